This is an optimization exercise on Yosys and OpenROAD, whose aim is small area, a short achievable clock period and few clock cycles, not a production implementation. Only simulation tests tie the RTL to the original design; equivalence was not proved. The runs stand in the order in which they began. Some may have run side by side, so a run need not build on the results above it, and the first need not be the original design. The series may have gaps, and a smaller design here may also do less where the tests do not look. Power figures rest on the tool's default switching activity, not on a simulated workload.

$ cat design/flow/run.sh
#!/bin/bash
# synth_recipe.tcl (not shown) runs the flow's synth.tcl, then flattens the netlist and writes it again
# the make line also repeats each setting of config.mk as NAME=value (left out here)
make -C /OpenROAD-flow-scripts/flow DESIGN_CONFIG=/design/flow/config.mk WORK_HOME=/design/flow/orfs CLKGATE_MAP_FILE= SYNTH_SCRIPT=/design/flow/synth_recipe.tcl finish
$ cat design/flow/config.mk
export PLATFORM = sky130hd
export DESIGN_NAME = kmpcodec
export DESIGN_NICKNAME = kmpcodec
export VERILOG_FILES = /design/flow/design.v
export SDC_FILE = /design/flow/constraint.sdc
export NUM_CORES = 4
export LEC_CHECK = 0
export CAP_MARGIN = 20
export CORE_MARGIN = 2
export CORE_UTILIZATION = 40
export PLACE_DENSITY = 0.6
export SLEW_MARGIN = 20
$ cat design/flow/constraint.sdc
create_clock -name core_clock -period 10.0 [get_ports {clk}]
set_input_delay 2.0000 -clock core_clock [delete_from_list [all_inputs] [get_ports {clk}]]
set_output_delay 2.0000 -clock core_clock [all_outputs]
set_load 0.01 [all_outputs]
$ cat design/flow/design.v
module kmpcodec (
    input  wire        clk,
    input  wire        reset,       
    input  wire        cmd_valid,
    input  wire [23:0] cmd_word,
    output wire [7:0]  status,
    input  wire [3:0]  reg_addr,
    input  wire [4:0]  reg_idx,
    output reg  [23:0] reg_rdata,
    input  wire [1:0]  buf_op,      
    input  wire        buf_sel,     
    input  wire [6:0]  buf_idx,
    input  wire [7:0]  buf_wdata,
    output wire [7:0]  buf_rdata
);
    localparam MSGCAP = 32;
    localparam RAWCAP = 66;
    localparam DECMAX = 31;         
    localparam MANTB  = 26;         
    localparam E_NONE     = 4'd0;
    localparam E_CHECKSUM = 4'd2;
    localparam E_PROTO    = 4'd3;
    localparam E_OVERFLOW = 4'd4;
    localparam E_DANGLING = 4'd5;
    localparam E_SHORT    = 4'd6;
    localparam E_MALFORM  = 4'd7;
    localparam E_ILLEGAL  = 4'd8;
    localparam OP_COMPUTE = 8'h01;
    localparam OP_GEN     = 8'h02;
    localparam OP_CHECK   = 8'h03;
    localparam OP_ENCODE  = 8'h04;
    localparam OP_DECODE  = 8'h05;
    localparam OP_REQ     = 8'h06;
    localparam OP_REPLY   = 8'h09;
    localparam OP_SETTO   = 8'h0A;
    localparam ST_IDLE  = 3'd0;
    localparam ST_CRC   = 3'd1;
    localparam ST_GENW  = 3'd2;
    localparam ST_ENC   = 3'd3;
    localparam ST_DEC   = 3'd4;
    localparam ST_REQH  = 3'd5;
    localparam ST_REPLY = 3'd6;
    localparam ST_DONE  = 3'd7;     
    function is_reserved(input [7:0] b);
        is_reserved = (b == 8'h06) || (b == 8'h0D) || (b == 8'h1B) ||
                      (b == 8'h40) || (b == 8'h80);
    endfunction
    reg [7:0] msg_mem [0:MSGCAP-1];
    reg [7:0] raw_mem [0:RAWCAP-1];
    reg [5:0] msglen;
    reg [6:0] rawlen;
    reg        busy, done;
    reg [3:0]  err;
    reg [4:0]  anomcnt;
    reg [15:0] crcout;
    reg [15:0] timeout;
    reg [15:0] vregid;
    reg        vneg, vexpneg, vvalid;
    reg [5:0]  vexpmag;
    reg [7:0]  vmantlen;
    reg [8*MANTB-1:0] vmant;
    reg [2:0]  state;
    reg [7:0]  op;
    reg [15:0] imm;
    reg [15:0] creg;
    reg [6:0]  i;               
    reg [6:0]  j;               
    reg [2:0]  bitk;
    reg [5:0]  crc_len;
    reg        phase;
    reg        esc_pend;
    reg [7:0]  mlen;            
    reg        msg_we;
    reg [4:0]  msg_wa;
    reg [7:0]  msg_wd;
    reg        raw_we;
    reg [6:0]  raw_wa;
    reg [7:0]  raw_wd;
    wire accept = cmd_valid && !busy;
    wire [7:0] msg_at_i  = msg_mem[i[4:0]];
    wire [7:0] raw_at_i  = raw_mem[i];
    wire [7:0] crc_byte  = (i < {1'b0, msglen}) ? msg_at_i : 8'h00;
    wire       crc_bit   = crc_byte[bitk];
    wire [15:0] creg_next = {creg[14:0], crc_bit} ^ (creg[15] ? 16'h1021 : 16'h0000);
    wire [7:0] mant_byte = msg_mem[6 + i[4:0]];
    always @(posedge clk) begin
        msg_we <= 1'b0;
        raw_we <= 1'b0;
        if (reset) begin
            state    <= ST_IDLE;
            busy     <= 1'b0;
            done     <= 1'b0;
            err      <= E_NONE;
            anomcnt  <= 5'd0;
            crcout   <= 16'h0000;
            timeout  <= 16'd1000;
            msglen   <= 6'd0;
            rawlen   <= 7'd0;
            vregid   <= 16'h0000;
            vneg     <= 1'b0;
            vexpneg  <= 1'b0;
            vexpmag  <= 6'd0;
            vmantlen <= 8'd0;
            vmant    <= {8*MANTB{1'b0}};
            vvalid   <= 1'b0;
            op       <= 8'h00;
            imm      <= 16'h0000;
            creg     <= 16'h0000;
            i        <= 7'd0;
            j        <= 7'd0;
            bitk     <= 3'd7;
            crc_len  <= 6'd0;
            phase    <= 1'b0;
            esc_pend <= 1'b0;
            mlen     <= 8'd0;
        end else begin
            if (buf_op == 2'd2 && !busy) begin
                if (buf_sel == 1'b0 && buf_idx <= MSGCAP) msglen <= buf_idx[5:0];
                if (buf_sel == 1'b1 && buf_idx <= RAWCAP) rawlen <= buf_idx;
            end
            case (state)
            ST_IDLE: begin
                if (accept) begin
                    busy    <= 1'b1;
                    done    <= 1'b0;
                    err     <= E_NONE;
                    anomcnt <= 5'd0;
                    op      <= cmd_word[23:16];
                    imm     <= cmd_word[15:0];
                    creg    <= 16'h0000;
                    i       <= 7'd0;
                    j       <= 7'd0;
                    bitk    <= 3'd7;
                    phase   <= 1'b0;
                    esc_pend <= 1'b0;
                    case (cmd_word[23:16])
                    OP_COMPUTE, OP_CHECK: begin
                        crc_len <= msglen;
                        state   <= ST_CRC;
                    end
                    OP_GEN: begin
                        if (msglen + 6'd2 > MSGCAP) begin
                            err  <= E_OVERFLOW;
                            busy <= 1'b0;
                            done <= 1'b1;
                        end else begin
                            crc_len <= msglen + 6'd2;
                            state   <= ST_CRC;
                        end
                    end
                    OP_ENCODE: begin
                        state <= ST_ENC;
                    end
                    OP_DECODE: begin
                        if (rawlen > DECMAX) begin
                            msglen <= 6'd0;
                            err    <= E_OVERFLOW;
                            busy   <= 1'b0;
                            done   <= 1'b1;
                        end else begin
                            state <= ST_DEC;
                        end
                    end
                    OP_REQ: begin
                        state <= ST_REQH;
                    end
                    OP_REPLY: begin
                        state <= ST_REPLY;
                    end
                    OP_SETTO: begin
                        timeout <= cmd_word[15:0];
                        busy    <= 1'b0;
                        done    <= 1'b1;
                    end
                    default: begin
                        err  <= E_ILLEGAL;
                        busy <= 1'b0;
                        done <= 1'b1;
                    end
                    endcase
                end
            end
            ST_REQH: begin
                msg_we <= 1'b1;
                msg_wa <= i[4:0];
                case (i[1:0])
                2'd0: msg_wd <= 8'h3F;
                2'd1: msg_wd <= 8'h10;
                2'd2: msg_wd <= imm[15:8];
                default: msg_wd <= imm[7:0];
                endcase
                if (i == 7'd3) begin
                    msglen  <= 6'd4;
                    crc_len <= 6'd6;
                    i       <= 7'd0;
                    state   <= ST_CRC;
                end else begin
                    i <= i + 7'd1;
                end
            end
            ST_CRC: begin
                if (i == {1'b0, crc_len}) begin
                    case (op)
                    OP_COMPUTE: begin
                        crcout <= creg;
                        busy   <= 1'b0;
                        done   <= 1'b1;
                        state  <= ST_IDLE;
                    end
                    OP_CHECK: begin
                        crcout <= creg;
                        if (creg != 16'h0000) err <= E_CHECKSUM;
                        busy   <= 1'b0;
                        done   <= 1'b1;
                        state  <= ST_IDLE;
                    end
                    OP_GEN, OP_REQ: begin
                        crcout <= creg;
                        phase  <= 1'b0;
                        state  <= ST_GENW;
                    end
                    default: begin  
                        crcout <= creg;
                        if (creg != 16'h0000) begin
                            err    <= E_CHECKSUM;
                            msglen <= 6'd0;
                        end else begin
                            msglen <= crc_len - 6'd2;
                        end
                        busy  <= 1'b0;
                        done  <= 1'b1;
                        state <= ST_IDLE;
                    end
                    endcase
                end else begin
                    creg <= creg_next;
                    if (bitk == 3'd0) begin
                        bitk <= 3'd7;
                        i    <= i + 7'd1;
                    end else begin
                        bitk <= bitk - 3'd1;
                    end
                end
            end
            ST_GENW: begin
                msg_we <= 1'b1;
                msg_wa <= msglen[4:0];
                if (phase == 1'b0) begin
                    msg_wd <= crcout[15:8];
                    msglen <= msglen + 6'd1;
                    phase  <= 1'b1;
                end else begin
                    msg_wd <= crcout[7:0];
                    msglen <= msglen + 6'd1;
                    phase  <= 1'b0;
                    if (op == OP_REQ) begin
                        i     <= 7'd0;
                        j     <= 7'd0;
                        state <= ST_ENC;
                    end else begin
                        state <= ST_DONE;
                    end
                end
            end
            ST_DONE: begin
                busy  <= 1'b0;
                done  <= 1'b1;
                state <= ST_IDLE;
            end
            ST_ENC: begin
                raw_we <= 1'b1;
                raw_wa <= j;
                j      <= j + 7'd1;
                if (j == 7'd0) begin
                    raw_wd <= 8'h80;
                end else if (phase) begin
                    raw_wd <= ~msg_at_i;
                    i      <= i + 7'd1;
                    phase  <= 1'b0;
                end else if (i == {1'b0, msglen}) begin
                    raw_wd <= 8'h0D;
                    rawlen <= j + 7'd1;
                    state  <= ST_DONE;
                end else if (is_reserved(msg_at_i)) begin
                    raw_wd <= 8'h1B;
                    phase  <= 1'b1;
                end else begin
                    raw_wd <= msg_at_i;
                    i      <= i + 7'd1;
                end
            end
            ST_DEC: begin
                if (i == rawlen) begin
                    if (esc_pend) begin
                        err    <= E_DANGLING;
                        msglen <= 6'd0;
                        busy   <= 1'b0;
                        done   <= 1'b1;
                        state  <= ST_IDLE;
                    end else if (j < 7'd6) begin
                        err    <= E_SHORT;
                        msglen <= 6'd0;
                        busy   <= 1'b0;
                        done   <= 1'b1;
                        state  <= ST_IDLE;
                    end else begin
                        msglen  <= j[5:0];
                        crc_len <= j[5:0];
                        i       <= 7'd0;
                        bitk    <= 3'd7;
                        creg    <= 16'h0000;
                        state   <= ST_CRC;
                    end
                end else begin
                    i <= i + 7'd1;
                    if (esc_pend) begin
                        msg_we   <= 1'b1;
                        msg_wa   <= j[4:0];
                        msg_wd   <= ~raw_at_i;
                        j        <= j + 7'd1;
                        esc_pend <= 1'b0;
                        if (!is_reserved(~raw_at_i)) anomcnt <= anomcnt + 5'd1;
                    end else if (raw_at_i == 8'h1B) begin
                        esc_pend <= 1'b1;
                    end else begin
                        msg_we <= 1'b1;
                        msg_wa <= j[4:0];
                        msg_wd <= raw_at_i;
                        j      <= j + 7'd1;
                    end
                end
            end
            ST_REPLY: begin
                if (phase == 1'b0) begin
                    if (msglen < 6'd4 || msg_mem[0] != 8'h3F || msg_mem[1] != 8'h10 ||
                        msg_mem[2] != imm[15:8] || msg_mem[3] != imm[7:0]) begin
                        err    <= E_PROTO;
                        vvalid <= 1'b0;
                        busy   <= 1'b0;
                        done   <= 1'b1;
                        state  <= ST_IDLE;
                    end else if (msglen < 6'd6 ||
                                 {3'b000, msglen} < 9'd6 + {1'b0, msg_mem[4]}) begin
                        err    <= E_MALFORM;
                        vvalid <= 1'b0;
                        busy   <= 1'b0;
                        done   <= 1'b1;
                        state  <= ST_IDLE;
                    end else begin
                        mlen  <= msg_mem[4];
                        vmant <= {8*MANTB{1'b0}};
                        i     <= 7'd0;
                        phase <= 1'b1;
                    end
                end else begin
                    if ({1'b0, i} == mlen) begin
                        vregid   <= imm;
                        vmantlen <= mlen;
                        vneg     <= msg_mem[5][7];
                        vexpneg  <= msg_mem[5][6];
                        vexpmag  <= msg_mem[5][5:0];
                        vvalid   <= 1'b1;
                        busy     <= 1'b0;
                        done     <= 1'b1;
                        state    <= ST_IDLE;
                    end else begin
                        vmant <= {vmant[8*MANTB-9:0], mant_byte};
                        i     <= i + 7'd1;
                    end
                end
            end
            endcase
        end
    end
    always @(posedge clk) begin
        if (msg_we)
            msg_mem[msg_wa] <= msg_wd;
        else if (buf_op == 2'd1 && buf_sel == 1'b0 && buf_idx < MSGCAP && !busy)
            msg_mem[buf_idx[4:0]] <= buf_wdata;
    end
    always @(posedge clk) begin
        if (raw_we)
            raw_mem[raw_wa] <= raw_wd;
        else if (buf_op == 2'd1 && buf_sel == 1'b1 && buf_idx < RAWCAP && !busy)
            raw_mem[buf_idx] <= buf_wdata;
    end
    assign status = {2'b00, 1'b0, vvalid, (anomcnt != 5'd0), (err != E_NONE), done, busy};
    assign buf_rdata = (buf_sel == 1'b0) ?
                           ((buf_idx < {1'b0, msglen}) ? msg_mem[buf_idx[4:0]] : 8'h00) :
                           ((buf_idx < rawlen) ? raw_mem[buf_idx] : 8'h00);
    always @(*) begin
        case (reg_addr)
        4'h1: reg_rdata = {16'h0000, status};
        4'h2: reg_rdata = {20'h00000, err};
        4'h3: reg_rdata = {8'h00, timeout};
        4'h7: reg_rdata = {19'h00000, anomcnt};
        4'h8: reg_rdata = {8'h00, crcout};
        4'h9: reg_rdata = {18'h00000, msglen};
        4'hA: reg_rdata = {17'h00000, rawlen};
        4'hB: reg_rdata = {8'h00, vregid};
        4'hC: reg_rdata = {22'h000000, vexpneg, vneg};
        4'hD: reg_rdata = {18'h00000, vexpmag};
        4'hE: reg_rdata = {16'h0000, vmantlen};
        4'hF: reg_rdata = (reg_idx < MANTB) ? {16'h0000, vmant[8*reg_idx +: 8]} : 24'h000000;
        default: reg_rdata = 24'h000000;    
        endcase
    end
endmodule
==> impl_metrics.toml, run 1 <==
[cells_and_area]
most-common-layout-cells = "edfxtp_1 (812), nor2_1 (468), mux4_2 (464)"
num-fill-cells = 13509
multi_input_area_sq_um = 26760
final_nets = 4787
fin_area_sq_um = 67420
seqCellArea_sq_um = 32060
layout-drive-gt1-share = 0.1993
syn2layout_area_growth_pct = 11.56
fin_cells = 6813
layout_commonest_cell = "edfxtp_1"

[synthesis]
syn_inst = 4750
syn-cell-area_sq_um = 60430
avgSynthCellArea_sq_um = 12.72
synth_seq_cells = 1194
synthAdderAreaFrac = 0.008075
synth_xor_area_frac = 0.01015
synth-async-reset-ratio = 0
yosysUniqueCellTypes = 89
yosysTopAreaCell = "edfxtp_1"
seq_area_frac_synth = 0.5301
ys_top_cells_by_area = "edfxtp_1 (40%), mux4_2 (17%), dfxtp_1 (13%)"
yosys_most_used_dff = "edfxtp_1"
synth_top_area_share = 0.4035
synth_compound_area_frac = 0.08974
synthMuxAreaShare = 0.2240
synth_simple_gate_area_share = 0.1062
yosys_warnings = 1
synth_edf_count = 812
synth_comb_area_leader = "multiplexers"

[clock_network]
clock_latency_ns = 0.76
htree_levels = 3
clk_path_buf_depth = 3
postCtsSetupBuffers = 0
cts_tree = "done"
cts_resized = 0
cts_hold_buf = 0
cts.sinks = 1194
clockRootBuffer = "clkbuf_16"
clkTransAtPathRegs_ns = 0.06
cts_made_buffers = 118

[setup_path]
critPathKind = "in -> out"
rrSetupSlack_ns = 4.63
cp_data_required_time_ns = 8.00
critPathMaxFanout = 44
reg2regPathDepth = 12
r2r-end = "anomcnt[4]$_SDFFE_PP0P_"
critPathLaunchType = "input pin"
critPathCaptureType = "output port"
critPathArrivalTime_ns = 6.25
startpoint = "buf_idx[1]"

[power_and_ir_drop]
peakVddDrop_mv = 0.1412
total_power_w = 0.01048
p_per_area_nw_per_um2 = 155.4
leakage_nw = 22.73

[global_routing]
grt_remaining_overflow = 0
grt_pass1_wl_mm = 277.9
grt_use_total = 0.2431
grt_max_degree = 135
antenna_found_initial = 6
grt_pass1_vias = 40610

[sta]
tightest_slew_ns = 1.182
fin_setup_tns_ns = 0
period_minus_slack_ns = 8.251
slew_violations = 0
fmax_mhz = 121.2
rsz0062_at_grt = "no"
fin_skew_ns = 0.03551
slew_headroom = 0.2092
whs_ns = 0.4587
hold_viol = 0
finalCritPeriodShare = 0.8251
finalSetupViolCount = 0

[hold_path]
whs_path_depth = 2
min_path_type = "reg -> reg"
hp-start = "timeout[12]$_SDFFE_PP0P_"
hold_path_end = "timeout[12]$_SDFFE_PP0P_"

[floorplanning]
start_util = 0.4030
core_area_sq_um = 150000
fp.dieH_microns = 392.7
die-area_sq_um = 154200
rows = 142
die-width_microns = 392.7
io_pins = 94

[placed_design]
io_buffers = 82
gp_congestion = 0.9297
place_hpwl_mm = 124.9
dp_cells = 6585
placed_area_sq_um = 63240

[outcome]
run_status = "no timing/DRC/antenna violations"

[routing]
drc = 0
ant_nets = 0
wl_per_cell_microns = 28.09
via_count = 43051
dr.pass1.iters = 6
drtIter0Drc = 5860
via_per_inst = 6.319
drt-total-wl_mm = 191.4

[job]
drv_cap = 0
==> worst max-delay path, cell delays in order <==
cell and delay, ns:
buf_6 0.43, nor2b_4 0.94, a21oi_1 0.17, o21ai_0 0.22
o22ai_1 0.16, o31ai_1 0.72, a222oi_1 0.31, o22ai_1 0.60
clkdlybuf4s50_1 0.66
==> worst max path at each step <==
stage / end / slack, ns / cells after the start
finish: buf_rdata[3] / 1.75 / 9
global route: buf_rdata[3] / 1.67 / 10
CTS: buf_rdata[1] / 1.96 / 11
detailed placement: buf_rdata[1] / 1.95 / 11
global placement: reg_rdata[7] / 1.56 / 6
floorplan: buf_rdata[4] / 3.09 / 9
==> metrics by stage <==
stage | setup WS (ns) | utilization
after floorplan | 3.093 | -
after global placement | 1.557 | 0.4209
after detailed placement | 1.953 | 0.4218
after CTS | 1.959 | 0.4488
after global routing | 1.671 | 0.4496
final | 1.749 | 0.4496
==> report_power, final <==
part	internal [W]	switching (W)	total (W)	leakage, nW
clock network	0.00266	0.00202	0.00468	1.95
registers	0.00523	0.0000199	0.00525	10.4
logic	0.000201	0.000341	0.000541	10.4
total	0.00810	0.00238	0.0105	22.7
==> cell families (layout without fill, tap and decap cells) <==
group           after synthesis  after routing
mux                         760            760
other cells                   1             12
flops                      1194           1194
fa+ha+maj                    39             39
simple gates               1366           1366
xor+xnor                     70             70
buf+inv                     441            477
compound gates              879            879
==> layout make-up <==
cell class              count  share of cell area
well taps                2016             0.03742
clock inverters            87             0.01370
diodes                      1          0.00003712
inverters                  53            0.002969
clock buffers             135             0.04642
flip-flops and latches   1194              0.4755
repair buffers            202             0.02706
multi-input cells        3125              0.3969
==> cells in the mapped netlist (34+ instances only) <==
cell / number
mux2_2: 59
o21ai_0: 101
buf_2: 40
clkbuf_1: 255
o221ai_1: 42
buf_1: 54
a21oi_1: 416
ha_1: 39
o22ai_1: 52
nand3_1: 55
nor2_1: 483
mux4_2: 464
xnor2_1: 36
nand2_1: 370
inv_1: 48
xor2_1: 34
a22oi_1: 79
mux2i_1: 234
dfxtp_1: 382
and3_1: 208
nor2b_1: 37
edfxtp_1: 812
==> flip-flops by register name, summed over array words and instances, names as in the netlist, 16 cells and up, named ones only <==
name	cells
vmant	208
msg_mem	256
vregid	16
timeout	16
creg	16
raw_mem	528
crcout	16
imm	16
==> metal layers <==
metal | routed length (microns) | track usage | vias up
met5 | 30 | 0 | -
li1 | - | - | 18311
met1 | 79380 | 0.3481 | 21975
met2 | 85430 | 0.3652 | 2433
met4 | 6214 | 0.08220 | 4
met3 | 20320 | 0.05331 | 328
Testbench counts, summed over its fixed seeds: cycles 102,231.
==> run 2, diff against run 1 <==
==> design/flow/design.v (replaced) <==
module kmpcodec (
    input  wire        clk,
    input  wire        reset,       
    input  wire        cmd_valid,
    input  wire [23:0] cmd_word,
    output wire [7:0]  status,
    input  wire [3:0]  reg_addr,
    input  wire [4:0]  reg_idx,
    output reg  [23:0] reg_rdata,
    input  wire [1:0]  buf_op,      
    input  wire        buf_sel,     
    input  wire [6:0]  buf_idx,
    input  wire [7:0]  buf_wdata,
    output wire [7:0]  buf_rdata
);
    localparam MSGCAP = 32;
    localparam RAWCAP = 66;
    localparam DECMAX = 31;
    localparam MANTB  = 26;
    localparam E_NONE     = 4'd0;
    localparam E_CHECKSUM = 4'd2;
    localparam E_PROTO    = 4'd3;
    localparam E_OVERFLOW = 4'd4;
    localparam E_DANGLING = 4'd5;
    localparam E_SHORT    = 4'd6;
    localparam E_MALFORM  = 4'd7;
    localparam E_ILLEGAL  = 4'd8;
    localparam OP_COMPUTE = 8'h01;
    localparam OP_GEN     = 8'h02;
    localparam OP_CHECK   = 8'h03;
    localparam OP_ENCODE  = 8'h04;
    localparam OP_DECODE  = 8'h05;
    localparam OP_REQ     = 8'h06;
    localparam OP_REPLY   = 8'h09;
    localparam OP_SETTO   = 8'h0A;
    localparam S_IDLE  = 3'd0;
    localparam S_MCRC  = 3'd1;    
    localparam S_DEC   = 3'd2;    
    localparam S_ENC   = 3'd3;    
    localparam S_REPLY = 3'd4;    
    function is_reserved(input [7:0] b);
        is_reserved = (b == 8'h06) || (b == 8'h0D) || (b == 8'h1B) ||
                      (b == 8'h40) || (b == 8'h80);
    endfunction
    function [15:0] crc_byte(input [15:0] c, input [7:0] b);
        integer k;
        reg [15:0] r;
        begin
            r = c;
            for (k = 7; k >= 0; k = k - 1)
                r = {r[14:0], b[k]} ^ (r[15] ? 16'h1021 : 16'h0000);
            crc_byte = r;
        end
    endfunction
    reg [7:0] msg_mem [0:MSGCAP-1];
    reg [7:0] raw_mem [0:RAWCAP-1];
    reg [5:0] msglen;
    reg [6:0] rawlen;
    reg        busy, done;
    reg [3:0]  err;
    reg [4:0]  anomcnt;
    reg [15:0] crcout;
    reg [15:0] timeout;
    reg [15:0] vregid;
    reg        vneg, vexpneg, vvalid;
    reg [5:0]  vexpmag;
    reg [7:0]  vmantlen;
    reg [8*MANTB-1:0] vraw;      
    reg [2:0]  state;
    reg [7:0]  op;
    reg [15:0] imm_r;           
    reg [6:0]  i;
    reg [6:0]  j;
    reg        phase;
    reg        virt;
    reg        mfree;
    reg [15:0] mc_crc;
    reg [5:0]  mc_cnt;
    reg        mc_ok;
    reg [15:0] ds_crc;
    reg [6:0]  ds_cnt;
    reg [5:0]  ds_j;
    reg        ds_esc;
    reg [4:0]  ds_anom;
    reg        ds_ok;
    wire [7:0]  cop  = cmd_word[23:16];
    wire [15:0] cimm = cmd_word[15:0];
    wire accept  = cmd_valid && !busy;
    wire idle    = !busy;
    wire host_wm = idle && buf_op == 2'd1 && buf_sel == 1'b0 && buf_idx < MSGCAP;
    wire host_wr = idle && buf_op == 2'd1 && buf_sel == 1'b1 && buf_idx < RAWCAP;
    wire host_lm = idle && buf_op == 2'd2 && buf_sel == 1'b0;
    wire host_lr = idle && buf_op == 2'd2 && buf_sel == 1'b1;
    wire mc_valid = mc_ok && (mc_cnt == msglen);
    wire ds_hit   = ds_ok && (ds_cnt == rawlen);
    wire [7:0] msg_at_i = msg_mem[i[4:0]];
    wire [7:0] raw_at_i = raw_mem[i[4:0]];
    wire [7:0] vpat [0:5];
    assign vpat[0] = 8'h3F;
    assign vpat[1] = 8'h10;
    assign vpat[2] = imm_r[15:8];
    assign vpat[3] = imm_r[7:0];
    assign vpat[4] = crcout[15:8];
    assign vpat[5] = crcout[7:0];
    wire [15:0] req_crc = crc_byte(crc_byte(crc_byte(crc_byte(crc_byte(crc_byte(
                              16'h0000, 8'h3F), 8'h10), cimm[15:8]), cimm[7:0]), 8'h00), 8'h00);
    wire [7:0] rb0 = cimm[15:8], rb1 = cimm[7:0], rb2 = req_crc[15:8], rb3 = req_crc[7:0];
    wire re0 = is_reserved(rb0), re1 = is_reserved(rb1);
    wire re2 = is_reserved(rb2), re3 = is_reserved(rb3);
    wire [3:0] rs1 = 4'd4 + re0;
    wire [3:0] rs2 = 4'd5 + re0 + re1;
    wire [3:0] rs3 = 4'd6 + re0 + re1 + re2;
    wire [3:0] rs4 = 4'd7 + re0 + re1 + re2 + re3;
    reg  [7:0] rframe [0:11];
    integer p;
    always @(*) begin
        rframe[0] = 8'h80;
        rframe[1] = 8'h3F;
        rframe[2] = 8'h10;
        for (p = 3; p < 12; p = p + 1) begin
            if (p == 3)                   rframe[p] = re0 ? 8'h1B : rb0;
            else if (p == 4 && re0)       rframe[p] = ~rb0;
            else if (p == rs1)            rframe[p] = re1 ? 8'h1B : rb1;
            else if (re1 && p == rs1 + 1) rframe[p] = ~rb1;
            else if (p == rs2)            rframe[p] = re2 ? 8'h1B : rb2;
            else if (re2 && p == rs2 + 1) rframe[p] = ~rb2;
            else if (p == rs3)            rframe[p] = re3 ? 8'h1B : rb3;
            else if (re3 && p == rs3 + 1) rframe[p] = ~rb3;
            else                          rframe[p] = 8'h0D;
        end
    end
    wire       ds_from_host = host_wr && mfree &&
                              (buf_idx == 7'd0 || (ds_ok && buf_idx == ds_cnt && ds_cnt < DECMAX));
    wire       ds_fresh     = host_wr && buf_idx == 7'd0;
    wire [7:0] ds_in        = busy ? raw_at_i : buf_wdata;
    wire       ds_esc0      = ds_fresh ? 1'b0 : ds_esc;
    wire [15:0] ds_crc0     = ds_fresh ? 16'h0000 : ds_crc;
    wire [5:0] ds_j0        = ds_fresh ? 6'd0 : ds_j;
    wire [4:0] ds_anom0     = ds_fresh ? 5'd0 : ds_anom;
    wire [7:0] ds_ub        = ds_esc0 ? ~ds_in : ds_in;
    wire       ds_emit      = ds_esc0 || ds_in != 8'h1B;
    wire [15:0] ds_crc_n    = ds_emit ? crc_byte(ds_crc0, ds_ub) : ds_crc0;
    wire       dec_step     = (state == S_DEC) && (i != rawlen);
    wire       ds_step      = ds_from_host || dec_step;
    wire [7:0] xop     = accept ? cop : op;
    wire       x_crc   = (accept && (cop == OP_COMPUTE || cop == OP_CHECK ||
                                     (cop == OP_GEN && msglen <= 6'd30)) && mc_valid) ||
                         (state == S_MCRC && mc_cnt == msglen);
    wire       x_dec   = (accept && cop == OP_DECODE && rawlen <= DECMAX && ds_hit) ||
                         (state == S_DEC && i == rawlen);
    wire       x_reply = (accept && cop == OP_REPLY && !virt) || state == S_REPLY;
    wire [15:0] x_imm  = accept ? cimm : imm_r;
    wire       mat     = virt && ((accept && cop != OP_REQ && cop != OP_DECODE) || host_wm || host_lm);
    wire       x_gen   = x_crc && xop == OP_GEN;
    wire [15:0] gen_crc = crc_byte(crc_byte(mc_crc, 8'h00), 8'h00);
    wire       dx_fail = ds_esc || ds_j < 6'd6 || ds_crc != 16'h0000;
    wire       rp_hdr  = msglen >= 6'd4 && msg_mem[0] == 8'h3F && msg_mem[1] == 8'h10 &&
                         msg_mem[2] == x_imm[15:8] && msg_mem[3] == x_imm[7:0];
    wire       rp_len  = msglen >= 6'd6 && {3'b000, msglen} >= 9'd6 + {1'b0, msg_mem[4]};
    reg        enc_we;
    reg [7:0]  enc_d;
    always @(*) begin
        enc_we = state == S_ENC;
        if (phase)                         enc_d = ~msg_at_i;
        else if (i == {1'b0, msglen})      enc_d = 8'h0D;
        else if (is_reserved(msg_at_i))    enc_d = 8'h1B;
        else                               enc_d = msg_at_i;
    end
    reg        mw_en;       
    reg        mw_two;
    reg [4:0]  mw_a;
    reg [7:0]  mw_d1, mw_d2;
    always @(*) begin
        mw_en  = 1'b0;
        mw_two = 1'b0;
        mw_a   = buf_idx[4:0];
        mw_d1  = buf_wdata;
        mw_d2  = gen_crc[7:0];
        if (x_gen) begin
            mw_en  = 1'b1;
            mw_two = 1'b1;
            mw_a   = msglen[4:0];
            mw_d1  = gen_crc[15:8];
        end else if (ds_step) begin
            mw_en  = ds_emit;
            mw_a   = ds_j0[4:0];
            mw_d1  = ds_ub;
        end else if (host_wm) begin
            mw_en  = 1'b1;
        end
    end
    wire [4:0] mw_a2 = mw_a + 5'd1;
    wire [7:0] mlane0 = mw_a[0] ? mw_d2 : mw_d1;
    wire [7:0] mlane1 = mw_a[0] ? mw_d1 : mw_d2;
    integer q;
    always @(posedge clk) begin
        for (q = 0; q < MSGCAP; q = q + 1) begin
            if (mw_en && (mw_a == q || (mw_two && mw_a2 == q)))
                msg_mem[q] <= q[0] ? mlane1 : mlane0;
            else if (q < 6 && mat)
                msg_mem[q] <= vpat[q];
        end
    end
    wire       rq_w   = accept && cop == OP_REQ;
    wire       r0_w   = rq_w || (accept && cop == OP_ENCODE);
    wire       rw_en  = enc_we || host_wr;
    wire [6:0] rw_a   = busy ? j : buf_idx;
    wire [7:0] rw_d   = busy ? enc_d : buf_wdata;
    always @(posedge clk) begin
        for (q = 0; q < RAWCAP; q = q + 1) begin
            if ((q == 0 && r0_w) || (q < 12 && rq_w))
                raw_mem[q] <= rframe[q < 12 ? q : 0];
            else if (rw_en && rw_a == q)
                raw_mem[q] <= rw_d;
        end
    end
    always @(posedge clk) begin
        if (reset) begin
            state    <= S_IDLE;
            busy     <= 1'b0;
            done     <= 1'b0;
            err      <= E_NONE;
            anomcnt  <= 5'd0;
            crcout   <= 16'h0000;
            timeout  <= 16'd1000;
            msglen   <= 6'd0;
            rawlen   <= 7'd0;
            vregid   <= 16'h0000;
            vneg     <= 1'b0;
            vexpneg  <= 1'b0;
            vexpmag  <= 6'd0;
            vmantlen <= 8'd0;
            vraw     <= {8*MANTB{1'b0}};
            vvalid   <= 1'b0;
            op       <= 8'h00;
            imm_r    <= 16'h0000;
            i        <= 7'd0;
            j        <= 7'd0;
            phase    <= 1'b0;
            virt     <= 1'b0;
            mfree    <= 1'b1;
            mc_crc   <= 16'h0000;
            mc_cnt   <= 6'd0;
            mc_ok    <= 1'b1;
            ds_crc   <= 16'h0000;
            ds_cnt   <= 7'd0;
            ds_j     <= 6'd0;
            ds_esc   <= 1'b0;
            ds_anom  <= 5'd0;
            ds_ok    <= 1'b0;
        end else begin
            if (host_lm && buf_idx <= MSGCAP) msglen <= buf_idx[5:0];
            if (host_lr && buf_idx <= RAWCAP) rawlen <= buf_idx;
            if (mat) virt <= 1'b0;
            if (mat || host_wm || host_lm) mfree <= 1'b0;
            if (host_wm) begin
                if (buf_idx == 7'd0) begin
                    mc_crc <= crc_byte(16'h0000, buf_wdata);
                    mc_cnt <= 6'd1;
                    mc_ok  <= 1'b1;
                end else if (buf_idx[5:0] == mc_cnt) begin
                    mc_crc <= crc_byte(mc_crc, buf_wdata);
                    mc_cnt <= mc_cnt + 6'd1;
                end else if (buf_idx[5:0] < mc_cnt) begin
                    mc_ok  <= 1'b0;
                end
            end
            if (host_wm || host_lm) ds_ok <= 1'b0;
            if (host_wr && !ds_from_host && (buf_idx == 7'd0 || buf_idx < ds_cnt)) ds_ok <= 1'b0;
            if (ds_step) begin
                ds_crc  <= ds_crc_n;
                ds_esc  <= !ds_esc0 && ds_in == 8'h1B;
                ds_j    <= ds_j0 + ds_emit;
                ds_anom <= ds_anom0 + (ds_esc0 && !is_reserved(ds_ub));
            end
            if (ds_from_host) begin
                ds_cnt <= ds_fresh ? 7'd1 : ds_cnt + 7'd1;
                ds_ok  <= 1'b1;
            end
            if (accept) begin
                busy    <= 1'b0;
                done    <= 1'b1;
                err     <= E_NONE;
                anomcnt <= 5'd0;
                op      <= cop;
                ds_ok   <= 1'b0;
                case (cop)
                OP_COMPUTE, OP_CHECK: begin
                    if (!mc_valid) begin
                        busy   <= 1'b1;
                        done   <= 1'b0;
                        state  <= S_MCRC;
                        i      <= 7'd0;
                        mc_crc <= 16'h0000;
                        mc_cnt <= 6'd0;
                        mc_ok  <= 1'b1;
                    end
                end
                OP_GEN: begin
                    if (msglen > 6'd30) begin
                        err <= E_OVERFLOW;
                    end else if (!mc_valid) begin
                        busy   <= 1'b1;
                        done   <= 1'b0;
                        state  <= S_MCRC;
                        i      <= 7'd0;
                        mc_crc <= 16'h0000;
                        mc_cnt <= 6'd0;
                        mc_ok  <= 1'b1;
                    end
                end
                OP_ENCODE: begin
                    busy  <= 1'b1;
                    done  <= 1'b0;
                    state <= S_ENC;
                    i     <= 7'd0;
                    j     <= 7'd1;
                    phase <= 1'b0;
                end
                OP_DECODE: begin
                    if (rawlen > DECMAX) begin
                        msglen <= 6'd0;
                        err    <= E_OVERFLOW;
                        mfree  <= 1'b1;
                    end else if (!ds_hit) begin
                        busy    <= 1'b1;
                        done    <= 1'b0;
                        state   <= S_DEC;
                        i       <= 7'd0;
                        virt    <= 1'b0;
                        mfree   <= 1'b0;
                        ds_crc  <= 16'h0000;
                        ds_j    <= 6'd0;
                        ds_esc  <= 1'b0;
                        ds_anom <= 5'd0;
                    end
                end
                OP_REQ: begin
                    virt   <= 1'b1;
                    mfree  <= 1'b1;
                    imm_r  <= cimm;
                    msglen <= 6'd6;
                    crcout <= req_crc;
                    rawlen <= {3'b000, rs4} + 7'd1;
                    mc_crc <= 16'h0000;
                    mc_cnt <= 6'd6;
                    mc_ok  <= 1'b1;
                end
                OP_REPLY: begin
                    if (virt) begin
                        busy  <= 1'b1;
                        done  <= 1'b0;
                        state <= S_REPLY;
                        imm_r <= cimm;
                    end
                end
                OP_SETTO: begin
                    timeout <= cimm;
                end
                default: begin
                    err <= E_ILLEGAL;
                end
                endcase
            end
            if (state == S_MCRC && mc_cnt != msglen) begin
                mc_crc <= crc_byte(mc_crc, msg_at_i);
                mc_cnt <= mc_cnt + 6'd1;
                i      <= i + 7'd1;
            end
            if (x_crc) begin
                state <= S_IDLE;
                busy  <= 1'b0;
                done  <= 1'b1;
                case (xop)
                OP_GEN: begin
                    crcout <= gen_crc;
                    msglen <= msglen + 6'd2;
                    mfree  <= 1'b0;
                    mc_crc <= 16'h0000;
                    mc_cnt <= msglen + 6'd2;
                    mc_ok  <= 1'b1;
                end
                OP_CHECK: begin
                    crcout <= mc_crc;
                    if (mc_crc != 16'h0000) err <= E_CHECKSUM;
                end
                default: begin
                    crcout <= mc_crc;
                end
                endcase
            end
            if (dec_step) i <= i + 7'd1;
            if (x_dec) begin
                state   <= S_IDLE;
                busy    <= 1'b0;
                done    <= 1'b1;
                virt    <= 1'b0;
                anomcnt <= ds_anom;
                mfree   <= dx_fail;
                mc_crc  <= 16'h0000;
                mc_cnt  <= 6'd0;
                mc_ok   <= dx_fail;
                if (ds_esc) begin
                    err    <= E_DANGLING;
                    msglen <= 6'd0;
                end else if (ds_j < 6'd6) begin
                    err    <= E_SHORT;
                    msglen <= 6'd0;
                end else begin
                    crcout <= ds_crc;
                    if (ds_crc != 16'h0000) begin
                        err    <= E_CHECKSUM;
                        msglen <= 6'd0;
                    end else begin
                        msglen <= ds_j - 6'd2;
                    end
                end
            end
            if (state == S_ENC) begin
                j <= j + 7'd1;
                if (phase) begin
                    i     <= i + 7'd1;
                    phase <= 1'b0;
                end else if (i == {1'b0, msglen}) begin
                    rawlen <= j + 7'd1;
                    state  <= S_IDLE;
                    busy   <= 1'b0;
                    done   <= 1'b1;
                end else if (is_reserved(msg_at_i)) begin
                    phase <= 1'b1;
                end else begin
                    i <= i + 7'd1;
                end
            end
            if (x_reply) begin
                state <= S_IDLE;
                busy  <= 1'b0;
                done  <= 1'b1;
                if (!rp_hdr) begin
                    err    <= E_PROTO;
                    vvalid <= 1'b0;
                end else if (!rp_len) begin
                    err    <= E_MALFORM;
                    vvalid <= 1'b0;
                end else begin
                    vregid   <= x_imm;
                    vmantlen <= msg_mem[4];
                    vneg     <= msg_mem[5][7];
                    vexpneg  <= msg_mem[5][6];
                    vexpmag  <= msg_mem[5][5:0];
                    vvalid   <= 1'b1;
                    for (q = 0; q < MANTB; q = q + 1)
                        vraw[8*q +: 8] <= msg_mem[6 + q];
                end
            end
        end
    end
    assign status = {2'b00, 1'b0, vvalid, (anomcnt != 5'd0), (err != E_NONE), done, busy};
    wire [7:0] msg_rd = (virt && buf_idx < 7'd6) ? vpat[buf_idx[2:0]] : msg_mem[buf_idx[4:0]];
    assign buf_rdata = (buf_sel == 1'b0) ?
                           ((buf_idx < {1'b0, msglen}) ? msg_rd : 8'h00) :
                           ((buf_idx < rawlen) ? raw_mem[buf_idx] : 8'h00);
    wire [4:0] vm_q  = vmantlen[4:0] - 5'd1 - reg_idx;
    wire [7:0] vm_b  = ({3'b000, reg_idx} < vmantlen) ? vraw[8*vm_q +: 8] : 8'h00;
    always @(*) begin
        case (reg_addr)
        4'h1: reg_rdata = {16'h0000, status};
        4'h2: reg_rdata = {20'h00000, err};
        4'h3: reg_rdata = {8'h00, timeout};
        4'h7: reg_rdata = {19'h00000, anomcnt};
        4'h8: reg_rdata = {8'h00, crcout};
        4'h9: reg_rdata = {18'h00000, msglen};
        4'hA: reg_rdata = {17'h00000, rawlen};
        4'hB: reg_rdata = {8'h00, vregid};
        4'hC: reg_rdata = {22'h000000, vexpneg, vneg};
        4'hD: reg_rdata = {18'h00000, vexpmag};
        4'hE: reg_rdata = {16'h0000, vmantlen};
        4'hF: reg_rdata = {16'h0000, vm_b};
        default: reg_rdata = 24'h000000;
        endcase
    end
endmodule
==> run 2 against run 1 <==
Final cell count grew 21%. Power grew 8.4%. Hold slack lost 0.014 ns. Die area grew 1.1%. Still clean. Critical path type unchanged. Critical endpoint unchanged.
==> impl_metrics.toml, run 2 <==
[floorplanning]
die-area_sq_um = 155900
rows = 143
die-width_microns = 394.8
io_pins = 94
core_area_sq_um = 151900
start_util = 0.4022
fp.dieH_microns = 394.8

[cells_and_area]
fin_area_sq_um = 70230
multi_input_area_sq_um = 27840
most-common-layout-cells = "edfxtp_1 (760), nand2_1 (733), a21oi_1 (474)"
fin_cells = 8222
largest_register_ffs = 528
layout-drive-gt1-share = 0.1300
post-route-util = 0.4623
layout_commonest_cell = "edfxtp_1"
reg.largest.list = "raw_mem: 528 flops, msg_mem: 256 flops, vraw: 208 flops"
syn2layout_area_growth_pct = 14.93
seqCellArea_sq_um = 31320
final_nets = 6180
regMostFlops = "raw_mem"
num-fill-cells = 14283

[global_routing]
met3_usage = 0.1468
grt_pass1_wl_mm = 475.6
antenna_found_initial = 36
grt_use_total = 0.4475
grt_busiest_layer = "met2"
use_met2 = 0.6441
use_met1 = 0.5637
grt_remaining_overflow = 0
grt_max_degree = 194
grt_pass1_vias = 52742

[clock_network]
cts_hold_buf = 0
clk_path_buf_depth = 3
cts_made_buffers = 138
clkTransAtPathRegs_ns = 0.05
htree_levels = 4
postCtsSetupBuffers = 0
cts_tree = "done"
clockRootBuffer = "clkbuf_16"
cts.sinks = 1184
clock_latency_ns = 0.80
cts_resized = 0

[placed_design]
placed_area_sq_um = 65510
gp_congestion = 1.112
dp_cells = 7945
place_hpwl_mm = 268.7
io_buffers = 82

[power_and_ir_drop]
p_int_w = 0.008455
p_comb_frac = 0.079
peakVddDrop_mv = 0.1444
clkPwrFrac = 0.459
p_per_area_nw_per_um2 = 161.7
power_switching_share = 0.2555
total_power_w = 0.01136
leakage_nw = 23.14
seqPwrFrac = 0.462
power.switching_w = 0.002902

[synthesis]
synth_seq_cells = 1184
seq_area_frac_synth = 0.5124
synth_edf_count = 760
yosys_most_used_dff = "edfxtp_1"
yosysMostFrequentCell = "edfxtp_1"
yosysTopAreaCell = "edfxtp_1"
yosysUniqueCellTypes = 123
ys_top_cells_by_area = "edfxtp_1 (37%), dfxtp_1 (14%), nand2_1 (4.5%)"
avgSynthCellArea_sq_um = 10.35
synth_top_area_share = 0.3735
synth_commonest_cells = "edfxtp_1 (760), nand2_1 (734), a21oi_1 (476)"
syn_inst = 5903
yosys_warnings = 4
syn-cell-area_sq_um = 61100
synth-async-reset-ratio = 0

[routing]
drt-total-wl_mm = 359.4
drtIter0Drc = 9304
via_per_inst = 6.986
wl_per_cell_microns = 43.71
drc = 0
via_count = 57442
ant_nets = 0
dr.pass1.iters = 6

[sta]
slew_violations = 0
fin_skew_ns = 0.04922
finalSetupViolCount = 0
finalCritPeriodShare = 0.9126
fin_setup_tns_ns = 0
tightest_slew_ns = 1.259
hold_viol = 0
rsz0062_at_grt = "no"
period_minus_slack_ns = 9.126
slew_headroom = 0.1438
fmax_mhz = 109.6

[setup_path]
critPathCaptureType = "output port"
critPathLaunchType = "input pin"
critPathMaxFanout = 19
critPathArrivalTime_ns = 7.13
critPathKind = "in -> out"
cp_data_required_time_ns = 8.00

[outcome]
run_status = "no timing/DRC/antenna violations"

[job]
drv_cap = 0

[hold_path]
min_path_type = "reg -> reg"
## run 2: worst paths after layout
check,slack [ns],endpoint,start,depth (start not counted)
setup / recovery,0.87,buf_rdata[3],buf_idx[2],11
hold reg to reg,0.45,vraw[98]$_SDFFE_PP0P_,vraw[98]$_SDFFE_PP0P_,2
hold / removal,0.45,vraw[98]$_SDFFE_PP0P_,vraw[98]$_SDFFE_PP0P_,2
setup reg to reg,2.33,ds_anom[4]$_SDFF_PP0_,i[1]$_SDFF_PP0_,17
## run 2: per-layer routing
metal  vias up  share of wire
li1      22850              -
met1     28761           0.37
met2      4521           0.41
met3      1272           0.12
met4        38          0.090
met5         -        0.00070
## run 2: per-stage QoR
step	setup slack [ns]	hold slack, ns
final	0.8742	0.4450
after global routing	0.9980	0.4621
after CTS	1.159	0.4473
after detailed placement	1.182	0.4416
after global placement	1.113	0.4355
after floorplan	3.166	0.4287
## run 2: area by class of cell
| type | instances | share of cell area |
|---|---|---|
| Timing Repair Buffer | 420 | 0.04819 |
| Multi-Input combinational cell | 4185 | 0.3964 |
| Antenna cell | 25 | 0.0008908 |
| Sequential cell | 1184 | 0.4460 |
| Inverter | 127 | 0.006788 |
| Clock inverter | 71 | 0.01144 |
| Tap cell | 2030 | 0.03617 |
| Clock buffer | 180 | 0.05406 |
## run 2: cell families (layout without fill, tap and decap cells)
| family | Yosys count | after routing | synth area share |
|---|---|---|---|
| fa+ha+maj | 70 | 70 | 0.01470 |
| mux | 300 | 300 | 0.06246 |
| buf+inv | 544 | 798 | 0.03925 |
| other cells | 1 | 36 | 0.00006137 |
| compound gates | 1650 | 1650 | 0.1874 |
| xor+xnor | 197 | 197 | 0.03102 |
| simple gates | 1957 | 1957 | 0.1526 |
| flops | 1184 | 1184 | 0.5124 |
## run 2: critical path: stages
cell and delay, ns:
clkdlybuf4s50_1 0.68, buf_4 0.34, nand3_1 0.64, nor2_1 1.21
a22o_1 0.25, a221oi_1 0.05, nand4_1 0.17, o32a_1 0.30
o22ai_1 0.28, o22ai_1 0.51, clkdlybuf4s50_1 0.64
## run 2: power by group through the flow
stage / Sequential (W) / Combinational (W) / Clock [W]
floorplan: 0.00533 / 0.000475 / 0
global placement: 0.00535 / 0.000852 / 0
detailed placement: 0.00535 / 0.000855 / 0
CTS: 0.00524 / 0.000857 / 0.00522
global route: 0.00524 / 0.000918 / 0.00542
finish: 0.00525 / 0.000894 / 0.00522
Testbench counts for the RTL of run 2, summed over its fixed seeds: cycles 11,820.
==> run 3, diff against run 2 <==
--- a/design/flow/design.v
+++ b/design/flow/design.v
@@ -72,5 +72,4 @@
     reg [6:0]  i;
     reg [6:0]  j;
-    reg        phase;
     reg        virt;
     reg        mfree;
@@ -94,5 +93,7 @@
     wire mc_valid = mc_ok && (mc_cnt == msglen);
     wire ds_hit   = ds_ok && (ds_cnt == rawlen);
-    wire [7:0] msg_at_i = msg_mem[i[4:0]];
+    wire [7:0] pb0      = msg_mem[{i[4:1], 1'b0}];
+    wire [7:0] pb1      = msg_mem[{i[4:1], 1'b1}];
+    wire [7:0] msg_at_i = i[0] ? pb1 : pb0;
     wire [7:0] raw_at_i = raw_mem[i[4:0]];
     wire [7:0] vpat [0:5];
@@ -158,13 +159,19 @@
                          msg_mem[2] == x_imm[15:8] && msg_mem[3] == x_imm[7:0];
     wire       rp_len  = msglen >= 6'd6 && {3'b000, msglen} >= 9'd6 + {1'b0, msg_mem[4]};
-    reg        enc_we;
-    reg [7:0]  enc_d;
-    always @(*) begin
-        enc_we = state == S_ENC;
-        if (phase)                         enc_d = ~msg_at_i;
-        else if (i == {1'b0, msglen})      enc_d = 8'h0D;
-        else if (is_reserved(msg_at_i))    enc_d = 8'h1B;
-        else                               enc_d = msg_at_i;
-    end
+    wire       ev0   = i < {1'b0, msglen};
+    wire       ev1   = i + 7'd1 < {1'b0, msglen};
+    wire       eend  = !(i + 7'd2 < {1'b0, msglen});
+    wire       ee0   = is_reserved(pb0);
+    wire       ee1   = is_reserved(pb1);
+    wire [2:0] ek    = (ev0 ? (ee0 ? 3'd2 : 3'd1) : 3'd0) + (ev1 ? (ee1 ? 3'd2 : 3'd1) : 3'd0);
+    wire       efit  = eend && ek <= 3'd3;
+    wire [2:0] ecnt  = ek + efit;
+    wire [7:0] eb0   = ee0 ? 8'h1B : pb0;
+    wire [7:0] eb1   = ee1 ? 8'h1B : pb1;
+    wire [7:0] es0   = ev0 ? eb0 : 8'h0D;
+    wire [7:0] es1   = (ev0 && ee0) ? ~pb0 : (ev1 ? eb1 : 8'h0D);
+    wire [7:0] es2   = (ev0 && ee0) ? (ev1 ? eb1 : 8'h0D) : ((ev1 && ee1) ? ~pb1 : 8'h0D);
+    wire [7:0] es3   = (ev0 && ee0 && ev1 && ee1) ? ~pb1 : 8'h0D;
+    wire       enc_we = state == S_ENC;
     reg        mw_en;       
     reg        mw_two;
@@ -206,11 +213,31 @@
     wire       rw_en  = enc_we || host_wr;
     wire [6:0] rw_a   = busy ? j : buf_idx;
-    wire [7:0] rw_d   = busy ? enc_d : buf_wdata;
+    wire [2:0] rw_n   = busy ? ecnt : 3'd1;
+    reg  [7:0] rlane [0:3];
+    always @(*) begin
+        case (j[1:0])
+        2'd0: begin rlane[0] = es0; rlane[1] = es1; rlane[2] = es2; rlane[3] = es3; end
+        2'd1: begin rlane[1] = es0; rlane[2] = es1; rlane[3] = es2; rlane[0] = es3; end
+        2'd2: begin rlane[2] = es0; rlane[3] = es1; rlane[0] = es2; rlane[1] = es3; end
+        default: begin rlane[3] = es0; rlane[0] = es1; rlane[1] = es2; rlane[2] = es3; end
+        endcase
+        if (!busy) begin
+            rlane[0] = buf_wdata; rlane[1] = buf_wdata; rlane[2] = buf_wdata; rlane[3] = buf_wdata;
+        end
+    end
+    reg  [RAWCAP-1:0] rw_hit;
+    always @(*) begin
+        for (q = 0; q < RAWCAP; q = q + 1)
+            rw_hit[q] = rw_en && ((rw_a == q) ||
+                                  (rw_n >= 3'd2 && rw_a == q - 1) ||
+                                  (rw_n >= 3'd3 && rw_a == q - 2) ||
+                                  (rw_n >= 3'd4 && rw_a == q - 3));
+    end
     always @(posedge clk) begin
         for (q = 0; q < RAWCAP; q = q + 1) begin
             if ((q == 0 && r0_w) || (q < 12 && rq_w))
                 raw_mem[q] <= rframe[q < 12 ? q : 0];
-            else if (rw_en && rw_a == q)
-                raw_mem[q] <= rw_d;
+            else if (rw_hit[q])
+                raw_mem[q] <= rlane[q % 4];
         end
     end
@@ -237,5 +264,4 @@
             i        <= 7'd0;
             j        <= 7'd0;
-            phase    <= 1'b0;
             virt     <= 1'b0;
             mfree    <= 1'b1;
@@ -316,5 +342,4 @@
                     i     <= 7'd0;
                     j     <= 7'd1;
-                    phase <= 1'b0;
                 end
                 OP_DECODE: begin
@@ -418,17 +443,11 @@
             end
             if (state == S_ENC) begin
-                j <= j + 7'd1;
-                if (phase) begin
-                    i     <= i + 7'd1;
-                    phase <= 1'b0;
-                end else if (i == {1'b0, msglen}) begin
-                    rawlen <= j + 7'd1;
+                j <= j + {4'd0, ecnt};
+                i <= i + 7'd2;
+                if (efit) begin
+                    rawlen <= j + {4'd0, ecnt};
                     state  <= S_IDLE;
                     busy   <= 1'b0;
                     done   <= 1'b1;
-                end else if (is_reserved(msg_at_i)) begin
-                    phase <= 1'b1;
-                end else begin
-                    i <= i + 7'd1;
                 end
             end
--- a/design/flow/config.mk
+++ b/design/flow/config.mk
@@ -6,7 +6,9 @@
 export NUM_CORES = 4
 export LEC_CHECK = 0
+export ABC_CLOCK_PERIOD_IN_PS = 5000
 export CAP_MARGIN = 20
 export CORE_MARGIN = 2
 export CORE_UTILIZATION = 40
 export PLACE_DENSITY = 0.6
+export SETUP_SLACK_MARGIN = 4
 export SLEW_MARGIN = 20
==> run 3 against run 2 <==
Via count up 11%. Critical path type unchanged. Worst setup slack better by 2.3 ns. Maximum frequency up 34%. Register-to-register slack better by 1.5 ns. Power up 3.4%. Still clean. Clock power up 2%. First-iteration DRC count up 23%. Largest power group is now the clock network. Critical endpoint is now reg_rdata[2]. Combinational power up 33%. Hold slack better by 0.0027 ns. Final cell count up 9.5%.
==> impl_metrics.toml, run 3 <==
[cells_and_area]
most-common-layout-cells = "nand2_1 (818), edfxtp_1 (760), a21oi_1 (511)"
largest_register_ffs = 528
final_nets = 6939
reg.largest.list = "raw_mem: 528 flops, msg_mem: 256 flops, vraw: 208 flops"
fin_area_sq_um = 80260
syn2layout_area_growth_pct = 27.48
regMostFlops = "raw_mem"
layout_commonest_cell = "nand2_1"
num-fill-cells = 14107
layout-drive-gt1-share = 0.2425
fin_cells = 9005

[global_routing]
grt_use_total = 0.4686
grt_max_degree = 136
grt_pass1_wl_mm = 512.4
grt_pass1_vias = 57115
antenna_found_initial = 52
grt_remaining_overflow = 0

[job]
drv_cap = 0

[synthesis]
synth_seq_cells = 1183
synth_top_area_share = 0.3625
seq_area_frac_synth = 0.4970
yosysTopAreaCell = "edfxtp_1"
ys_top_cells_by_area = "edfxtp_1 (36%), dfxtp_1 (13%), nand2_1 (5.2%)"
yosysUniqueCellTypes = 118
synth_edf_count = 760
syn_inst = 6306
yosys_warnings = 5
avgSynthCellArea_sq_um = 9.984
yosys_most_used_dff = "edfxtp_1"
syn-cell-area_sq_um = 62960
yosysMostFrequentCell = "nand2_1"
synth_commonest_cells = "nand2_1 (865), edfxtp_1 (760), nor2_1 (554)"
synth-async-reset-ratio = 0

[placed_design]
io_buffers = 82
gp_congestion = 1.117
placed_area_sq_um = 67920
dp_cells = 8381
place_hpwl_mm = 286.2

[clock_network]
cts_tree = "done"
clockRootBuffer = "clkbuf_16"
cts_hold_buf = 0
clk_path_buf_depth = 3
htree_levels = 4
cts.sinks = 1183
clock_latency_ns = 0.83
clkTransAtPathRegs_ns = 0.06
cts_made_buffers = 136

[routing]
drt-total-wl_mm = 393.1
drc = 0
via_per_inst = 7.101
drtIter0Drc = 11479
ant_nets = 0
wl_per_cell_microns = 43.65
dr.pass1.iters = 13
via_count = 63946

[floorplanning]
fp.dieH_microns = 400.7
io_pins = 94
start_util = 0.4031
rows = 145
core_area_sq_um = 156200
die-width_microns = 400.7
die-area_sq_um = 160600

[outcome]
run_status = "no timing/DRC/antenna violations"

[setup_path]
critPathKind = "in -> out"
r2r_start = "i[1]$_SDFFE_PP0P_"
critPathMaxFanout = 6
critPathArrivalTime_ns = 4.82
startpoint = "reg_idx[0]"
critPathLaunchType = "input pin"
cp_data_required_time_ns = 8.00
critPathCaptureType = "output port"

[power_and_ir_drop]
p_per_area_nw_per_um2 = 146.3
peakVddDrop_mv = 0.1928
leakage_nw = 27.17

[sta]
finalCritPeriodShare = 0.6823
finalSetupViolCount = 0
period_minus_slack_ns = 6.823
tightest_slew_ns = 1.347
rsz0062_at_grt = "yes"
fmax_mhz = 146.6
whs_ns = 0.4478
slew_headroom = 0.09561
slew_violations = 0
fin_setup_tns_ns = 0
fin_skew_ns = 0.05632
hold_viol = 0

[hold_path]
min_path_type = "reg -> reg"
hp-start = "vraw[136]$_SDFFE_PP0P_"
[run 3: layout make-up]
| cell class | instances | area, sq um | area share |
|---|---|---|---|
| Multi-Input combinational cell | 4586 | 33260 | 0.4144 |
| Tap cell | 2058 | 2575 | 0.03208 |
| Sequential cell | 1183 | 31310 | 0.3901 |
| Clock inverter | 70 | 934.6 | 0.01164 |
| Inverter | 108 | 447.9 | 0.005581 |
| Clock buffer | 182 | 3737 | 0.04656 |
| Timing Repair Buffer | 777 | 7895 | 0.09837 |
| Antenna cell | 41 | 102.6 | 0.001278 |
[run 3: layer usage]
metal | GRT usage | wire length, microns | part of all wire
met3 | 0.1955 | 56690 | 0.14
met5 | 0.008921 | 481 | 0.0012
met2 | 0.6773 | 161100 | 0.41
met1 | 0.5788 | 141900 | 0.36
met4 | 0.2862 | 32820 | 0.083
[run 3: cells by family after synthesis]
kind of cell,share of synthesized area
simple gates,0.1526
compound gates,0.2052
flops,0.4970
buf+inv,0.03726
mux,0.05773
xor+xnor,0.03106
fa+ha+maj,0.01908
other cells,0.00005956
[run 3: power breakdown]
group	internal, W	total, W	switching (W)
registers	0.00520	0.00523	0.0000325
clock network	0.00304	0.00532	0.00229
logic	0.000391	0.00119	0.000795
total	0.00863	0.0117	0.00311
[run 3: worst max-delay path, cell delays in order]
cell and delay [ns]:
buf_6 0.09, inv_4 0.05, ha_4 0.13, inv_2 0.03, fa_2 0.54, buf_12 0.13
buf_12 0.15, buf_8 0.13, mux4_2 0.30, mux4_2 0.51, o21ai_4 0.36, o211ai_1 0.19
buf_2 0.18
[run 3: worst paths after layout]
| path | endpoint | slack [ns] | cells after the start |
|---|---|---|---|
| max | reg_rdata[2] | 3.18 | 13 |
| min | vraw[136]$_SDFFE_PP0P_ | 0.45 | 2 |
| max reg2reg | raw_mem[42][3]$_DFFE_PP_ | 3.88 | 18 |
| min reg2reg | vraw[136]$_SDFFE_PP0P_ | 0.45 | 2 |
[run 3: metrics by stage]
step	worst slack (ns)	total power, W	utilization
final	3.177	0.01174	0.5138
after global routing	3.173	0.01192	0.5132
after CTS	3.098	0.01161	0.4928
after detailed placement	1.301	0.006241	0.4348
after global placement	1.228	0.006239	0.4346
after floorplan	3.994	0.005784	-
[run 3: repair_timing]
item	CTS	global route
endpoints found under the setup margin	1606	1084
hold endpoints to repair	0	0
pin swaps	129	205
setup buffers	170	143
cloned	8	10
gates resized for setup	642	394
Testbench counts for the RTL of run 3, summed over its fixed seeds: cycles 10,011.
==> run 4, diff against run 3 <==
--- a/design/flow/design.v
+++ b/design/flow/design.v
@@ -67,4 +67,6 @@
     reg [7:0]  vmantlen;
     reg [8*MANTB-1:0] vraw;      
+    reg [4:0]  vlm1;            
+    reg        vlz;             
     reg [2:0]  state;
     reg [7:0]  op;
@@ -72,4 +74,9 @@
     reg [6:0]  i;
     reg [6:0]  j;
+    reg [3:0]  pidx;            
+    reg [5:0]  er;              
+    reg [7:0]  pd0, pd1;        
+    reg [7:0]  rb;              
+    reg        rbv;
     reg        virt;
     reg        mfree;
@@ -83,4 +90,5 @@
     reg [4:0]  ds_anom;
     reg        ds_ok;
+    integer q;
     wire [7:0]  cop  = cmd_word[23:16];
     wire [15:0] cimm = cmd_word[15:0];
@@ -93,8 +101,4 @@
     wire mc_valid = mc_ok && (mc_cnt == msglen);
     wire ds_hit   = ds_ok && (ds_cnt == rawlen);
-    wire [7:0] pb0      = msg_mem[{i[4:1], 1'b0}];
-    wire [7:0] pb1      = msg_mem[{i[4:1], 1'b1}];
-    wire [7:0] msg_at_i = i[0] ? pb1 : pb0;
-    wire [7:0] raw_at_i = raw_mem[i[4:0]];
     wire [7:0] vpat [0:5];
     assign vpat[0] = 8'h3F;
@@ -104,4 +108,31 @@
     assign vpat[4] = crcout[15:8];
     assign vpat[5] = crcout[7:0];
+    reg [7:0] mview [0:MSGCAP-1];
+    always @(*) begin
+        for (q = 0; q < MSGCAP; q = q + 1)
+            mview[q] = (q < 6 && virt) ? vpat[q < 6 ? q : 0] : msg_mem[q];
+    end
+    reg [MSGCAP-1:0] msel;
+    reg [RAWCAP-1:0] rsel;
+    always @(*) begin
+        for (q = 0; q < MSGCAP; q = q + 1)
+            msel[q] = !buf_sel && buf_idx == q && q < msglen;
+        for (q = 0; q < RAWCAP; q = q + 1)
+            rsel[q] = busy ? (q < DECMAX && i[4:0] == q) :
+                             (buf_sel && buf_idx == q && q < rawlen);
+    end
+    reg [7:0] mrd, rrd;
+    always @(*) begin
+        mrd = 8'h00;
+        for (q = 0; q < MSGCAP; q = q + 1)
+            mrd = mrd | (mview[q] & {8{msel[q]}});
+        rrd = 8'h00;
+        for (q = 0; q < RAWCAP; q = q + 1)
+            rrd = rrd | (raw_mem[q] & {8{rsel[q]}});
+    end
+    assign buf_rdata = mrd | rrd;
+    wire [3:0] pra = busy ? pidx : 4'd0;
+    wire [7:0] pb0 = mview[{pra, 1'b0}];
+    wire [7:0] pb1 = mview[{pra, 1'b1}];
     wire [15:0] req_crc = crc_byte(crc_byte(crc_byte(crc_byte(crc_byte(crc_byte(
                               16'h0000, 8'h3F), 8'h10), cimm[15:8]), cimm[7:0]), 8'h00), 8'h00);
@@ -134,5 +165,5 @@
                               (buf_idx == 7'd0 || (ds_ok && buf_idx == ds_cnt && ds_cnt < DECMAX));
     wire       ds_fresh     = host_wr && buf_idx == 7'd0;
-    wire [7:0] ds_in        = busy ? raw_at_i : buf_wdata;
+    wire [7:0] ds_in        = busy ? rb : buf_wdata;
     wire       ds_esc0      = ds_fresh ? 1'b0 : ds_esc;
     wire [15:0] ds_crc0     = ds_fresh ? 16'h0000 : ds_crc;
@@ -142,5 +173,5 @@
     wire       ds_emit      = ds_esc0 || ds_in != 8'h1B;
     wire [15:0] ds_crc_n    = ds_emit ? crc_byte(ds_crc0, ds_ub) : ds_crc0;
-    wire       dec_step     = (state == S_DEC) && (i != rawlen);
+    wire       dec_step     = (state == S_DEC) && rbv;
     wire       ds_step      = ds_from_host || dec_step;
     wire [7:0] xop     = accept ? cop : op;
@@ -149,28 +180,27 @@
                          (state == S_MCRC && mc_cnt == msglen);
     wire       x_dec   = (accept && cop == OP_DECODE && rawlen <= DECMAX && ds_hit) ||
-                         (state == S_DEC && i == rawlen);
+                         (state == S_DEC && !rbv && i == rawlen);
     wire       x_reply = (accept && cop == OP_REPLY && !virt) || state == S_REPLY;
-    wire [15:0] x_imm  = accept ? cimm : imm_r;
+    wire [15:0] x_imm  = busy ? imm_r : cimm;
     wire       mat     = virt && ((accept && cop != OP_REQ && cop != OP_DECODE) || host_wm || host_lm);
     wire       x_gen   = x_crc && xop == OP_GEN;
     wire [15:0] gen_crc = crc_byte(crc_byte(mc_crc, 8'h00), 8'h00);
-    wire       dx_fail = ds_esc || ds_j < 6'd6 || ds_crc != 16'h0000;
     wire       rp_hdr  = msglen >= 6'd4 && msg_mem[0] == 8'h3F && msg_mem[1] == 8'h10 &&
                          msg_mem[2] == x_imm[15:8] && msg_mem[3] == x_imm[7:0];
     wire       rp_len  = msglen >= 6'd6 && {3'b000, msglen} >= 9'd6 + {1'b0, msg_mem[4]};
-    wire       ev0   = i < {1'b0, msglen};
-    wire       ev1   = i + 7'd1 < {1'b0, msglen};
-    wire       eend  = !(i + 7'd2 < {1'b0, msglen});
-    wire       ee0   = is_reserved(pb0);
-    wire       ee1   = is_reserved(pb1);
+    wire       ev0   = er != 6'd0;
+    wire       ev1   = er[5:1] != 5'd0;
+    wire       eend  = er <= 6'd2;
+    wire       ee0   = is_reserved(pd0);
+    wire       ee1   = is_reserved(pd1);
     wire [2:0] ek    = (ev0 ? (ee0 ? 3'd2 : 3'd1) : 3'd0) + (ev1 ? (ee1 ? 3'd2 : 3'd1) : 3'd0);
     wire       efit  = eend && ek <= 3'd3;
     wire [2:0] ecnt  = ek + efit;
-    wire [7:0] eb0   = ee0 ? 8'h1B : pb0;
-    wire [7:0] eb1   = ee1 ? 8'h1B : pb1;
+    wire [7:0] eb0   = ee0 ? 8'h1B : pd0;
+    wire [7:0] eb1   = ee1 ? 8'h1B : pd1;
     wire [7:0] es0   = ev0 ? eb0 : 8'h0D;
-    wire [7:0] es1   = (ev0 && ee0) ? ~pb0 : (ev1 ? eb1 : 8'h0D);
-    wire [7:0] es2   = (ev0 && ee0) ? (ev1 ? eb1 : 8'h0D) : ((ev1 && ee1) ? ~pb1 : 8'h0D);
-    wire [7:0] es3   = (ev0 && ee0 && ev1 && ee1) ? ~pb1 : 8'h0D;
+    wire [7:0] es1   = (ev0 && ee0) ? ~pd0 : (ev1 ? eb1 : 8'h0D);
+    wire [7:0] es2   = (ev0 && ee0) ? (ev1 ? eb1 : 8'h0D) : ((ev1 && ee1) ? ~pd1 : 8'h0D);
+    wire [7:0] es3   = (ev0 && ee0 && ev1 && ee1) ? ~pd1 : 8'h0D;
     wire       enc_we = state == S_ENC;
     reg        mw_en;       
@@ -200,5 +230,4 @@
     wire [7:0] mlane0 = mw_a[0] ? mw_d2 : mw_d1;
     wire [7:0] mlane1 = mw_a[0] ? mw_d1 : mw_d2;
-    integer q;
     always @(posedge clk) begin
         for (q = 0; q < MSGCAP; q = q + 1) begin
@@ -206,5 +235,5 @@
                 msg_mem[q] <= q[0] ? mlane1 : mlane0;
             else if (q < 6 && mat)
-                msg_mem[q] <= vpat[q];
+                msg_mem[q] <= vpat[q < 6 ? q : 0];
         end
     end
@@ -213,5 +242,5 @@
     wire       rw_en  = enc_we || host_wr;
     wire [6:0] rw_a   = busy ? j : buf_idx;
-    wire [2:0] rw_n   = busy ? ecnt : 3'd1;
+    wire [3:0] rw_m   = busy ? {ecnt >= 3'd4, ecnt >= 3'd3, ecnt >= 3'd2, ecnt >= 3'd1} : 4'b0001;
     reg  [7:0] rlane [0:3];
     always @(*) begin
@@ -226,11 +255,14 @@
         end
     end
+    reg  [RAWCAP+2:0] rw_dec;
     reg  [RAWCAP-1:0] rw_hit;
     always @(*) begin
+        for (q = 0; q < RAWCAP + 3; q = q + 1)
+            rw_dec[q] = rw_en && rw_a == q - 3;    
         for (q = 0; q < RAWCAP; q = q + 1)
-            rw_hit[q] = rw_en && ((rw_a == q) ||
-                                  (rw_n >= 3'd2 && rw_a == q - 1) ||
-                                  (rw_n >= 3'd3 && rw_a == q - 2) ||
-                                  (rw_n >= 3'd4 && rw_a == q - 3));
+            rw_hit[q] = (rw_dec[q + 3] & rw_m[0]) |
+                        ((q >= 1) && rw_dec[q + 2] & rw_m[1]) |
+                        ((q >= 2) && rw_dec[q + 1] & rw_m[2]) |
+                        ((q >= 3) && rw_dec[q] & rw_m[3]);
     end
     always @(posedge clk) begin
@@ -258,5 +290,6 @@
             vexpmag  <= 6'd0;
             vmantlen <= 8'd0;
-            vraw     <= {8*MANTB{1'b0}};
+            vlm1     <= 5'd0;
+            vlz      <= 1'b1;
             vvalid   <= 1'b0;
             op       <= 8'h00;
@@ -264,4 +297,10 @@
             i        <= 7'd0;
             j        <= 7'd0;
+            pidx     <= 4'd0;
+            er       <= 6'd0;
+            pd0      <= 8'h00;
+            pd1      <= 8'h00;
+            rb       <= 8'h00;
+            rbv      <= 1'b0;
             virt     <= 1'b0;
             mfree    <= 1'b1;
@@ -311,4 +350,9 @@
                 op      <= cop;
                 ds_ok   <= 1'b0;
+                pd0     <= pb0;
+                pd1     <= pb1;
+                pidx    <= 4'd1;
+                i       <= 7'd0;
+                rbv     <= 1'b0;
                 case (cop)
                 OP_COMPUTE, OP_CHECK: begin
@@ -317,5 +361,4 @@
                         done   <= 1'b0;
                         state  <= S_MCRC;
-                        i      <= 7'd0;
                         mc_crc <= 16'h0000;
                         mc_cnt <= 6'd0;
@@ -330,5 +373,4 @@
                         done   <= 1'b0;
                         state  <= S_MCRC;
-                        i      <= 7'd0;
                         mc_crc <= 16'h0000;
                         mc_cnt <= 6'd0;
@@ -340,6 +382,6 @@
                     done  <= 1'b0;
                     state <= S_ENC;
-                    i     <= 7'd0;
                     j     <= 7'd1;
+                    er    <= msglen;
                 end
                 OP_DECODE: begin
@@ -352,5 +394,4 @@
                         done    <= 1'b0;
                         state   <= S_DEC;
-                        i       <= 7'd0;
                         virt    <= 1'b0;
                         mfree   <= 1'b0;
@@ -389,7 +430,11 @@
             end
             if (state == S_MCRC && mc_cnt != msglen) begin
-                mc_crc <= crc_byte(mc_crc, msg_at_i);
+                mc_crc <= crc_byte(mc_crc, mc_cnt[0] ? pd1 : pd0);
                 mc_cnt <= mc_cnt + 6'd1;
-                i      <= i + 7'd1;
+                if (mc_cnt[0]) begin
+                    pd0  <= pb0;
+                    pd1  <= pb1;
+                    pidx <= pidx + 4'd1;
+                end
             end
             if (x_crc) begin
@@ -415,5 +460,13 @@
                 endcase
             end
-            if (dec_step) i <= i + 7'd1;
+            if (state == S_DEC) begin
+                rb <= rrd;
+                if (i != rawlen) begin
+                    rbv <= 1'b1;
+                    i   <= i + 7'd1;
+                end else begin
+                    rbv <= 1'b0;
+                end
+            end
             if (x_dec) begin
                 state   <= S_IDLE;
@@ -422,8 +475,4 @@
                 virt    <= 1'b0;
                 anomcnt <= ds_anom;
-                mfree   <= dx_fail;
-                mc_crc  <= 16'h0000;
-                mc_cnt  <= 6'd0;
-                mc_ok   <= dx_fail;
                 if (ds_esc) begin
                     err    <= E_DANGLING;
@@ -441,8 +490,20 @@
                     end
                 end
+                if (ds_esc || ds_j < 6'd6 || ds_crc != 16'h0000) begin
+                    mfree  <= 1'b1;
+                    mc_crc <= 16'h0000;
+                    mc_cnt <= 6'd0;
+                    mc_ok  <= 1'b1;
+                end else begin
+                    mfree  <= 1'b0;
+                    mc_ok  <= 1'b0;
+                end
             end
             if (state == S_ENC) begin
-                j <= j + {4'd0, ecnt};
-                i <= i + 7'd2;
+                j    <= j + {4'd0, ecnt};
+                er   <= er - 6'd2;
+                pd0  <= pb0;
+                pd1  <= pb1;
+                pidx <= pidx + 4'd1;
                 if (efit) begin
                     rawlen <= j + {4'd0, ecnt};
@@ -465,4 +526,6 @@
                     vregid   <= x_imm;
                     vmantlen <= msg_mem[4];
+                    vlm1     <= msg_mem[4][4:0] - 5'd1;
+                    vlz      <= msg_mem[4] == 8'h00;
                     vneg     <= msg_mem[5][7];
                     vexpneg  <= msg_mem[5][6];
@@ -476,10 +539,14 @@
     end
     assign status = {2'b00, 1'b0, vvalid, (anomcnt != 5'd0), (err != E_NONE), done, busy};
-    wire [7:0] msg_rd = (virt && buf_idx < 7'd6) ? vpat[buf_idx[2:0]] : msg_mem[buf_idx[4:0]];
-    assign buf_rdata = (buf_sel == 1'b0) ?
-                           ((buf_idx < {1'b0, msglen}) ? msg_rd : 8'h00) :
-                           ((buf_idx < rawlen) ? raw_mem[buf_idx] : 8'h00);
-    wire [4:0] vm_q  = vmantlen[4:0] - 5'd1 - reg_idx;
-    wire [7:0] vm_b  = ({3'b000, reg_idx} < vmantlen) ? vraw[8*vm_q +: 8] : 8'h00;
+    reg [4:0] vm_k [0:MANTB-1];
+    reg [7:0] vm_b;
+    always @(*) begin
+        vm_b = 8'h00;
+        for (q = 0; q < MANTB; q = q + 1) begin
+            vm_k[q] = vlm1 - q;
+            if (!vlz && q <= vlm1 && reg_idx == vm_k[q])
+                vm_b = vm_b | vraw[8*q +: 8];
+        end
+    end
     always @(*) begin
         case (reg_addr)
--- a/design/flow/config.mk
+++ b/design/flow/config.mk
@@ -6,5 +6,4 @@
 export NUM_CORES = 4
 export LEC_CHECK = 0
-export ABC_CLOCK_PERIOD_IN_PS = 5000
 export CAP_MARGIN = 20
 export CORE_MARGIN = 2
==> run 4 against run 3 <==
Combinational power down 23%. Cell area down 4.2%. Worst setup slack worse by 0.72 ns. Critical endpoint is now buf_rdata[6]. Non-clock buffer count down 149.
==> impl_metrics.toml, run 4 <==
[hold_path]
min_path_type = "reg -> reg"

[sta]
slew_violations = 0
setup_slack_ns = 2.454
fin_skew_ns = 0.04406
tightest_slew_ns = 1.242
rsz0062_at_grt = "yes"
whs_ns = 0.4559
fin_setup_tns_ns = 0
hold_viol = 0
slew_headroom = 0.1487
period_minus_slack_ns = 7.546
finalCritPeriodShare = 0.7546
fmax_mhz = 132.5
finalSetupViolCount = 0

[synthesis]
yosysMostFrequentCell = "edfxtp_1"
synth-async-reset-ratio = 0
seq_area_frac_synth = 0.5489
avgSynthCellArea_sq_um = 10.99
syn_inst = 5666
synth_commonest_cells = "edfxtp_1 (968), nor2_1 (490), nand2_1 (467)"
syn-cell-area_sq_um = 62290
synth_seq_cells = 1224
synth_top_area_share = 0.4666
yosysUniqueCellTypes = 128
yosys_warnings = 7
yosysTopAreaCell = "edfxtp_1"
synth_edf_count = 968
ys_top_cells_by_area = "edfxtp_1 (47%), dfxtp_1 (8.2%), a22oi_1 (3.7%)"
yosys_most_used_dff = "edfxtp_1"

[global_routing]
antenna_found_initial = 36
grt_use_total = 0.4488
grt_remaining_overflow = 0
grt_pass1_wl_mm = 481.9
grt_pass1_vias = 53860
grt_max_degree = 120

[floorplanning]
rows = 144
core_area_sq_um = 154400
start_util = 0.4034
io_pins = 94
die-width_microns = 398.6
die-area_sq_um = 158900
fp.dieH_microns = 398.6

[power_and_ir_drop]
p_int_w = 0.008862
p_comb_frac = 0.078
leakage_nw = 25.93
power.switching_w = 0.002918
total_power_w = 0.01178
clkPwrFrac = 0.454
power_switching_share = 0.2477
seqPwrFrac = 0.468
peakVddDrop_mv = 0.1594
p_per_area_nw_per_um2 = 153.2

[setup_path]
critPathCaptureType = "output port"
critPathMaxFanout = 5
cp_common_cell = "buf_6"
cp_cell_sequence = "buf_6, buf_12, or3b_4, or3_4, buf_6, a211oi_4, buf_6, buf_12, a222oi_1, nand4_1, nor4_4, buf_4, nand4_1, buf_2"
cpLargestDelayFamily = "simple AND/OR/NAND/NOR gates"
path_buf_inv = 7
cp_data_required_time_ns = 8.00
critPathArrivalTime_ns = 5.55
slowest_stage = "a222oi_1"
max_stage_delay_ns = 0.80
critPathLaunchType = "input pin"
critPathKind = "in -> out"
rrSetupSlack_ns = 4.08

[placed_design]
io_buffers = 82
gp_congestion = 1.113
place_hpwl_mm = 269.3
placed_area_sq_um = 68090
dp_slack_ns = 0.3967

[routing]
wl_per_cell_microns = 44.00
highest_layer = "met5"
wl_met2_mm = 159.7
via_count = 58415
drc = 0
drt-total-wl_mm = 363.3
ant_nets = 0
via_per_inst = 7.075
wl_met3_mm = 40.39
dr.pass1.iters = 10
drtIter0Drc = 9718
wl_met1_mm = 123.0

[clock_network]
clk_path_buf_depth = 3
cts_tree = "done"
cts.sinks = 1224
clkTransAtPathRegs_ns = 0.05
clock_latency_ns = 0.80
htree_levels = 4
cts_made_buffers = 140
clockRootBuffer = "clkbuf_16"

[cells_and_area]
fin_area_sq_um = 76890
regMostFlops = "raw_mem"
most-common-layout-cells = "edfxtp_1 (968), nor2_1 (458), nand2_1 (448)"
num-fill-cells = 13811
largest_register_ffs = 528
syn2layout_area_growth_pct = 23.44
final_nets = 6208
layout-drive-gt1-share = 0.2144
reg.largest.list = "raw_mem: 528 flops, msg_mem: 256 flops, vraw: 208 flops"
layout_commonest_cell = "edfxtp_1"

[job]
drv_cap = 0

[outcome]
run_status = "no timing/DRC/antenna violations"
[run 4: changes by cell type after synthesis, moves of 62 or more]
| cell | previous run | this run |
|---|---|---|
| a21oi_1 | 536 | 292 |
| dfxtp_1 | 423 | 256 |
| edfxtp_1 | 760 | 968 |
| mux4_2 | 62 | 0 |
| nand2_1 | 865 | 467 |
| nor2_1 | 554 | 490 |
[run 4: worst min-delay path: stages (launching register included)]
cell	delay [ns]
dfxtp_1	0.31
nand2_1	0.05
a21oi_1	0.05
[run 4: cell type report]
cell class                      instances  area (sq um)  share of cell area
Antenna cell                           19         47.55           0.0006183
Clock buffer                          191          3852             0.05010
Clock inverter                         67         843.3             0.01097
Inverter                               90         342.8            0.004459
Multi-Input combinational cell       3994         29330              0.3814
Sequential cell                      1224         34200              0.4448
Tap cell                             2044          2557             0.03326
Timing Repair Buffer                  628          5717             0.07435
[run 4: repair_timing]
item	CTS	global route
setup buffers	165	61
setup endpoints to repair	1072	740
gates resized for setup	498	101
pin swaps	148	105
cloned	7	2
hold buffers	0	0
[run 4: cell families after synthesis]
family	synth area share
simple gates	0.1400
compound gates	0.1984
flops	0.5489
buf+inv	0.03021
xor+xnor	0.03613
mux	0.03045
fa+ha+maj	0.01575
other cells	0.00006020
[run 4: path summary, 6_finish.rpt]
path | from | end | depth (start not counted)
worst max-delay path | buf_sel | buf_rdata[6] | 14
worst min-delay path | op[4]$_SDFF_PP0_ | op[4]$_SDFF_PP0_ | 2
worst max register to register | busy$_SDFF_PP0_ | raw_mem[24][3]$_DFFE_PP_ | 10
worst min register to register | op[4]$_SDFF_PP0_ | op[4]$_SDFF_PP0_ | 2
[run 4: metal layers]
metal / global-route usage / vias up
li1: - / 23087
met2: 0.6857 / 4940
met1: 0.5176 / 28841
met3: 0.1248 / 1541
met5: 0.004843 / -
met4: 0.3927 / 6
[run 4: through the flow]
step / utilization / instances
final: 0.4980 / 8257
after global placement: 0.4406 / 7741
after CTS: 0.4912 / 8172
after detailed placement: 0.4410 / 7742
after floorplan: - / 5676
after global routing: 0.4977 / 8239
[run 4: power by group through the flow]
stage          clock [W]  combinational [W]  sequential, W
2_1_floorplan          0           0.000415        0.00560
3_3_place_gp           0           0.000800        0.00562
3_5_place_dp           0           0.000801        0.00562
4_1_cts          0.00536           0.000859        0.00551
5_1_grt          0.00555           0.000934        0.00551
6_report         0.00535           0.000918        0.00551
Testbench counts for the RTL of run 4, summed over its fixed seeds: cycles 10,011.
==> run 5, diff against run 4 <==
--- a/design/flow/config.mk
+++ b/design/flow/config.mk
@@ -8,6 +8,6 @@
 export CAP_MARGIN = 20
 export CORE_MARGIN = 2
-export CORE_UTILIZATION = 40
-export PLACE_DENSITY = 0.6
-export SETUP_SLACK_MARGIN = 4
+export CORE_UTILIZATION = 55
+export PLACE_DENSITY = 0.7
+export SETUP_SLACK_MARGIN = 5
 export SLEW_MARGIN = 20
==> run 5 against run 4 <==
Still clean on timing, DRC and antenna. Clock skew is 0.011 ns lower. Critical path depth shrank 1. Global-route usage rose by 10 points. Hold slack got worse by 0.0039 ns. Die area shrank 27%. Clock power down 5.2%.
==> impl_metrics.toml, run 5 <==
[placed_design]
io_buffers = 82
dp_cells = 7118
gp_congestion = 1.125
place_hpwl_mm = 227.0

[setup_path]
critPathKind = "reg -> out"
critPathMaxFanout = 13
critPathLaunchType = "flip-flop"
cp_data_required_time_ns = 8.00
cp_common_cell = "buf_6"
max_stage_delay_ns = 1.02
critPathCaptureType = "output port"
slowest_stage = "o21ai_1"
cp_cell_sequence = "buf_4, o21ai_1, a211oi_4, buf_12, buf_6, a22o_1, a221oi_4, nand3_2, or3_4, nor4_4, buf_6, nand4_1, buf_2"
critPathArrivalTime_ns = 5.10

[routing]
highest_layer = "met5"
dr.pass1.iters = 15
wl_met3_mm = 61.06
ant_nets = 0
wl_met1_mm = 107.7
via_count = 61258
wl_met2_mm = 130.1
drtIter0Drc = 13820
drc = 0
via_per_inst = 7.874
wl_per_cell_microns = 42.48
drt-total-wl_mm = 330.5

[synthesis]
syn-cell-area_sq_um = 62290
ys_top_cells_by_area = "edfxtp_1 (47%), dfxtp_1 (8.2%), a22oi_1 (3.7%)"
synth_seq_cells = 1224
yosys_most_used_dff = "edfxtp_1"
synth-async-reset-ratio = 0
yosysTopAreaCell = "edfxtp_1"
synth_top_area_share = 0.4666
yosys_warnings = 7
syn_inst = 5666
seq_area_frac_synth = 0.5489
synth_edf_count = 968
synth_commonest_cells = "edfxtp_1 (968), nor2_1 (490), nand2_1 (467)"
yosysMostFrequentCell = "edfxtp_1"
yosysUniqueCellTypes = 128
avgSynthCellArea_sq_um = 10.99

[floorplanning]
rows = 123
die-area_sq_um = 116000
io_pins = 94
core_area_sq_um = 112300
die-width_microns = 340.5
start_util = 0.5545
fp.dieH_microns = 340.5

[sta]
finalSetupViolCount = 0
fin_skew_ns = 0.03321
fmax_mhz = 140.8
tightest_slew_ns = 1.306
finalCritPeriodShare = 0.7101
fin_setup_tns_ns = 0
slew_headroom = 0.1235
hold_viol = 0
rsz0062_at_grt = "yes"
period_minus_slack_ns = 7.101
whs_ns = 0.4520
slew_violations = 0

[global_routing]
grt_use_total = 0.5493
grt_remaining_overflow = 0
grt_pass1_vias = 55739
grt_max_degree = 81
antenna_found_initial = 27
grt_pass1_wl_mm = 443.0

[job]
drv_cap = 0

[power_and_ir_drop]
p_per_area_nw_per_um2 = 147.0
leakage_nw = 26.72
peakVddDrop_mv = 0.1563

[cells_and_area]
fin_cells = 7780
largest_register_ffs = 528
num-fill-cells = 7843
final_nets = 6293
reg.largest.list = "raw_mem: 528 flops, msg_mem: 256 flops, vraw: 208 flops"
most-common-layout-cells = "edfxtp_1 (968), buf_4 (462), nand2_1 (443)"
regMostFlops = "raw_mem"
layout_commonest_cell = "edfxtp_1"
syn2layout_area_growth_pct = 26.22
layout-drive-gt1-share = 0.2508

[outcome]
run_status = "no timing/DRC/antenna violations"

[clock_network]
cts.sinks = 1224
clkTransAtPathRegs_ns = 0.07
cts_tree = "done"
clockRootBuffer = "clkbuf_16"
cts_hold_buf = 0
cts_made_buffers = 132
clk_path_buf_depth = 3
clock_latency_ns = 0.79
htree_levels = 4

[hold_path]
min_path_type = "reg -> reg"
run 5: cell counts after synthesis:
No cell type changed its count.
run 5: critical path: cells and delay by family (launching register included):
| family | cells | cell delay (ns) |
|---|---|---|
| AOI/OAI and AO/OA | 4 | 1.61 |
| DFF | 1 | 0.45 |
| buffers and inverters | 5 | 1.05 |
| and+or+nand+nor | 4 | 1.20 |
run 5: power by group:
part           switching, W  internal, W
sequential        0.0000283      0.00548
clock               0.00223      0.00284
combinational      0.000662     0.000318
total               0.00292      0.00865
run 5: per-stage QoR:
step | area, sq um | total power, W | utilization | setup WS, ns
final | 78630 | 0.01156 | 0.6999 | 2.899
after CTS | 77370 | 0.01138 | 0.6887 | 3.132
after global routing | 78600 | 0.01169 | 0.6996 | 2.985
after floorplan | 64370 | 0.006032 | - | 3.297
after global placement | 67320 | 0.006355 | 0.5992 | 1.200
after detailed placement | 67380 | 0.006366 | 0.5998 | 1.101
run 5: timing repair:
item / 4_1_cts / 5_1_grt
pin swaps: 235 / 120
gates resized for setup: 739 / 159
cloned: 16 / 1
setup buffers: 341 / 53
endpoints found under the setup margin: 1361 / 1072
run 5: final timing paths:
| kind | startpoint | endpoint | slack [ns] | depth (start not counted) |
|---|---|---|---|---|
| worst max-delay path | rawlen[0]$_SDFF_PP0_ | buf_rdata[0] | 2.90 | 13 |
| worst min-delay path | op[1]$_SDFF_PP0_ | op[1]$_SDFF_PP0_ | 0.45 | 2 |
| worst max register to register | busy$_SDFF_PP0_ | msg_mem[5][3]$_DFFE_PP_ | 4.94 | 16 |
| worst min register to register | op[1]$_SDFF_PP0_ | op[1]$_SDFF_PP0_ | 0.45 | 2 |
run 5: cell families (layout without fill, tap and decap cells):
family,Yosys count,after routing,share of synthesized area
fa+ha+maj,76,76,0.01575
flops,1224,1224,0.5489
other cells,1,23,0.00006020
xor+xnor,240,240,0.03613
simple gates,1778,1780,0.1400
compound gates,1702,1705,0.1984
mux,183,183,0.03045
buf+inv,462,1049,0.03021
run 5: layout make-up:
cell class	instances	area [sq um]	share of cell area
tap	1500	1877	0.02387
sequential	1224	34210	0.4351
antenna	12	30.03	0.0003819
clock buffer	159	3498	0.04449
clock inverter	80	865.8	0.01101
inverter	90	362.8	0.004615
multi-input combinational	3995	30560	0.3887
timing repair buffer	719	7218	0.09180
timing repair inverter	1	5.005	0.00006365
run 5: per-layer routing:
| layer | up-vias | global-route usage |
|---|---|---|
| li1 | 23219 | - |
| met1 | 29212 | 0.6862 |
| met2 | 6998 | 0.7541 |
| met3 | 1805 | 0.2547 |
| met4 | 24 | 0.3757 |
| met5 | - | 0.007761 |
==> run 6, diff against run 5 <==
--- a/design/flow/design.v
+++ b/design/flow/design.v
@@ -113,23 +113,8 @@
             mview[q] = (q < 6 && virt) ? vpat[q < 6 ? q : 0] : msg_mem[q];
     end
-    reg [MSGCAP-1:0] msel;
-    reg [RAWCAP-1:0] rsel;
-    always @(*) begin
-        for (q = 0; q < MSGCAP; q = q + 1)
-            msel[q] = !buf_sel && buf_idx == q && q < msglen;
-        for (q = 0; q < RAWCAP; q = q + 1)
-            rsel[q] = busy ? (q < DECMAX && i[4:0] == q) :
-                             (buf_sel && buf_idx == q && q < rawlen);
-    end
-    reg [7:0] mrd, rrd;
-    always @(*) begin
-        mrd = 8'h00;
-        for (q = 0; q < MSGCAP; q = q + 1)
-            mrd = mrd | (mview[q] & {8{msel[q]}});
-        rrd = 8'h00;
-        for (q = 0; q < RAWCAP; q = q + 1)
-            rrd = rrd | (raw_mem[q] & {8{rsel[q]}});
-    end
-    assign buf_rdata = mrd | rrd;
+    wire [7:0] mrd = (buf_idx < {1'b0, msglen}) ? mview[buf_idx[4:0]] : 8'h00;
+    wire [7:0] rrd = (buf_idx < rawlen) ? raw_mem[buf_idx] : 8'h00;
+    assign buf_rdata = buf_sel ? rrd : mrd;
+    wire [7:0] raw_at_i = raw_mem[i[4:0]];
     wire [3:0] pra = busy ? pidx : 4'd0;
     wire [7:0] pb0 = mview[{pra, 1'b0}];
@@ -140,10 +125,29 @@
     wire re0 = is_reserved(rb0), re1 = is_reserved(rb1);
     wire re2 = is_reserved(rb2), re3 = is_reserved(rb3);
-    wire [3:0] rs1 = 4'd4 + re0;
-    wire [3:0] rs2 = 4'd5 + re0 + re1;
-    wire [3:0] rs3 = 4'd6 + re0 + re1 + re2;
-    wire [3:0] rs4 = 4'd7 + re0 + re1 + re2 + re3;
+    wire [3:0] rese = {re3, re2, re1, re0};
+    wire [31:0] rbs = {rb3, rb2, rb1, rb0};
+    function integer fpos(input integer c, input integer k);
+        integer t;
+        begin
+            fpos = 3 + k;
+            for (t = 0; t < k; t = t + 1)
+                if ((c >> t) & 1) fpos = fpos + 1;
+        end
+    endfunction
+    function [7:0] fbyte(input integer c, input integer p, input [31:0] b);
+        integer k;
+        begin
+            fbyte = 8'h0D;
+            for (k = 0; k < 4; k = k + 1) begin
+                if (p == fpos(c, k))
+                    fbyte = ((c >> k) & 1) ? 8'h1B : b[8*k +: 8];
+                if (((c >> k) & 1) && p == fpos(c, k) + 1)
+                    fbyte = ~b[8*k +: 8];
+            end
+        end
+    endfunction
     reg  [7:0] rframe [0:11];
-    integer p;
+    reg  [3:0] rflen;
+    integer p, c;
     always @(*) begin
         rframe[0] = 8'h80;
@@ -151,14 +155,11 @@
         rframe[2] = 8'h10;
         for (p = 3; p < 12; p = p + 1) begin
-            if (p == 3)                   rframe[p] = re0 ? 8'h1B : rb0;
-            else if (p == 4 && re0)       rframe[p] = ~rb0;
-            else if (p == rs1)            rframe[p] = re1 ? 8'h1B : rb1;
-            else if (re1 && p == rs1 + 1) rframe[p] = ~rb1;
-            else if (p == rs2)            rframe[p] = re2 ? 8'h1B : rb2;
-            else if (re2 && p == rs2 + 1) rframe[p] = ~rb2;
-            else if (p == rs3)            rframe[p] = re3 ? 8'h1B : rb3;
-            else if (re3 && p == rs3 + 1) rframe[p] = ~rb3;
-            else                          rframe[p] = 8'h0D;
+            rframe[p] = 8'h0D;
+            for (c = 0; c < 16; c = c + 1)
+                if (rese == c) rframe[p] = fbyte(c, p, rbs);
         end
+        rflen = 4'd8;
+        for (c = 0; c < 16; c = c + 1)
+            if (rese == c) rflen = fpos(c, 4) + 1;
     end
     wire       ds_from_host = host_wr && mfree &&
@@ -194,7 +195,10 @@
     wire       ee0   = is_reserved(pd0);
     wire       ee1   = is_reserved(pd1);
-    wire [2:0] ek    = (ev0 ? (ee0 ? 3'd2 : 3'd1) : 3'd0) + (ev1 ? (ee1 ? 3'd2 : 3'd1) : 3'd0);
-    wire       efit  = eend && ek <= 3'd3;
-    wire [2:0] ecnt  = ek + efit;
+    wire       efit  = eend && !(ev1 && ee0 && ee1);
+    wire       em2   = ev0;
+    wire       em3   = (ev1 && (ee0 || ee1)) ||
+                       (eend && ((ev0 && ee0 && !ev1) || (ev1 && !ee0 && !ee1)));
+    wire       em4   = (ev1 && ee0 && ee1) || (eend && ev1 && (ee0 ^ ee1));
+    wire [2:0] ecnt  = em4 ? 3'd4 : em3 ? 3'd3 : em2 ? 3'd2 : 3'd1;
     wire [7:0] eb0   = ee0 ? 8'h1B : pd0;
     wire [7:0] eb1   = ee1 ? 8'h1B : pd1;
@@ -242,5 +246,5 @@
     wire       rw_en  = enc_we || host_wr;
     wire [6:0] rw_a   = busy ? j : buf_idx;
-    wire [3:0] rw_m   = busy ? {ecnt >= 3'd4, ecnt >= 3'd3, ecnt >= 3'd2, ecnt >= 3'd1} : 4'b0001;
+    wire [3:0] rw_m   = busy ? {em4, em3, em2, 1'b1} : 4'b0001;
     reg  [7:0] rlane [0:3];
     always @(*) begin
@@ -408,5 +412,5 @@
                     msglen <= 6'd6;
                     crcout <= req_crc;
-                    rawlen <= {3'b000, rs4} + 7'd1;
+                    rawlen <= {3'b000, rflen};
                     mc_crc <= 16'h0000;
                     mc_cnt <= 6'd6;
@@ -461,5 +465,5 @@
             end
             if (state == S_DEC) begin
-                rb <= rrd;
+                rb <= raw_at_i;
                 if (i != rawlen) begin
                     rbv <= 1'b1;
--- a/design/flow/config.mk
+++ b/design/flow/config.mk
@@ -12,2 +12,3 @@
 export SETUP_SLACK_MARGIN = 5
 export SLEW_MARGIN = 20
+export TNS_END_PERCENT = 0
==> run 6 against run 5 <==
Sequential power about the same. Maximum frequency increased by 2.1%. Count of clock-buffer cells in the layout increased by 13. Combinational power increased by 2%. Sequential cell count unchanged. Via count increased by 3.4%. Critical path depth decreased by 3.
==> impl_metrics.toml, run 6 <==
[sta]
rsz0062_at_grt = "yes"
slew_violations = 0
fmax_mhz = 143.8
finalCritPeriodShare = 0.6956
tightest_slew_ns = 1.339
period_minus_slack_ns = 6.956
hold_viol = 0
setup_slack_ns = 3.044
fin_skew_ns = 0.05722
whs_ns = 0.4535
slew_headroom = 0.1074
finalSetupViolCount = 0

[placed_design]
placed_area_sq_um = 67670
dp_slack_ns = 1.198
place_hpwl_mm = 248.9
gp_congestion = 1.142
io_buffers = 82

[clock_network]
clkTransAtPathRegs_ns = 0.06
cts_tree = "done"
clockRootBuffer = "clkbuf_16"
cts_made_buffers = 132
cts.sinks = 1224
clk_path_buf_depth = 3
htree_levels = 4
cts_hold_buf = 0
clock_latency_ns = 0.83

[setup_path]
critPathMaxFanout = 29
cp_cell_sequence = "buf_4, mux2i_1, nor2_1, a21oi_1, nand4_1, nor3_1, nand4_1, o221ai_1, o21ai_2, clkdlybuf4s15_1"
path_buf_inv = 2
cp_data_required_time_ns = 8.00
critPathKind = "reg -> out"
rrSetupSlack_ns = 4.31
max_stage_delay_ns = 1.00
critPathCaptureType = "output port"
cp_common_cell = "nand4_1"
critPathLaunchType = "flip-flop"
cpLargestDelayFamily = "multiplexers"
critPathArrivalTime_ns = 4.96
slowest_stage = "mux2i_1"

[global_routing]
grt_max_degree = 188
grt_remaining_overflow = 0
grt_pass1_vias = 57367
antenna_found_initial = 25
grt_pass1_wl_mm = 470.3
grt_use_total = 0.5695

[routing]
drt-total-wl_mm = 349.0
wl_per_cell_microns = 44.32
via_count = 63359
drtIter0Drc = 14831
dr.pass1.iters = 21
drc = 0
ant_nets = 0
via_per_inst = 8.046

[synthesis]
ys_top_cells_by_area = "edfxtp_1 (45%), dfxtp_1 (8.3%), a22oi_1 (4.8%)"
yosys_most_used_dff = "edfxtp_1"
synth_top_area_share = 0.4504
yosysUniqueCellTypes = 114
yosys_warnings = 7
syn-cell-area_sq_um = 64000
yosysTopAreaCell = "edfxtp_1"
synth_seq_cells = 1224
synth-async-reset-ratio = 0
seq_area_frac_synth = 0.5330
syn_inst = 6051
synth_edf_count = 960
yosysMostFrequentCell = "edfxtp_1"
synth_commonest_cells = "edfxtp_1 (960), nand2_1 (562), nor2_1 (482)"
avgSynthCellArea_sq_um = 10.58

[floorplanning]
fp.dieH_microns = 345.1
die-area_sq_um = 119100
rows = 125
die-width_microns = 345.1
start_util = 0.5530
core_area_sq_um = 115700
io_pins = 94

[cells_and_area]
post-route-util = 0.6455
fin_area_sq_um = 74710
reg.largest.list = "raw_mem: 528 flops, msg_mem: 256 flops, vraw: 208 flops"
syn2layout_area_growth_pct = 16.73
layout_commonest_cell = "edfxtp_1"
most-common-layout-cells = "edfxtp_1 (960), nand2_1 (553), nor2_1 (427)"
seqCellArea_sq_um = 34120
num-fill-cells = 8851
regMostFlops = "raw_mem"
final_nets = 6351
multi_input_area_sq_um = 29400
layout-drive-gt1-share = 0.1537
largest_register_ffs = 528

[power_and_ir_drop]
power.switching_w = 0.003031
power_switching_share = 0.2586
clkPwrFrac = 0.443
p_comb_frac = 0.085
p_int_w = 0.008691
seqPwrFrac = 0.472
peakVddDrop_mv = 0.2088
p_per_area_nw_per_um2 = 156.9
leakage_nw = 24.99

[outcome]
run_status = "no timing/DRC/antenna violations"

[job]
drv_cap = 0

[hold_path]
min_path_type = "reg -> reg"
[run 6: repair_timing]
item / in CTS / in global routing
setup buffers: 88 / 12
pin swaps: 80 / 9
gates resized for setup: 366 / 30
setup endpoints to repair: 1375 / 1352
cloned: 6 / 1
[run 6: logic make-up after synthesis]
kind of cell / share of synthesized area
AO/OA/AOI/OAI: 0.2147
AND/OR/NAND/NOR: 0.1383
flip-flops: 0.5330
buffers and inverters: 0.03353
XOR/XNOR: 0.03615
multiplexers: 0.02817
adder cells (fa/ha/maj): 0.01609
other: 0.00005859
[run 6: tightest hold or removal path, delay by kind of cell (launching register included)]
family	cells	cell delay, ns
flops	1	0.31
compound gates	1	0.05
simple gates	1	0.05
[run 6: power by group through the flow]
stage	clock network (W)	logic, W	registers [W]
finish	0.00519	0.000999	0.00553
global route	0.00534	0.00100	0.00552
CTS	0.00513	0.000913	0.00552
detailed placement	0	0.000851	0.00563
global placement	0	0.000839	0.00563
floorplan	0	0.000495	0.00560
[run 6: final timing paths]
path	from	endpoint	cells after the start
worst max-delay path	virt$_SDFF_PP0_	buf_rdata[6]	10
worst min-delay path	op[2]$_SDFF_PP0_	op[2]$_SDFF_PP0_	2
worst max register to register	busy$_SDFF_PP0_	msg_mem[5][0]$_DFFE_PP_	12
worst min register to register	op[2]$_SDFF_PP0_	op[2]$_SDFF_PP0_	2
[run 6: stage by stage]
step                power [W]  instances  TNS [ns]
floorplan            0.006092       6061    -15.97
global placement     0.006471       7498         0
detailed placement   0.006482       7498         0
CTS                   0.01156       7834         0
global route          0.01186       7856         0
finish                0.01172       7875         0
[run 6: routing by layer]
| metal | up-vias | routed length [microns] | share of wire | global-route usage |
|---|---|---|---|---|
| met5 | - | 267 | 0.00076 | 0.008804 |
| met4 | 24 | 42180 | 0.12 | 0.5050 |
| met3 | 2169 | 60550 | 0.17 | 0.2760 |
| met2 | 7234 | 137800 | 0.39 | 0.7881 |
| met1 | 29904 | 108300 | 0.31 | 0.6506 |
| li1 | 24028 | - | - | - |
[run 6: final cells by class]
class                   count  area share
flip-flops and latches   1224      0.4568
clock buffers             172     0.04830
repair buffers            472     0.05720
clock inverters            70     0.01303
diodes                     22   0.0007369
well taps                1524     0.02552
multi-input cells        4297      0.3936
inverters                  94    0.004857
Testbench counts for the RTL of run 6, summed over its fixed seeds: cycles 10,011.
==> run 7, diff against run 6 <==
--- a/design/flow/config.mk
+++ b/design/flow/config.mk
@@ -8,6 +8,6 @@
 export CAP_MARGIN = 20
 export CORE_MARGIN = 2
-export CORE_UTILIZATION = 55
-export PLACE_DENSITY = 0.7
+export CORE_UTILIZATION = 40
+export PLACE_DENSITY = 0.6
 export SETUP_SLACK_MARGIN = 5
 export SLEW_MARGIN = 20
==> run 7 against run 6 <==
Still clean. Sequential share of layout area shrank 0.39 points. Die area rose by 37%. Non-clock buffer count rose by 18. Largest cell class unchanged.
==> impl_metrics.toml, run 7 <==
[synthesis]
seq_area_frac_synth = 0.5330
syn-cell-area_sq_um = 64000
synth-async-reset-ratio = 0
yosysUniqueCellTypes = 114
synth_edf_count = 960
synth_top_area_share = 0.4504
syn_inst = 6051
yosysMostFrequentCell = "edfxtp_1"
yosysTopAreaCell = "edfxtp_1"
yosys_warnings = 7
ys_top_cells_by_area = "edfxtp_1 (45%), dfxtp_1 (8.3%), a22oi_1 (4.8%)"
yosys_most_used_dff = "edfxtp_1"
avgSynthCellArea_sq_um = 10.58
synth_seq_cells = 1224
synth_commonest_cells = "edfxtp_1 (960), nand2_1 (562), nor2_1 (482)"

[cells_and_area]
final_nets = 6373
syn2layout_area_growth_pct = 17.75
most-common-layout-cells = "edfxtp_1 (960), nand2_1 (556), nor2_1 (426)"
fin_area_sq_um = 75360
layout_commonest_cell = "edfxtp_1"
num-fill-cells = 14593
regMostFlops = "raw_mem"
fin_cells = 8455
reg.largest.list = "raw_mem: 528 flops, msg_mem: 256 flops, vraw: 208 flops"
layout-drive-gt1-share = 0.1507
multi_input_area_sq_um = 29340
largest_register_ffs = 528
seqCellArea_sq_um = 34130

[placed_design]
io_buffers = 82
gp_congestion = 1.128
dp_cells = 8088
placed_area_sq_um = 68760
place_hpwl_mm = 282.0

[setup_path]
critPathKind = "in -> out"
cp_data_required_time_ns = 8.00
critPathCaptureType = "output port"
critPathArrivalTime_ns = 5.16
critPathMaxFanout = 8
critPathLaunchType = "input pin"

[routing]
dr.pass1.iters = 8
via_count = 60865
ant_nets = 0
via_per_inst = 7.199
drc = 0
drt-total-wl_mm = 378.5
wl_per_cell_microns = 44.76
drtIter0Drc = 10936

[clock_network]
clkTransAtPathRegs_ns = 0.05
cts.sinks = 1224
htree_levels = 4
cts_made_buffers = 138
clk_path_buf_depth = 3
clockRootBuffer = "clkbuf_16"
cts_tree = "done"
clock_latency_ns = 0.83

[sta]
slew_violations = 0
finalSetupViolCount = 0
period_minus_slack_ns = 7.164
finalCritPeriodShare = 0.7164
slew_headroom = 0.08898
fmax_mhz = 139.6
tightest_slew_ns = 1.354
hold_viol = 0
rsz0062_at_grt = "yes"
fin_skew_ns = 0.03416

[job]
drv_cap = 0

[floorplanning]
core_area_sq_um = 158600
die-area_sq_um = 163200
rows = 146
die-width_microns = 404.0
fp.dieH_microns = 404.0
io_pins = 94
start_util = 0.4036

[global_routing]
antenna_found_initial = 45
grt_max_degree = 160
grt_pass1_wl_mm = 501.9
grt_use_total = 0.4536
grt_remaining_overflow = 0
grt_pass1_vias = 56156

[power_and_ir_drop]
peakVddDrop_mv = 0.1850
leakage_nw = 25.03
p_per_area_nw_per_um2 = 157.1

[outcome]
run_status = "no timing/DRC/antenna violations"

[hold_path]
min_path_type = "reg -> reg"
run 7: changes by cell type in the layout (fill, tap and decap cells not counted), sizes merged, moves of 2 or more:
cell | previous run | this run
clkdlybuf4s15 | 8 | 2
clkdlybuf4s50 | 52 | 56
buf | 404 | 419
inv | 93 | 99
diode | 22 | 26
clkinvlp | 8 | 6
clkinv | 51 | 49
clkbuf | 174 | 186
bufinv | 12 | 10
dlygate4sd2 | 3 | 6
run 7: power breakdown:
part / internal (W) / switching (W) / total (W)
sequential: 0.00548 / 0.0000457 / 0.00553
combinational: 0.000295 / 0.000715 / 0.00101
clock: 0.00299 / 0.00231 / 0.00530
total: 0.00877 / 0.00307 / 0.0118
run 7: metrics by stage:
step           hold slack [ns]  setup slack [ns]  setup TNS [ns]    util  total power (W)
2_1_floorplan           0.4308          -0.07678          -15.97       -         0.006092
3_3_place_gp            0.4398             1.034               0  0.4334         0.006529
3_5_place_dp            0.4451             1.002               0  0.4336         0.006534
4_1_cts                 0.4524             2.943               0  0.4724          0.01176
5_1_grt                 0.4655             2.781               0  0.4749          0.01204
6_report                0.4502             2.836               0  0.4753          0.01184
run 7: worst max-delay path: stages:
cell      delay, ns
buf_6          0.09
buf_6          0.11
xnor2_2        0.13
buf_6          0.15
buf_6          0.12
xor2_1         0.15
nand2_1        0.09
a21oi_2        0.05
buf_6          0.14
a222oi_1       0.72
nand3_1        0.39
a221oi_2       0.35
a31oi_4        0.17
a311o_1        0.34
buf_2          0.15
run 7: final timing paths:
kind	start	endpoint	slack (ns)	depth (start not counted)
worst max-delay path	reg_idx[4]	reg_rdata[5]	2.84	15
worst min-delay path	op[1]$_SDFF_PP0_	op[1]$_SDFF_PP0_	0.45	2
worst max register to register	busy$_SDFF_PP0_	msg_mem[25][7]$_DFFE_PP_	4.10	13
worst min register to register	op[1]$_SDFF_PP0_	op[1]$_SDFF_PP0_	0.45	2
run 7: metal layers:
layer / track usage / share of wire / vias to the layer above
met1: 0.5498 / 0.36 / 30188
li1: - / - / 24115
met5: 0 / 0.00071 / -
met3: 0.1393 / 0.12 / 1410
met4: 0.3317 / 0.093 / 40
met2: 0.6820 / 0.43 / 5112
run 7: repair_timing:
action,in CTS,in global routing
setup endpoints to repair,1334,1326
setup buffers,64,16
pin swaps,53,27
resized for setup,265,43
hold buffers,0,0
hold endpoints to repair,0,0
gates cloned,3,2
run 7: kinds of logic (layout without fill, tap and decap cells):
| group | after synthesis | in the layout | share of synthesized area |
|---|---|---|---|
| AO/OA/AOI/OAI | 1939 | 1939 | 0.2147 |
| other | 1 | 37 | 0.00005859 |
| multiplexers | 168 | 168 | 0.02817 |
| buffers and inverters | 542 | 838 | 0.03353 |
| AND/OR/NAND/NOR | 1852 | 1852 | 0.1383 |
| adder cells (fa/ha/maj) | 83 | 83 | 0.01609 |
| flip-flops | 1224 | 1224 | 0.5330 |
| XOR/XNOR | 242 | 242 | 0.03615 |
run 7: area by class of cell:
class                      instances  share of cell area
tap                             2072             0.03440
clock buffer                     184             0.05074
antenna                           26           0.0008634
inverter                          94            0.004732
timing repair buffer             490             0.05597
multi-input combinational       4295              0.3893
sequential                      1224              0.4529
clock inverter                    70             0.01114
==> run 8, diff against run 7 <==
--- a/design/flow/design.v
+++ b/design/flow/design.v
@@ -231,10 +231,10 @@
         end
     end
-    wire [4:0] mw_a2 = mw_a + 5'd1;
+    wire [4:0] mw_a2 = msglen[4:0] + 5'd1;
     wire [7:0] mlane0 = mw_a[0] ? mw_d2 : mw_d1;
     wire [7:0] mlane1 = mw_a[0] ? mw_d1 : mw_d2;
     always @(posedge clk) begin
         for (q = 0; q < MSGCAP; q = q + 1) begin
-            if (mw_en && (mw_a == q || (mw_two && mw_a2 == q)))
+            if ((mw_en && mw_a == q) || (mw_two && mw_a2 == q))
                 msg_mem[q] <= q[0] ? mlane1 : mlane0;
             else if (q < 6 && mat)
==> run 8 against run 7 <==
Critical path type unchanged. Clock power grew 2%. Die area grew 0.57%. Still clean on timing, DRC and antenna. Sequential power is essentially flat. Largest power group unchanged. Register-to-register slack gained 0.32 ns.
==> impl_metrics.toml, run 8 <==
[synthesis]
synth_seq_cells = 1224
avgSynthCellArea_sq_um = 10.53
yosysUniqueCellTypes = 123
synth_edf_count = 960
yosys_most_used_dff = "edfxtp_1"
seq_area_frac_synth = 0.5300
synth_commonest_cells = "edfxtp_1 (960), nand2_1 (603), nor2_1 (530)"
yosysMostFrequentCell = "edfxtp_1"
yosysTopAreaCell = "edfxtp_1"
syn-cell-area_sq_um = 64370
synth_top_area_share = 0.4478
synth-async-reset-ratio = 0
yosys_warnings = 7
syn_inst = 6115
ys_top_cells_by_area = "edfxtp_1 (45%), dfxtp_1 (8.2%), a22oi_1 (5.3%)"

[setup_path]
critPathMaxFanout = 10
critPathLaunchType = "input pin"
reg2regPathDepth = 11
cp_data_required_time_ns = 8.00
r2r-end = "msg_mem[0][6]$_SDFFCE_PN0P_"
rrSetupSlack_ns = 4.42
critPathCaptureType = "output port"
critPathArrivalTime_ns = 4.83
r2r_start = "busy$_SDFF_PP0_"
critPathKind = "in -> out"

[placed_design]
place_hpwl_mm = 269.9
io_buffers = 82
gp_congestion = 1.129

[routing]
drt-total-wl_mm = 372.2
wl_per_cell_microns = 43.19
dr.pass1.iters = 9
drc = 0
ant_nets = 0
via_count = 61667
drtIter0Drc = 12446
via_per_inst = 7.156

[clock_network]
cts_tree = "done"
cts_made_buffers = 138
cts.sinks = 1224
htree_levels = 4
clockRootBuffer = "clkbuf_16"
clk_path_buf_depth = 3
clock_latency_ns = 0.81
clkTransAtPathRegs_ns = 0.06

[cells_and_area]
layout_commonest_cell = "edfxtp_1"
num-fill-cells = 14610
reg.largest.list = "raw_mem: 528 flops, msg_mem: 256 flops, vraw: 208 flops"
regMostFlops = "raw_mem"
layout-drive-gt1-share = 0.1648
post-route-util = 0.4750
most-common-layout-cells = "edfxtp_1 (960), nand2_1 (597), nor2_1 (472)"
final_nets = 6449
largest_register_ffs = 528
syn2layout_area_growth_pct = 18.21

[hold_path]
hp-start = "timeout[15]$_SDFFE_PP0P_"
hold_path_end = "timeout[15]$_SDFFE_PP0P_"
min_path_type = "reg -> reg"
whs_path_depth = 2

[power_and_ir_drop]
total_power_w = 0.01199
p_comb_frac = 0.089
p_per_area_nw_per_um2 = 157.5
power.switching_w = 0.003070
p_int_w = 0.008918
peakVddDrop_mv = 0.2079
clkPwrFrac = 0.450
power_switching_share = 0.2561
seqPwrFrac = 0.460
leakage_nw = 25.51

[global_routing]
grt_max_degree = 199
grt_use_total = 0.4442
antenna_found_initial = 47
grt_pass1_wl_mm = 494.9
grt_remaining_overflow = 0
grt_pass1_vias = 55927

[job]
drv_cap = 0

[sta]
fin_setup_tns_ns = 0
fin_skew_ns = 0.03334
period_minus_slack_ns = 6.828
slew_headroom = 0.1223
finalSetupViolCount = 0
finalCritPeriodShare = 0.6828
slew_violations = 0
hold_viol = 0
rsz0062_at_grt = "yes"
tightest_slew_ns = 1.315
fmax_mhz = 146.5

[floorplanning]
rows = 147
die-width_microns = 405.2
core_area_sq_um = 160200
start_util = 0.4018
io_pins = 94
fp.dieH_microns = 405.2
die-area_sq_um = 164100

[outcome]
run_status = "no timing/DRC/antenna violations"
-- run 8: routing by layer --
metal / vias up / wire, microns / global-route usage
met1: 30444 / 131500 / 0.5440
met3: 1426 / 50110 / 0.1545
met5: - / 213 / 0
met2: 5591 / 155700 / 0.6450
li1: 24180 / - / -
met4: 26 / 34750 / 0.3295
-- run 8: layout make-up --
cell class	instances	area, sq um	area share
tap	2160	2703	0.03552
timing repair buffer	511	4506	0.05921
clock inverter	84	984.7	0.01294
multi-input combinational	4329	29530	0.3881
clock buffer	168	3732	0.04905
sequential	1224	34130	0.4485
antenna	25	62.56	0.0008222
inverter	117	446.7	0.005870
-- run 8: power groups by stage --
| stage | combinational [W] | sequential (W) | clock (W) |
|---|---|---|---|
| 3_3_place_gp | 0.000925 | 0.00563 | 0 |
| 5_1_grt | 0.00109 | 0.00552 | 0.00557 |
| 2_1_floorplan | 0.000490 | 0.00560 | 0 |
| 6_report | 0.00107 | 0.00552 | 0.00540 |
| 3_5_place_dp | 0.000932 | 0.00562 | 0 |
| 4_1_cts | 0.000999 | 0.00552 | 0.00537 |
-- run 8: per-stage QoR --
step	worst slack [ns]	hold WS [ns]	std cells	area, sq um
finish	3.172	0.4556	8618	76090
global route	3.229	0.4748	8596	76030
CTS	3.174	0.4504	8567	75590
detailed placement	1.239	0.4424	8202	68740
global placement	1.320	0.4370	8202	68740
floorplan	3.112	0.4268	6125	64440
-- run 8: worst max-delay path by stage --
stage,to,cells after the start,slack [ns],startpoint
final,reg_rdata[5],14,3.17,reg_idx[3]
after global routing,reg_rdata[5],13,3.23,reg_idx[4]
after CTS,reg_rdata[5],12,3.17,reg_idx[2]
after detailed placement,buf_rdata[4],14,1.24,buf_idx[0]
after global placement,buf_rdata[4],14,1.32,buf_idx[0]
after floorplan,vraw[0]$_DFFE_PP_,6,3.11,cmd_word[21]
-- run 8: worst max-delay path, stage by stage --
cell      delay (ns)
buf_12          0.11
xor2_4          0.20
buf_6           0.18
nand2_2         0.07
nor2_1          0.05
o21ai_1         0.21
a211oi_2        0.09
buf_6           0.15
a222oi_1        0.82
nand4_1         0.20
a211oi_2        0.27
buf_4           0.21
o211ai_1        0.09
buf_2           0.16
-- run 8: logic make-up (layout without fill, tap and decap cells) --
logic type | count (synthesis) | after routing | synth area share
adders and majority gates | 78 | 78 | 0.01512
DFF | 1224 | 1224 | 0.5300
xor gates and xnor gates | 237 | 237 | 0.03582
AOI/OAI and AO/OA | 1920 | 1920 | 0.2114
other | 1 | 36 | 0.00005826
buffers and inverters | 573 | 880 | 0.03641
and+or+nand+nor | 1900 | 1901 | 0.1404
muxes | 182 | 182 | 0.03079
-- run 8: what timing repair did --
action                     4_1_cts  5_1_grt
setup buffers                  105       19
gates resized for setup        320       74
cloned                           8        0
hold buffers                     0        0
setup endpoints to repair     1382     1399
pin swaps                       90       63
Testbench counts for the RTL of run 8, summed over its fixed seeds: cycles 10,011.
==> run 9, diff against run 8 <==
--- a/design/flow/config.mk
+++ b/design/flow/config.mk
@@ -12,3 +12,3 @@
 export SETUP_SLACK_MARGIN = 5
 export SLEW_MARGIN = 20
-export TNS_END_PERCENT = 0
+export TNS_END_PERCENT = 10
==> run 9 against run 8 <==
Still clean on timing, DRC and antenna. Final cell count rose by 2.1%. Critical path depth is 2 lower. Worst setup slack improved by 0.0044 ns. Routed wire length increased by 7.4%.
==> impl_metrics.toml, run 9 <==
[setup_path]
critPathArrivalTime_ns = 4.82
r2r_start = "busy$_SDFF_PP0_"
rrSetupSlack_ns = 4.73
critPathCaptureType = "output port"
critPathMaxFanout = 8
critPathLaunchType = "input pin"
critPathKind = "in -> out"
cp_data_required_time_ns = 8.00
startpoint = "reg_idx[3]"

[cells_and_area]
syn2layout_area_growth_pct = 23.62
layout_commonest_cell = "edfxtp_1"
regMostFlops = "raw_mem"
reg.largest.list = "raw_mem: 528 flops, msg_mem: 256 flops, vraw: 208 flops"
layout-drive-gt1-share = 0.2112
largest_register_ffs = 528
fin_cells = 8797
most-common-layout-cells = "edfxtp_1 (960), nand2_1 (586), nor2_1 (458)"
final_nets = 6628

[hold_path]
min_path_type = "reg -> reg"
hp-start = "op[6]$_SDFF_PP0_"

[global_routing]
grt_max_degree = 144
antenna_found_initial = 38
grt_use_total = 0.4747
grt_pass1_vias = 57607
grt_pass1_wl_mm = 523.0
grt_remaining_overflow = 0

[floorplanning]
start_util = 0.4018
io_pins = 94
core_area_sq_um = 160200
fp.dieH_microns = 405.2
die-width_microns = 405.2
die-area_sq_um = 164100
rows = 147

[placed_design]
gp_congestion = 1.088
dp_slack_ns = 1.340
dp_cells = 8207
io_buffers = 82
place_hpwl_mm = 290.6

[synthesis]
yosysTopAreaCell = "edfxtp_1"
yosys_most_used_dff = "edfxtp_1"
yosys_warnings = 7
synth-async-reset-ratio = 0
avgSynthCellArea_sq_um = 10.53
yosysUniqueCellTypes = 123
seq_area_frac_synth = 0.5300
synth_commonest_cells = "edfxtp_1 (960), nand2_1 (603), nor2_1 (530)"
synth_top_area_share = 0.4478
syn_inst = 6115
syn-cell-area_sq_um = 64370
yosysMostFrequentCell = "edfxtp_1"
synth_seq_cells = 1224
synth_edf_count = 960
ys_top_cells_by_area = "edfxtp_1 (45%), dfxtp_1 (8.2%), a22oi_1 (5.3%)"

[power_and_ir_drop]
leakage_nw = 27.01
total_power_w = 0.01223
p_per_area_nw_per_um2 = 153.7
peakVddDrop_mv = 0.2027

[clock_network]
cts.sinks = 1224
clkTransAtPathRegs_ns = 0.05
clk_path_buf_depth = 3
cts_made_buffers = 144
clock_latency_ns = 0.84
cts_hold_buf = 0
cts_tree = "done"
htree_levels = 4
clockRootBuffer = "clkbuf_16"

[routing]
ant_nets = 0
via_per_inst = 7.155
dr.pass1.iters = 10
via_count = 62942
wl_per_cell_microns = 45.45
drt-total-wl_mm = 399.9
drc = 0
drtIter0Drc = 12091

[sta]
tightest_slew_ns = 1.280
finalCritPeriodShare = 0.6824
slew_headroom = 0.1466
fin_skew_ns = 0.04293
rsz0062_at_grt = "yes"
period_minus_slack_ns = 6.824
fmax_mhz = 146.6
whs_ns = 0.4531
slew_violations = 0
setup_slack_ns = 3.176
hold_viol = 0
finalSetupViolCount = 0
fin_setup_tns_ns = 0

[job]
drv_cap = 0

[outcome]
run_status = "no timing/DRC/antenna violations"
==> run 9: area by class of cell <==
cell class	instances	area [sq um]
Clock buffer	179	3869
Clock inverter	82	962.2
Sequential cell	1224	34130
Antenna cell	22	55.05
Multi-Input combinational cell	4330	30700
Inverter	117	470.5
Timing Repair Buffer	683	6689
Tap cell	2160	2703
Fill cell	14490	80630
==> run 9: worst paths after layout <==
check                                  end  depth (start not counted)
hold reg to reg           op[6]$_SDFF_PP0_                          2
setup / recovery              reg_rdata[6]                         12
hold / removal            op[6]$_SDFF_PP0_                          2
setup reg to reg  raw_mem[10][5]$_DFFE_PP_                          9
==> run 9: power by group <==
part,total [W],switching (W),internal (W)
registers,0.00552,0.0000378,0.00548
logic,0.00122,0.000822,0.000397
clock network,0.00549,0.00235,0.00314
==> run 9: metal layers <==
metal,track usage,wire (microns)
met5,0,106
met4,0.3834,40680
met3,0.1498,50720
met2,0.6995,169000
met1,0.5705,139300
==> run 9: worst max-delay path, cell delays in order <==
cell      delay, ns
buf_8          0.10
xor2_4         0.20
buf_8          0.18
buf_4          0.13
mux2i_1        0.08
and3_4         0.24
a222oi_1       0.70
nand4_1        0.28
a211oi_4       0.41
buf_4          0.20
o211ai_1       0.11
buf_2          0.17
==> run 9: repair_timing <==
action	CTS	global route
cloned	19	0
setup buffers	203	80
endpoints found under the setup margin	1354	1085
pin swaps	193	85
resized for setup	670	150
==> run 9: metrics by stage <==
step,area (sq um),utilization
after floorplan,64440,-
after global placement,68850,0.4298
after detailed placement,68930,0.4303
after CTS,78130,0.4877
after global routing,79520,0.4964
final,79570,0.4967
==> run 9: logic make-up after synthesis <==
group	after synthesis	share of synthesized area
compound gates	1920	0.2114
simple gates	1900	0.1404
flops	1224	0.5300
buf+inv	573	0.03641
xor+xnor	237	0.03582
mux	182	0.03079
fa+ha+maj	78	0.01512
other cells	1	0.00005826
==> run 10, diff against run 9 <==
--- a/design/flow/config.mk
+++ b/design/flow/config.mk
@@ -9,6 +9,7 @@
 export CORE_MARGIN = 2
 export CORE_UTILIZATION = 40
+export CTS_BUF_LIST = sky130_fd_sc_hd__clkbuf_8
 export PLACE_DENSITY = 0.6
 export SETUP_SLACK_MARGIN = 5
 export SLEW_MARGIN = 20
-export TNS_END_PERCENT = 10
+export TNS_END_PERCENT = 0
==> run 10 against run 9 <==
Still clean. Die area is the same. Power shrank 7.5%. Critical path depth is the same. Sequential power is essentially flat. Clock skew grew 0.026 ns. Count of clock-buffer cells in the layout grew 48. Maximum frequency shrank 1.4%. First-iteration DRC count grew 5.3%. Register-to-register slack lost 0.41 ns. Area after synthesis is the same. Worst setup slack lost 0.097 ns. Critical endpoint is now reg_rdata[5]. Highest routed layer unchanged.
==> impl_metrics.toml, run 10 <==
[sta]
finalCritPeriodShare = 0.6921
fin_skew_ns = 0.06847
tightest_slew_ns = 1.333
period_minus_slack_ns = 6.921
slew_violations = 0
hold_viol = 0
finalSetupViolCount = 0
fmax_mhz = 144.5
setup_slack_ns = 3.079
slew_headroom = 0.1030
fin_setup_tns_ns = 0
rsz0062_at_grt = "yes"

[synthesis]
synth_xor_area_frac = 0.03582
yosys_most_used_dff = "edfxtp_1"
yosysTopAreaCell = "edfxtp_1"
seq_area_frac_synth = 0.5300
syn-cell-area_sq_um = 64370
avgSynthCellArea_sq_um = 10.53
synth_top_area_share = 0.4478
synth_simple_gate_area_share = 0.1404
synth_seq_cells = 1224
syn_inst = 6115
yosysUniqueCellTypes = 123
synth_compound_area_frac = 0.2114
yosys_warnings = 7
synth_commonest_cells = "edfxtp_1 (960), nand2_1 (603), nor2_1 (530)"
synth_edf_count = 960
ys_top_cells_by_area = "edfxtp_1 (45%), dfxtp_1 (8.2%), a22oi_1 (5.3%)"
synth-async-reset-ratio = 0
synth_comb_area_leader = "compound AO/OA/AOI/OAI gates"
synthMuxAreaShare = 0.03079
yosysMostFrequentCell = "edfxtp_1"
synthAdderAreaFrac = 0.01512

[setup_path]
startpoint = "reg_idx[2]"
r2r_start = "busy$_SDFF_PP0_"
r2r-end = "msg_mem[24][0]$_DFFE_PP_"
slowest_stage = "a222oi_1"
reg2regPathDepth = 11
cp_common_cell = "a211oi_2"
cp_cell_sequence = "buf_8, xnor2_4, xnor2_2, a22oi_2, a211oi_2, buf_6, a222oi_1, nand4_1, a211oi_2, buf_4, o211ai_1, buf_2"
critPathCaptureType = "output port"
max_stage_delay_ns = 0.87
rrSetupSlack_ns = 4.32
critPathMaxFanout = 5
critPathArrivalTime_ns = 4.92
critPathLaunchType = "input pin"
critPathKind = "in -> out"
cp_data_required_time_ns = 8.00

[routing]
wl_per_cell_microns = 42.78
drc = 0
via_per_inst = 7.099
via_count = 62297
dr.pass1.iters = 13
ant_nets = 0
drt-total-wl_mm = 375.4
drtIter0Drc = 12731

[hold_path]
hp-start = "timeout[12]$_SDFFE_PP0P_"
whs_path_depth = 2
hold_path_end = "timeout[12]$_SDFFE_PP0P_"
min_path_type = "reg -> reg"

[global_routing]
antenna_found_initial = 59
grt_max_degree = 199
grt_pass1_wl_mm = 498.4
grt_use_total = 0.4470
grt_remaining_overflow = 0
grt_pass1_vias = 56711

[clock_network]
clkTransAtPathRegs_ns = 0.06
clk_path_buf_depth = 3
cts_made_buffers = 204
cts_tree = "done"
cts.sinks = 1224
htree_levels = 4
clockRootBuffer = "clkbuf_8"
clock_latency_ns = 1.02

[placed_design]
dp_slack_ns = 1.239
gp_congestion = 1.129
place_hpwl_mm = 269.9
io_buffers = 82

[floorplanning]
rows = 147
fp.dieH_microns = 405.2
start_util = 0.4018
io_pins = 94
die-area_sq_um = 164100
die-width_microns = 405.2
core_area_sq_um = 160200

[power_and_ir_drop]
leakage_nw = 25.63
peakVddDrop_mv = 0.1418
p_per_area_nw_per_um2 = 149.4

[job]
drv_cap = 0

[cells_and_area]
layout_commonest_cell = "edfxtp_1"
final_nets = 6528
reg.largest.list = "raw_mem: 528 flops, msg_mem: 256 flops, vraw: 208 flops"
largest_register_ffs = 528
syn2layout_area_growth_pct = 17.68
num-fill-cells = 14739
most-common-layout-cells = "edfxtp_1 (960), nand2_1 (599), nor2_1 (473)"
layout-drive-gt1-share = 0.1733
regMostFlops = "raw_mem"
post-route-util = 0.4728

[outcome]
run_status = "no timing/DRC/antenna violations"
-- run 10: cell families (layout without fill, tap and decap cells) --
| kind of cell | Yosys count | in the layout |
|---|---|---|
| compound gates | 1920 | 1920 |
| simple gates | 1900 | 1901 |
| flops | 1224 | 1224 |
| buf+inv | 573 | 1026 |
| xor+xnor | 237 | 237 |
| mux | 182 | 182 |
| fa+ha+maj | 78 | 78 |
| other cells | 1 | 47 |
-- run 10: layer usage --
layer  global-route usage  vias to the layer above  wire [microns]
met1               0.5450                    30564          131000
met3               0.1593                     1502           52550
met2               0.6460                     5825          156900
met5                    0                        -             199
met4               0.3379                       30           34790
li1                     -                    24376               -
-- run 10: worst max-delay path by stage --
| stage | to | slack, ns | cells after the start |
|---|---|---|---|
| 2_1_floorplan | vraw[0]$_DFFE_PP_ | 3.11 | 6 |
| 3_3_place_gp | buf_rdata[4] | 1.32 | 14 |
| 3_5_place_dp | buf_rdata[4] | 1.24 | 14 |
| 4_1_cts | reg_rdata[3] | 3.20 | 12 |
| 5_1_grt | reg_rdata[6] | 3.13 | 13 |
| 6_report | reg_rdata[5] | 3.08 | 12 |
-- run 10: worst max-delay path: cells and delay by family --
| kind | cells | cell delay (ns) |
|---|---|---|
| AOI/OAI and AO/OA | 5 | 1.63 |
| xor gates and xnor gates | 2 | 0.45 |
| buffers and inverters | 4 | 0.63 |
| and+or+nand+nor | 1 | 0.20 |
-- run 10: repair_timing --
item                                    4_1_cts  5_1_grt
setup buffers                               122       12
resized for setup                           336       33
endpoints found under the setup margin     1137     1324
hold buffers                                  0        0
cloned                                        8        0
pin swaps                                    91       24
-- run 10: layout make-up --
class,instances,area [sq um],area share
diodes,36,90.09,0.001189
well taps,2160,2703,0.03568
repair buffers,524,4601,0.06073
multi-input cells,4329,29520,0.3897
clock inverters,158,1135,0.01498
inverters,117,450.4,0.005946
flip-flops and latches,1224,34130,0.4505
clock buffers,227,3124,0.04124
-- run 10: where the power goes --
group	total [W]	internal (W)	switching [W]	leakage, nW
Combinational	0.00107	0.000310	0.000763	12.4
Clock	0.00472	0.00239	0.00233	2.39
Sequential	0.00552	0.00548	0.0000374	10.9
-- run 10: through the flow --
| stage | hold slack [ns] | power, W | cells | cell area, sq um |
|---|---|---|---|---|
| after floorplan | 0.4268 | 0.006091 | 6125 | 64440 |
| after global placement | 0.4370 | 0.006550 | 8202 | 68740 |
| after detailed placement | 0.4424 | 0.006556 | 8202 | 68740 |
| after CTS | 0.4505 | 0.01122 | 8717 | 75320 |
| after global routing | 0.4755 | 0.01152 | 8743 | 75670 |
| final | 0.4551 | 0.01132 | 8775 | 75750 |
==> run 11, diff against run 10 <==
--- a/design/flow/config.mk
+++ b/design/flow/config.mk
@@ -9,6 +9,5 @@
 export CORE_MARGIN = 2
 export CORE_UTILIZATION = 40
-export CTS_BUF_LIST = sky130_fd_sc_hd__clkbuf_8
-export PLACE_DENSITY = 0.6
+export PLACE_DENSITY = 0.68
 export SETUP_SLACK_MARGIN = 5
 export SLEW_MARGIN = 20
==> run 11 against run 10 <==
Routed wire length rose by 1.7%. Non-clock buffer count rose by 14. Sequential cell count did not move. Sequential power barely moved. Combinational power barely moved. Hold slack got worse by 0.0016 ns.
==> impl_metrics.toml, run 11 <==
[outcome]
run_status = "no timing/DRC/antenna violations"

[global_routing]
grt_pass1_vias = 56625
use_met2 = 0.6696
grt_busiest_layer = "met2"
use_met1 = 0.5555
antenna_found_initial = 30
met3_usage = 0.1339
grt_use_total = 0.4525
grt_max_degree = 206
grt_pass1_wl_mm = 502.9
grt_remaining_overflow = 0

[placed_design]
place_hpwl_mm = 277.5
dp_slack_ns = 1.401
gp_congestion = 1.093
io_buffers = 82
dp_cells = 8176

[clock_network]
clk_path_buf_depth = 3
cts.sinks = 1224
cts_made_buffers = 140
cts_tree = "done"
clock_latency_ns = 0.82
clkTransAtPathRegs_ns = 0.06
clockRootBuffer = "clkbuf_16"
cts_hold_buf = 0
htree_levels = 4

[synthesis]
yosys_warnings = 7
yosysUniqueCellTypes = 123
synth_edf_count = 960
yosysMostFrequentCell = "edfxtp_1"
synth-async-reset-ratio = 0
synth_top_area_share = 0.4478
synth_commonest_cells = "edfxtp_1 (960), nand2_1 (603), nor2_1 (530)"
seq_area_frac_synth = 0.5300
yosysTopAreaCell = "edfxtp_1"
ys_top_cells_by_area = "edfxtp_1 (45%), dfxtp_1 (8.2%), a22oi_1 (5.3%)"
avgSynthCellArea_sq_um = 10.53
syn_inst = 6115
syn-cell-area_sq_um = 64370
synth_seq_cells = 1224
yosys_most_used_dff = "edfxtp_1"

[routing]
dr.pass1.iters = 10
via_count = 61904
wl_per_cell_microns = 44.16
drt-total-wl_mm = 381.6
ant_nets = 0
drtIter0Drc = 11418
drc = 0
via_per_inst = 7.163

[cells_and_area]
syn2layout_area_growth_pct = 19.60
largest_register_ffs = 528
reg.largest.list = "raw_mem: 528 flops, msg_mem: 256 flops, vraw: 208 flops"
most-common-layout-cells = "edfxtp_1 (960), nand2_1 (599), nor2_1 (471)"
regMostFlops = "raw_mem"
final_nets = 6477
fin_cells = 8642
layout-drive-gt1-share = 0.1724
layout_commonest_cell = "edfxtp_1"

[sta]
tightest_slew_ns = 1.381
fmax_mhz = 147.9
fin_setup_tns_ns = 0
setup_slack_ns = 3.240
rsz0062_at_grt = "yes"
fin_skew_ns = 0.02726
hold_viol = 0
slew_violations = 0
finalSetupViolCount = 0
finalCritPeriodShare = 0.6760
slew_headroom = 0.07965
period_minus_slack_ns = 6.760

[floorplanning]
die-area_sq_um = 164100
die-width_microns = 405.2
fp.dieH_microns = 405.2
rows = 147
start_util = 0.4018
io_pins = 94
core_area_sq_um = 160200

[job]
drv_cap = 0

[setup_path]
critPathArrivalTime_ns = 4.76
critPathKind = "in -> out"
rrSetupSlack_ns = 4.26
critPathLaunchType = "input pin"
critPathCaptureType = "output port"
critPathMaxFanout = 7
cp_data_required_time_ns = 8.00

[hold_path]
min_path_type = "reg -> reg"

[power_and_ir_drop]
p_per_area_nw_per_um2 = 153.0
leakage_nw = 25.72
peakVddDrop_mv = 0.1791
## run 11: changes by cell type in the layout (fill, tap and decap cells not counted), sizes merged, moves of 4 or more
cell / delta
clkinvlp: +4
clkinv: -14
diode: -11
buf: +17
inv: -66
clkbuf: -55
dlygate4sd2: -5
## run 11: report_power, final
group / total [W] / switching, W / internal [W]
Combinational: 0.00109 / 0.000761 / 0.000325
Sequential: 0.00552 / 0.0000340 / 0.00548
Clock: 0.00517 / 0.00230 / 0.00287
## run 11: final timing paths
path | from | endpoint | cells past startpoint
max reg2reg | busy$_SDFF_PP0_ | raw_mem[24][4]$_DFFE_PP_ | 7
max | buf_idx[0] | buf_rdata[1] | 12
min | timeout[14]$_SDFFE_PP0P_ | timeout[14]$_SDFFE_PP0P_ | 2
min reg2reg | timeout[14]$_SDFFE_PP0P_ | timeout[14]$_SDFFE_PP0P_ | 2
## run 11: cells by family (layout without fill, tap and decap cells)
family,Yosys count,after routing,synth area share
xor+xnor,237,237,0.03582
flops,1224,1224,0.5300
simple gates,1900,1900,0.1404
other cells,1,36,0.00005826
buf+inv,573,905,0.03641
mux,182,182,0.03079
compound gates,1920,1920,0.2114
fa+ha+maj,78,78,0.01512
## run 11: repair_timing
| action | CTS | global route |
|---|---|---|
| gates cloned | 8 | 3 |
| setup endpoints to repair | 1324 | 1256 |
| setup buffers | 162 | 17 |
| gates resized for setup | 411 | 66 |
| pin swaps | 110 | 57 |
## run 11: worst max-delay path, stage by stage
cell and delay (ns):
buf_4 0.15, bufbuf_16 0.29, nand2_8 0.12, nor2_4 0.07, buf_12 0.15, buf_4 0.19, a22oi_2 0.54, nand4_1 0.21
nor4_2 0.37, nor2_1 0.10, a22o_1 0.30, clkdlybuf4s15_2 0.25
## run 11: cell type report
cell class	instances	area [sq um]
flip-flops and latches	1224	34120
fillers	14589	83210
clock inverters	81	855.8
repair buffers	538	5219
multi-input cells	4328	29910
inverters	117	455.4
well taps	2160	2703
diodes	25	62.56
clock buffers	169	3654
## run 11: per-layer routing
metal / part of all wire / routed length, microns
met3: 0.13 / 49410
met5: 0.00042 / 161
met4: 0.097 / 36990
met1: 0.35 / 134500
met2: 0.42 / 160600
## run 11: metrics by stage
stage	power (W)	utilization	hold slack, ns	area, sq um
global route	0.01197	0.4802	0.4726	76930
detailed placement	0.006551	0.4288	0.4456	68690
finish	0.01178	0.4806	0.4535	76990
CTS	0.01169	0.4768	0.4535	76380
floorplan	0.006091	-	0.4268	64440
global placement	0.006544	0.4283	0.4378	68620

## what the ideal ports hide
How much do the figures lean on ideal ports? The routed layouts below were timed once more, with nothing changed but the port constraints.
Step 1 sets driving cells, clkbuf_16 on the clock port and buf_2 on the other inputs (assumed; they add their load-dependent delay and slew).
Step 2 adds t to the input delays and takes it off the output delays; t is the mean of the earliest and latest rising clock arrival at the registers after step 1. Input paths then give back, and output paths get back, about the clock's delay inside the block.
Three values: ideal, step 1, step 2; two values: the first two.
run	shift t [ns]	setup slack, ns	pins driven straight from the clock port
run 1	0.821	1.749 / 1.709 / 1.709	1
run 2	0.856	0.874 / 0.753 / 0.753	1
run 3	0.882	3.177 / 3.086 / 3.086	1
run 4	0.869	2.454 / 2.421 / 2.421	1
run 5	0.853	2.899 / 2.813 / 2.813	1
run 6	0.893	3.044 / 2.924 / 2.306	1
run 7	0.899	2.836 / 2.693 / 2.078	1
run 8	0.874	3.172 / 3.117 / 2.572	1
run 9	0.901	3.176 / 2.958 / 2.958	1
run 10	1.052	3.079 / 3.038 / 2.501	1
run 11	0.884	3.240 / 3.087 / 2.639	1
After both steps every run listed still meets setup and hold. For run 7, which loses most, drivers alone change the setup slack by -0.143 ns; drivers and shift together by -0.758 ns.
